From an optimization exercise on the open Yosys and OpenROAD flow, aimed at a short achievable clock period and few clock cycles; shortcuts taken in it are not production practice. In this exercise RTL edits were held to simulation tests only and were not proved equivalent to the original. The runs stand in the order in which they began. Some may have run side by side, so a run need not build on the results above it, and the first need not be the original design. Some runs may be left out. An edit can pass the tests and still lose a function that they never use. No activity file was given, so power comes from the tool's default toggle rates.

<file path="design/flow/run.sh">
#!/bin/bash
# synth_recipe.tcl (not shown) runs the flow's synth.tcl, then flattens the netlist and writes it again
# the make line also repeats each setting of config.mk as NAME=value (left out here)
make -C /OpenROAD-flow-scripts/flow DESIGN_CONFIG=/design/flow/config.mk WORK_HOME=/design/flow/orfs CLKGATE_MAP_FILE= SYNTH_SCRIPT=/design/flow/synth_recipe.tcl finish
</file>
<file path="design/flow/config.mk">
export PLATFORM = sky130hd
export DESIGN_NAME = lcp_engine
export DESIGN_NICKNAME = lcp_engine
export VERILOG_FILES = /design/flow/design.v
export SDC_FILE = /design/flow/constraint.sdc
export NUM_CORES = 8
export LEC_CHECK = 0
export ABC_CLOCK_PERIOD_IN_PS = 1000
export CAP_MARGIN = 40
export CORE_MARGIN = 2
export CORE_UTILIZATION = 45
export PLACE_DENSITY = 0.7
export SETUP_SLACK_MARGIN = 4.5
export SLEW_MARGIN = 20
</file>
<file path="design/flow/constraint.sdc">
create_clock -name core_clock -period 10.0 [get_ports {clk}]
set_input_delay 2.0000 -clock core_clock [delete_from_list [all_inputs] [get_ports {clk}]]
set_output_delay 2.0000 -clock core_clock [all_outputs]
set_load 0.01 [all_outputs]
</file>
<file path="design/flow/design.v">
module lcp_engine #(
    parameter integer TICKS_PER_SECOND = 4,
    parameter integer TXQ_DEPTH        = 4,
    parameter integer RPTQ_DEPTH       = 8,
    parameter [0:0]   RST_ROLE         = 1'b0,
    parameter [23:0]  RST_LINKTO       = 24'd8,
    parameter [23:0]  RST_POLLTO       = 24'd200,
    parameter [23:0]  RST_RESPTO       = 24'd16,
    parameter [7:0]   RST_RETRY        = 8'd2,
    parameter [15:0]  RST_GAPADJ       = 16'd0
) (
    input  wire         clk,
    input  wire         rst,           
    input  wire         ev_valid,
    input  wire [31:0]  ev_data,
    output wire         ev_ready,
    input  wire [7:0]   rd_addr,
    output reg  [31:0]  rd_data,
    output wire         tx_valid,      
    output wire         tx_ready,      
    output wire [5:0]   tx_len,        
    output wire [143:0] tx_data,       
    output wire         rpt_valid,     
    output wire [31:0]  rpt_data,      
    output wire         irq
);
    localparam [31:0] POWERUP_TICKS = 5 * TICKS_PER_SECOND;
    localparam [1:0] LS_PU = 2'd0, LS_AWAIT = 2'd1, LS_ACTIVE = 2'd2, LS_FAILED = 2'd3;
    localparam [2:0] FC_POLL = 3'd1, FC_RESP = 3'd2, FC_DOWN = 3'd3, FC_CLOSED = 3'd4;
    localparam [7:0] RC_STATE = 8'h01, RC_CKSUM = 8'h10, RC_TYPE = 8'h11, RC_LEN = 8'h12,
                     RC_MTO = 8'h13, RC_INCOMP = 8'h14, RC_TFAULT = 8'h20, RC_BITCHG = 8'h30,
                     RC_IOOR = 8'h31, RC_LENMM = 8'h32, RC_LOCAL = 8'h33, RC_RESPTO = 8'h40,
                     RC_POLLTO = 8'h41, RC_UNEXP = 8'h50, RC_ILLEGAL = 8'h60, RC_CFGREJ = 8'h61,
                     RC_TXOVF = 8'h70;
    localparam [2:0] FT_ALL = 3'b001, FT_RECALL = 3'b100, FT_UPDATE = 3'b111;
    localparam [143:0] RECALL_FRAME = {128'd0, 8'h80, 8'h80};
    localparam [3:0] S_IDLE    = 4'd0,
                     S_SRSTATE = 4'd1,   
                     S_T3      = 4'd2,
                     S_T3B     = 4'd3,
                     S_T4      = 4'd4,
                     S_EMIT    = 4'd5,   
                     S_T6      = 4'd6,
                     S_CHG     = 4'd7,   
                     S_CHGFIN  = 4'd8,
                     S_LREF    = 4'd9,   
                     S_RCL     = 4'd10;  
    localparam [1:0] P_RETRY = 2'd1, P_FAILRESP = 2'd2, P_FAILPOLL = 2'd3;
    reg         busy;           
    reg [3:0]   st;
    reg [1:0]   pend;
    reg         sr_tick;        
    reg         emit_tick;      
    reg         chg_act;        
    reg [127:0] chg;            
    reg [1:0]   lstate;
    reg [2:0]   fcause;
    reg         prior_fail, heard, rpt_ovf;
    reg [31:0]  pu_cnt, resp_cnt, idle_cnt, txidle_cnt, asm_cnt;
    reg [31:0]  fail_base;      
    reg [7:0]   fail_pend;
    reg [23:0]  fail_hinc;      
    reg         fail_hmax;      
    reg [7:0]   retry_cnt;
    reg [5:0]   asm_len;
    reg [7:0]   asm_hdr;
    reg [5:0]   asm_n1;         
    reg [5:0]   asm_n2;         
    reg [7:0]   asm_sum;
    reg [127:0] asm_pay;        
    reg [127:0] vv, rr, stg;
    reg [5:0]   pw0, pw1, pw2, pw3;
    reg [2:0]   cfg_euc,   s_euc;
    reg         cfg_role,  s_role;
    reg [23:0]  cfg_linkto, s_linkto;
    reg [23:0]  cfg_pollto, s_pollto;
    reg [23:0]  cfg_respto, s_respto;
    reg [7:0]   cfg_retry, s_retry;
    reg [15:0]  cfg_gapadj, s_gapadj;
    reg [23:0]  cfg_pollint, s_pollint;
    reg [127:0] lmask;          
    reg [7:0]   vlen;           
    reg [4:0]   nb;             
    reg [23:0]  m1_linkto, m1_pollto, m1_respto, m1_pollint;    
    reg         z_linkto, z_pollto, z_respto, z_pollint;        
    reg         spec_ok;
    reg [7:0]   all_sum_r;      
    reg [5:0]   lw_r0, lw_r1, lw_r2, lw_r3;    
    reg [5:0]   lm_r0, lm_r1, lm_r2, lm_r3;    
    reg [5:0]   txq_len [0:TXQ_DEPTH-1];
    reg [143:0] txq_dat [0:TXQ_DEPTH-1];
    reg [$clog2(TXQ_DEPTH)-1:0] txq_rd, txq_wr;
    reg [$clog2(TXQ_DEPTH+1)-1:0] txq_cnt;
    reg         tq_pv;          
    reg [5:0]   tq_pl;
    reg [143:0] tq_pd;
    reg [3:0]   rq_pn;          
    reg [31:0]  rq_pw;
    reg [31:0]  rptq [0:RPTQ_DEPTH-1];
    reg [$clog2(RPTQ_DEPTH)-1:0] rptq_rd, rptq_wr;
    reg [$clog2(RPTQ_DEPTH+1)-1:0] rptq_cnt;
    function ge24;
        input [23:0] a;
        input [23:0] b;
        reg   [31:0] g0, e0;
        reg   [15:0] g1, e1;
        reg   [7:0]  g2, e2;
        reg   [3:0]  g3, e3;
        reg   [1:0]  g4, e4;
        integer i;
        begin
            g0 = {8'd0, a & ~b};
            e0 = {8'hFF, ~(a ^ b)};
            for (i = 0; i < 16; i = i + 1) begin
                g1[i] = g0[2*i+1] | (e0[2*i+1] & g0[2*i]);
                e1[i] = e0[2*i+1] & e0[2*i];
            end
            for (i = 0; i < 8; i = i + 1) begin
                g2[i] = g1[2*i+1] | (e1[2*i+1] & g1[2*i]);
                e2[i] = e1[2*i+1] & e1[2*i];
            end
            for (i = 0; i < 4; i = i + 1) begin
                g3[i] = g2[2*i+1] | (e2[2*i+1] & g2[2*i]);
                e3[i] = e2[2*i+1] & e2[2*i];
            end
            for (i = 0; i < 2; i = i + 1) begin
                g4[i] = g3[2*i+1] | (e3[2*i+1] & g3[2*i]);
                e4[i] = e3[2*i+1] & e3[2*i];
            end
            ge24 = g4[1] | (e4[1] & g4[0]) | (e4[1] & e4[0]);
        end
    endfunction
    function ge8;
        input [7:0] a;
        input [7:0] b;
        reg   [7:0] g0, e0;
        reg   [3:0] g1, e1;
        reg   [1:0] g2, e2;
        integer i;
        begin
            g0 = a & ~b;
            e0 = ~(a ^ b);
            for (i = 0; i < 4; i = i + 1) begin
                g1[i] = g0[2*i+1] | (e0[2*i+1] & g0[2*i]);
                e1[i] = e0[2*i+1] & e0[2*i];
            end
            for (i = 0; i < 2; i = i + 1) begin
                g2[i] = g1[2*i+1] | (e1[2*i+1] & g1[2*i]);
                e2[i] = e1[2*i+1] & e1[2*i];
            end
            ge8 = g2[1] | (e2[1] & g2[0]) | (e2[1] & e2[0]);
        end
    endfunction
    function [143:0] upd_frame;
        input [7:0] p;
        input       s;
        reg   [7:0] u;
        begin
            u = {s, p[6:0]};
            upd_frame = {120'd0, ~u[7:5] + 3'd1, ~u[4:0], u, 8'hE1};
        end
    endfunction
    wire [127:0] b15   = 128'd1 << 15;
    wire [127:0] wmask = lmask & ~b15;                       
    wire [7:0]   fail_lo;
    wire         fail_c8;
    lcp_add8c   u_flo (.a(fail_base[7:0]), .b(fail_pend), .s(fail_lo), .co(fail_c8));
    wire [31:0]  fail_cnt = (fail_c8 && fail_hmax) ? 32'hFFFFFFFF :
                            {fail_c8 ? fail_hinc : fail_base[31:8], fail_lo};
    wire [23:0]  fail_cnt_hinc;
    lcp_inc24   u_fhi (.x(fail_cnt[31:8]), .y(fail_cnt_hinc));
    wire [2:0] tq_vcnt = txq_cnt + {2'd0, tq_pv};
    wire [3:0] rq_vcnt = rptq_cnt + rq_pn;
    wire [3:0] rq_space = 4'd8 - rq_vcnt;
    wire tq_full = (tq_vcnt == 3'd4);
    wire tq_one  = (tq_vcnt == 3'd3);                        
    wire rq_full = (rq_vcnt == 4'd8);
    wire rq_le1  = rq_full || (rq_vcnt == 4'd7);             
    assign ev_ready  = !busy;
    assign tx_valid  = (txq_cnt != 0) || tq_pv;
    assign tx_ready  = tx_valid && (asm_len == 0);
    assign tx_len    = (txq_cnt != 0) ? txq_len[txq_rd] : tq_pl;
    assign tx_data   = (txq_cnt != 0) ? txq_dat[txq_rd] : tq_pd;
    assign rpt_valid = (rptq_cnt != 0) || (rq_pn != 0);
    assign rpt_data  = (rptq_cnt != 0) ? rptq[rptq_rd] : rq_pw;
    assign irq       = rpt_valid;
    wire [127:0] vmask = vv & lmask;
    wire [7:0]   all_hdr = {FT_ALL, nb};
    wire [7:0]   all_sum;
    lcp_sum17 u_asum (.x({vmask, all_hdr}), .s(all_sum));
    wire [143:0] all_frame = {8'd0, vmask, all_hdr} |
                             ({136'd0, 8'h00 - all_sum_r} << (8 * ({3'd0, nb} + 8'd1)));
    wire [127:0] lmask_cfg = {128{1'b1}} >> (8'd96 - {1'b0, cfg_euc, 4'd0});
    wire [23:0]  dec_linkto, dec_pollto, dec_respto, dec_pollint;
    lcp_dec24 u_d0 (.x(cfg_linkto),  .y(dec_linkto));
    lcp_dec24 u_d1 (.x(cfg_pollto),  .y(dec_pollto));
    lcp_dec24 u_d2 (.x(cfg_respto),  .y(dec_respto));
    lcp_dec24 u_d3 (.x(cfg_pollint), .y(dec_pollint));
    wire [31:0]  idle1, txidle1, ac1, pu1, resp1;
    lcp_sinc32 u_i0 (.x(idle_cnt),   .y(idle1));
    lcp_sinc32 u_i1 (.x(txidle_cnt), .y(txidle1));
    lcp_sinc32 u_i2 (.x(asm_cnt),    .y(ac1));
    lcp_sinc32 u_i3 (.x(pu_cnt),     .y(pu1));
    lcp_sinc32 u_i4 (.x(resp_cnt),   .y(resp1));
    wire to_poll1 = z_pollto  || (idle_cnt[31:24] != 0)   || ge24(idle_cnt[23:0],   m1_pollto);
    wire to_link1 = z_linkto  || (asm_cnt[31:24] != 0)    || ge24(asm_cnt[23:0],    m1_linkto);
    wire to_resp1 = z_respto  || (resp_cnt[31:24] != 0)   || ge24(resp_cnt[23:0],   m1_respto);
    wire to_pint1 = z_pollint || (txidle_cnt[31:24] != 0) || ge24(txidle_cnt[23:0], m1_pollint);
    wire to_pu1   = (pu_cnt[31:5] != 0) || (pu_cnt[4] && (pu_cnt[3] || pu_cnt[2] || (pu_cnt[1] && pu_cnt[0])));
    wire ge_poll  = (idle_cnt[31:24] != 0)   || ge24(idle_cnt[23:0],   s_pollto);
    wire ge_pint  = (txidle_cnt[31:24] != 0) || ge24(txidle_cnt[23:0], s_pollint);
    wire retry_lt = !ge8(retry_cnt, s_retry);
    wire [127:0] d0  = (vv ^ rr) & lmask;
    wire [6:0]   p0;                             
    wire [2:0]   c0;                             
    lcp_pe128   u_pe0 (.x(d0), .idx(p0));
    lcp_cnt3    u_c0  (.x(d0), .n(c0));
    wire [7:0]   pc0, pc0m2, pc0m1, pc0p1, pc0p2, pc0p3;
    lcp_sum5    u_pc0 (.a(pw0), .b(pw1), .c(pw2), .d(pw3), .e(8'h00), .s(pc0));
    lcp_sum5    u_pm2 (.a(pw0), .b(pw1), .c(pw2), .d(pw3), .e(8'hFE), .s(pc0m2));
    lcp_sum5    u_pm1 (.a(pw0), .b(pw1), .c(pw2), .d(pw3), .e(8'hFF), .s(pc0m1));
    lcp_sum5    u_pp1 (.a(pw0), .b(pw1), .c(pw2), .d(pw3), .e(8'h01), .s(pc0p1));
    lcp_sum5    u_pp2 (.a(pw0), .b(pw1), .c(pw2), .d(pw3), .e(8'h02), .s(pc0p2));
    lcp_sum5    u_pp3 (.a(pw0), .b(pw1), .c(pw2), .d(pw3), .e(8'h03), .s(pc0p3));
    wire [7:0]   plw0, plwm1;
    lcp_sum5    u_pl0 (.a(lw_r0), .b(lw_r1), .c(lw_r2), .d(lw_r3), .e(8'h00), .s(plw0));
    lcp_sum5    u_pl1 (.a(lw_r0), .b(lw_r1), .c(lw_r2), .d(lw_r3), .e(8'hFF), .s(plwm1));
    wire         h16 = heard && !to_poll1;
    wire [127:0] vT  = {vv[127:16], h16, vv[14:0]};
    wire [127:0] dT  = (vT ^ rr) & lmask;
    wire [127:0] dX  = d0 & ~b15;
    wire [6:0]   pX;
    wire [2:0]   cX;
    lcp_pe128   u_peX (.x(dX), .idx(pX));
    lcp_cnt3    u_cX  (.x(dX), .n(cX));
    wire         dT15 = h16 ^ rr[15];
    wire [6:0]   pT = (dX[14:0] != 15'd0 || !dT15) ? pX : 7'd15;
    wire [2:0]   cT = {cX[2] | (cX[1] & dT15), cX[1] | (cX[0] & dT15), cX[0] | dT15};
    wire         vTp = ~rr[pT];                  
    wire [127:0] fX, fT;                         
    lcp_first128 u_fX (.x(dX), .f(fX));
    assign fT = (dX[14:0] != 15'd0 || !dT15) ? fX : b15;
    wire [127:0] vL  = (stg & wmask) | (vv & ~wmask);
    wire [127:0] dL  = (vL ^ rr) & lmask;
    wire [6:0]   pL;
    wire [2:0]   cL;
    lcp_pe128   u_peL (.x(dL), .idx(pL));
    lcp_cnt3    u_cL  (.x(dL), .n(cL));
    wire [127:0] fL;
    lcp_first128 u_fL (.x(dL), .f(fL));
    wire [127:0] allB = asm_pay & lmask;
    wire [127:0] vA   = (allB & wmask) | (vv & ~wmask);
    wire [127:0] rA   = (allB & wmask) | (rr & ~wmask);
    wire [127:0] cA   = (vv ^ allB) & wmask;
    wire [2:0]   cAn;
    wire [6:0]   pA;
    lcp_cnt3    u_cA  (.x(cA), .n(cAn));
    lcp_pe128   u_peA (.x(cA), .idx(pA));
    wire [6:0]   pC;
    lcp_pe128   u_peC (.x(chg), .idx(pC));
    wire [5:0]   lw0, lw1, lw2, lw3, lm0, lm1, lm2, lm3;
    lcp_popc32  u_r0 (.x(dL[31:0]),   .n(lw0), .nm1(lm0));
    lcp_popc32  u_r1 (.x(dL[63:32]),  .n(lw1), .nm1(lm1));
    lcp_popc32  u_r2 (.x(dL[95:64]),  .n(lw2), .nm1(lm2));
    lcp_popc32  u_r3 (.x(dL[127:96]), .n(lw3), .nm1(lm3));
    wire        ev_sop     = ev_data[8];
    wire [7:0]  ev_byte    = ev_data[7:0];
    wire        rx_restart = ev_sop && (asm_len != 0);
    wire        rx_first   = rx_restart || (asm_len == 0);
    wire        rx_cmpl    = (asm_len != 0) && (asm_len == asm_n1);
    wire        rx_done    = !rx_restart && rx_cmpl;
    wire [7:0]  asm_nsum   = 8'h00 - asm_sum;
    wire        rx_sumok   = (ev_byte == asm_nsum);
    wire [7:0]  rx_sum;
    lcp_add8    u_rxs (.a(asm_sum), .b(ev_byte), .s(rx_sum));
    wire [5:0]  asm_len1   = asm_len + 6'd1;
    wire [2:0]  rx_type    = asm_hdr[7:5];
    wire [4:0]  rx_n       = asm_hdr[4:0];
    wire        rx_tvalid  = (rx_type == FT_ALL) || (rx_type == FT_RECALL) || (rx_type == FT_UPDATE);
    wire [4:0]  rx_explen  = (rx_type == FT_ALL) ? nb : (rx_type == FT_UPDATE) ? 5'd1 : 5'd0;
    wire [23:0] rx_info    = {10'd0, asm_len1, asm_hdr};
    wire [7:0]  up_byte  = asm_pay[7:0];
    wire [7:0]  up_point = (up_byte[6:0] == 7'd0) ? 8'd128 : {1'b0, up_byte[6:0]};
    wire [6:0]  up_idx   = up_byte[6:0] - 7'd1;        
    wire        up_state = up_byte[7];
    wire        up_oor   = !ge8(vlen, up_point);
    wire [3:0]  op = ev_data[31:28];
    reg  [27:0] resmask;
    always @* begin
        case (op)
            4'h1, 4'h6: resmask = 28'hFFFFE00;
            4'h2:       resmask = 28'hFFFFFF8;
            4'h7:       resmask = 28'hFFFF000;
            4'h8:       resmask = 28'hFFFFFE0;
            4'h9:       resmask = 28'h0000000;
            default:    resmask = 28'hFFFFFFF;
        endcase
    end
    wire op_reserved = (op == 4'h0) || (op == 4'hE) || (op == 4'hF);
    wire op_resbits  = (ev_data[27:0] & resmask) != 28'd0;
    wire op_badkind  = (op == 4'h2) && ev_data[2] && (ev_data[1] || ev_data[0]);
    wire [31:0] status = {15'd0, vv[15], 3'd0, rpt_valid, tx_ready, rpt_ovf, heard,
                          prior_fail, 1'b0, fcause, 2'd0, lstate};
    wire [15:0] rd_lo = 16'd1 << rd_addr[3:0];
    reg  [31:0] rd_g0, rd_g1, rd_g2;
    wire [31:0] rd_src0 [0:15];
    wire [31:0] rd_src1 [0:15];
    wire [31:0] rd_src2 [0:15];
    assign rd_src0[0]  = status;
    assign rd_src0[1]  = fail_cnt;
    assign rd_src0[2]  = {24'd0, retry_cnt};
    assign rd_src0[3]  = idle_cnt;
    assign rd_src0[4]  = resp_cnt;
    assign rd_src0[5]  = pu_cnt;
    assign rd_src0[6]  = txidle_cnt;
    assign rd_src0[7]  = {18'd0, (asm_len != 0) ? asm_n2 : 6'd0, 2'd0, asm_len};
    assign rd_src0[8]  = asm_cnt;
    assign rd_src0[9]  = {29'd0, tq_vcnt};
    assign rd_src0[10] = {28'd0, rq_vcnt};
    assign rd_src0[11] = {19'd0, nb, vlen};
    assign rd_src0[12] = 32'd0;
    assign rd_src0[13] = 32'd0;
    assign rd_src0[14] = 32'd0;
    assign rd_src0[15] = 32'd0;
    assign rd_src1[0]  = vv[31:0];
    assign rd_src1[1]  = vv[63:32];
    assign rd_src1[2]  = vv[95:64];
    assign rd_src1[3]  = vv[127:96];
    assign rd_src1[4]  = rr[31:0];
    assign rd_src1[5]  = rr[63:32];
    assign rd_src1[6]  = rr[95:64];
    assign rd_src1[7]  = rr[127:96];
    assign rd_src1[8]  = stg[31:0];
    assign rd_src1[9]  = stg[63:32];
    assign rd_src1[10] = stg[95:64];
    assign rd_src1[11] = stg[127:96];
    assign rd_src1[12] = 32'd0;
    assign rd_src1[13] = 32'd0;
    assign rd_src1[14] = 32'd0;
    assign rd_src1[15] = 32'd0;
    assign rd_src2[0]  = {29'd0, cfg_euc};
    assign rd_src2[1]  = {31'd0, cfg_role};
    assign rd_src2[2]  = {8'd0, cfg_linkto};
    assign rd_src2[3]  = {8'd0, cfg_pollto};
    assign rd_src2[4]  = {8'd0, cfg_respto};
    assign rd_src2[5]  = {24'd0, cfg_retry};
    assign rd_src2[6]  = {16'd0, cfg_gapadj};
    assign rd_src2[7]  = {8'd0, cfg_pollint};
    assign rd_src2[8]  = {29'd0, s_euc};
    assign rd_src2[9]  = {31'd0, s_role};
    assign rd_src2[10] = {8'd0, s_linkto};
    assign rd_src2[11] = {8'd0, s_pollto};
    assign rd_src2[12] = {8'd0, s_respto};
    assign rd_src2[13] = {24'd0, s_retry};
    assign rd_src2[14] = {16'd0, s_gapadj};
    assign rd_src2[15] = {8'd0, s_pollint};
    integer ri;
    always @* begin
        rd_g0 = 32'd0; rd_g1 = 32'd0; rd_g2 = 32'd0;
        for (ri = 0; ri < 16; ri = ri + 1) begin
            rd_g0 = rd_g0 | ({32{rd_lo[ri]}} & rd_src0[ri]);
            rd_g1 = rd_g1 | ({32{rd_lo[ri]}} & rd_src1[ri]);
            rd_g2 = rd_g2 | ({32{rd_lo[ri]}} & rd_src2[ri]);
        end
        rd_data = ({32{rd_addr[7:4] == 4'h0}} & rd_g0) |
                  ({32{rd_addr[7:4] == 4'h1}} & rd_g1) |
                  ({32{rd_addr[7:4] == 4'h2}} & rd_g2);
    end
    reg [1:0]   t_rc;           
    reg [31:0]  t_rw;           
    reg [2:0]   t_k;            
    reg         t_pcf;
    reg signed [3:0] t_adj;     
    reg         t_tq_we, t_tq_clear;
    reg [5:0]   t_tq_len;
    reg [143:0] t_tq_dat;
    reg [31:0]  t_txidle, t_pu, t_resp, t_asm_cnt;
    reg [5:0]   t_asm_len;
    reg [7:0]   t_retry;
    reg         t_prior;
    reg [1:0]   t_lstate;
    reg [2:0]   t_fcause;
    reg         t_ok, t_e;
    reg [1:0]   t_mc;           
    reg         t2_mto;
    reg [31:0]  t2_asm_cnt;
    reg [5:0]   t2_asm_len;
    reg [3:0]   t_dw;           
    reg [3:0]   t_up;           
    reg [3:0]   t_ew;           
    task trep;
        input [31:0] w;
        begin
            if (t_rc == 2'd0) t_rw = w;
            if (t_rc != 2'd2) t_rc = t_rc + 2'd1;
        end
    endtask
    task t_enter_failed;
        input [2:0] cause;
        begin
            t_lstate   = LS_FAILED;
            t_fcause   = cause;
            if (cause != FC_CLOSED) t_prior = 1'b1;
            t_asm_len  = 6'd0;
            t_asm_cnt  = 32'd0;
            t_tq_clear = 1'b1;
            t_pu       = 32'd0;
            t_resp     = 32'd0;
            trep({RC_STATE, 17'd0, cause, 2'd0, LS_FAILED});
        end
    endtask
    always @* begin
        t_rc = 2'd0; t_rw = 32'd0; t_k = 3'd0; t_pcf = 1'b0; t_adj = 4'sd0;
        t_tq_we = 1'b0; t_tq_clear = 1'b0; t_tq_len = 6'd0; t_tq_dat = 144'd0;
        t_txidle = txidle1; t_pu = pu_cnt; t_resp = resp_cnt;
        t_asm_len = asm_len; t_asm_cnt = asm_cnt;
        t_retry = retry_cnt; t_prior = prior_fail; t_lstate = lstate; t_fcause = fcause;
        t_ok = 1'b1; t_e = 1'b0; t_mc = 2'd0;
        t2_mto = 1'b0;
        t_dw = 4'd0; t_up = 4'd0; t_ew = 4'd0;
        if (d0[15] && !dT15) t_dw[0] = 1'b1;
        if (!d0[15] && dT15) t_up[0] = 1'b1;
        if (asm_len != 0) begin
            if (to_link1) begin
                t2_mto = 1'b1;
                trep({RC_MTO, 18'd0, asm_len});
                t_k = 3'd1;
                t_asm_len = 6'd0;
                t_asm_cnt = 32'd0;
            end else
                t_asm_cnt = ac1;
        end
        t2_asm_len = t_asm_len;
        t2_asm_cnt = t_asm_cnt;
        case (lstate)
        LS_PU: begin
            if ((!s_role && to_pu1) || (s_role && prior_fail)) begin
                if (!tq_full) begin
                    t_tq_we = 1'b1; t_tq_len = 6'd2; t_tq_dat = RECALL_FRAME; t_txidle = 32'd0;
                end else begin
                    trep({RC_TXOVF, 21'd0, FT_RECALL});
                    t_k = t_k + 3'd1;
                end
                t_prior = 1'b0; t_retry = 8'd0; t_resp = 32'd0; t_pu = 32'd0;
                t_lstate = LS_AWAIT;
                trep({RC_STATE, 22'd0, LS_AWAIT});
            end else if (!s_role)
                t_pu = pu1;
        end
        LS_AWAIT: begin
            if (to_resp1) begin
                trep({RC_RESPTO, 16'd0, retry_cnt});
                if (retry_lt) begin
                    t_retry = retry_cnt + 8'd1;
                    t_resp  = 32'd0;
                    if (!tq_full) begin
                        t_tq_we = 1'b1; t_tq_len = 6'd2; t_tq_dat = RECALL_FRAME; t_txidle = 32'd0;
                    end else begin
                        trep({RC_TXOVF, 21'd0, FT_RECALL});
                        t_k = t_k + 3'd1;
                    end
                end else
                    t_enter_failed(FC_RESP);
            end else
                t_resp = resp1;
        end
        LS_ACTIVE: begin
            if (to_poll1) begin
                trep({RC_POLLTO, 24'd0});
                t_enter_failed(FC_POLL);
            end else begin
                t_adj = {3'b000, dT15} - {3'b000, d0[15]};
                if (tq_full) begin
                    t_pcf = 1'b1;
                    t_mc  = cT[1] ? 2'd2 : {1'b0, cT[0]};
                end else if (cT[0]) begin
                    t_e = 1'b1;
                    t_tq_we = 1'b1; t_tq_len = 6'd3;
                    t_tq_dat = upd_frame({1'b0, pT} + 8'd1, vTp);
                    t_ew[pT[6:5]] = 1'b1;
                    t_txidle = 32'd0;
                    if (tq_one) begin
                        t_pcf = 1'b1;
                        t_adj = t_adj - 4'sd1;
                        t_mc  = cT[2] ? 2'd2 : {1'b0, cT[1]};
                    end else if (cT[1])
                        t_ok = 1'b0;
                end
                if (t_mc != 2'd0) begin
                    if (t_rc == 2'd0) t_rw = {RC_TXOVF, 21'd0, FT_UPDATE};
                    t_rc = (t_rc == 2'd0 && t_mc == 2'd1) ? 2'd1 : 2'd2;
                end
                if (!s_role && !z_pollint && !t_e && to_pint1) begin
                    if (tq_full) begin
                        trep({RC_TXOVF, 21'd0, FT_RECALL});
                        t_k = t_k + 3'd1;
                    end else begin
                        t_tq_we = 1'b1; t_tq_len = 6'd2; t_tq_dat = RECALL_FRAME; t_txidle = 32'd0;
                    end
                end
            end
        end
        default: ;
        endcase
        if (t_rc == 2'd2 && !rq_le1) t_ok = 1'b0;
    end
    reg  [3:0] t_sel;
    always @* begin
        case ({t_adj, t_k})
            7'b1110_000: t_sel = 4'hE;  7'b1110_001: t_sel = 4'hF;  7'b1110_010: t_sel = 4'h0;
            7'b1110_011: t_sel = 4'h1;
            7'b1111_000: t_sel = 4'hF;  7'b1111_001: t_sel = 4'h0;  7'b1111_010: t_sel = 4'h1;
            7'b1111_011: t_sel = 4'h2;
            7'b0000_001: t_sel = 4'h1;  7'b0000_010: t_sel = 4'h2;  7'b0000_011: t_sel = 4'h3;
            7'b0001_000: t_sel = 4'h1;  7'b0001_001: t_sel = 4'h2;  7'b0001_010: t_sel = 4'h3;
            default:     t_sel = 4'h0;
        endcase
    end
    reg  [7:0] t_fail;
    always @* begin
        if (!t_pcf)
            t_fail = {5'd0, t_k};
        else case (t_sel)
            4'hE:    t_fail = pc0m2;
            4'hF:    t_fail = pc0m1;
            4'h1:    t_fail = pc0p1;
            4'h2:    t_fail = pc0p2;
            4'h3:    t_fail = pc0p3;
            default: t_fail = pc0;
        endcase
    end
    reg [5:0] t_pw0, t_pw1, t_pw2, t_pw3;
    wire [5:0] pw0p1 = pw0 + 6'd1, pw1p1 = pw1 + 6'd1, pw2p1 = pw2 + 6'd1, pw3p1 = pw3 + 6'd1;
    wire [5:0] pw0m1 = pw0 - 6'd1, pw1m1 = pw1 - 6'd1, pw2m1 = pw2 - 6'd1, pw3m1 = pw3 - 6'd1;
    wire [5:0] pw0m2 = pw0 - 6'd2;
    always @* begin
        case ({t_up[0], t_dw[0], t_ew[0]})
            3'b100:  t_pw0 = pw0p1;
            3'b010,
            3'b001:  t_pw0 = pw0m1;
            3'b011:  t_pw0 = pw0m2;
            default: t_pw0 = pw0;
        endcase
        t_pw1 = t_ew[1] ? pw1m1 : pw1;
        t_pw2 = t_ew[2] ? pw2m1 : pw2;
        t_pw3 = t_ew[3] ? pw3m1 : pw3;
    end
    reg [1:0]   f_rc;
    reg [31:0]  f_rw;
    reg [7:0]   f_fail;
    reg         f_tq_we, f_tq_clear, f_tq_pop, f_rp_pop;
    reg [5:0]   f_tq_len;
    reg [143:0] f_tq_dat;
    reg         n_busy;
    reg [3:0]   n_st;
    reg         n_emit_tick, n_chg_act, n_sr_tick;
    reg [127:0] n_chg;
    reg [1:0]   n_lstate;
    reg [2:0]   n_fcause;
    reg         n_prior, n_heard;
    reg [31:0]  n_pu, n_resp, n_idle, n_txidle, n_asm_cnt;
    reg [7:0]   n_retry;
    reg [5:0]   n_asm_len, n_asm_n1, n_asm_n2;
    reg [7:0]   n_asm_hdr, n_asm_sum;
    reg [127:0] n_asm_pay, n_vv, n_rr, n_stg;
    reg [5:0]   n_pw0, n_pw1, n_pw2, n_pw3;
    reg         n_sess;         
    reg [2:0]   n_cfg_euc;
    reg         n_cfg_role;
    reg [23:0]  n_cfg_linkto, n_cfg_pollto, n_cfg_respto;
    reg [7:0]   n_cfg_retry;
    reg [15:0]  n_cfg_gapadj;
    reg [23:0]  n_cfg_pollint;
    reg [7:0]   f_idx;
    wire [127:0] f_sel;
    genvar gi;
    generate
        for (gi = 0; gi < 128; gi = gi + 1) begin : g_sel
            assign f_sel[gi] = (ev_data[7:0] == gi + 1);
        end
    endgenerate
    reg         f_valid, f_vb, f_rb, f_nv, f_dsb, f_alone, f_enq;
    reg         f_pdown, f_pup;
    task frep;
        input [31:0] w;
        begin
            if (f_rc == 2'd0) f_rw = w;
            if (f_rc != 2'd2) f_rc = f_rc + 2'd1;
        end
    endtask
    task f_enter_failed;
        input [2:0] cause;
        begin
            n_lstate   = LS_FAILED;
            n_fcause   = cause;
            if (cause != FC_CLOSED) n_prior = 1'b1;
            n_asm_len  = 6'd0;
            n_asm_cnt  = 32'd0;
            f_tq_clear = 1'b1;
            n_pu       = 32'd0;
            n_resp     = 32'd0;
            frep({RC_STATE, 17'd0, cause, 2'd0, LS_FAILED});
        end
    endtask
    task pw_step;
        input [1:0] w;
        input       down;
        input       up;
        begin
            case (w)
            2'd0: n_pw0 = pw0 + {5'd0, up} - {5'd0, down};
            2'd1: n_pw1 = pw1 + {5'd0, up} - {5'd0, down};
            2'd2: n_pw2 = pw2 + {5'd0, up} - {5'd0, down};
            default: n_pw3 = pw3 + {5'd0, up} - {5'd0, down};
            endcase
        end
    endtask
    always @* begin
        f_rc = 2'd0; f_rw = 32'd0; f_fail = 8'd0;
        f_tq_we = 1'b0; f_tq_clear = 1'b0; f_tq_pop = 1'b0; f_rp_pop = 1'b0;
        f_tq_len = 6'd0; f_tq_dat = 144'd0;
        n_busy = 1'b0; n_st = S_IDLE; n_emit_tick = emit_tick; n_chg_act = chg_act;
        n_sr_tick = sr_tick; n_chg = chg;
        n_lstate = lstate; n_fcause = fcause; n_prior = prior_fail; n_heard = heard;
        n_pu = pu_cnt; n_resp = resp_cnt; n_idle = idle_cnt; n_txidle = txidle_cnt;
        n_asm_cnt = asm_cnt; n_retry = retry_cnt;
        n_asm_len = asm_len; n_asm_hdr = asm_hdr; n_asm_sum = asm_sum; n_asm_pay = asm_pay;
        n_asm_n1 = asm_n1; n_asm_n2 = asm_n2;
        n_vv = vv; n_rr = rr; n_stg = stg;
        n_pw0 = pw0; n_pw1 = pw1; n_pw2 = pw2; n_pw3 = pw3;
        n_sess = 1'b0;
        n_cfg_euc = cfg_euc; n_cfg_role = cfg_role;
        n_cfg_linkto = cfg_linkto; n_cfg_pollto = cfg_pollto; n_cfg_respto = cfg_respto;
        n_cfg_retry = cfg_retry; n_cfg_gapadj = cfg_gapadj; n_cfg_pollint = cfg_pollint;
        f_idx = ev_data[7:0];
        f_valid = (f_idx != 8'd0) && ge8(vlen, f_idx);
        f_vb = |(vv & f_sel); f_rb = |(rr & f_sel);
        f_nv = 1'b0; f_dsb = 1'b0; f_alone = 1'b0; f_enq = 1'b0;
        f_pdown = 1'b0; f_pup = 1'b0;
        if (op_reserved)
            frep({RC_ILLEGAL, 18'd0, 2'd0, op});
        else if (op_resbits)
            frep({RC_ILLEGAL, 18'd0, 2'd1, op});
        else if (op_badkind)
            frep({RC_ILLEGAL, 18'd0, 2'd2, op});
        else case (op)
        4'h1: if (lstate != LS_FAILED) begin
            if (rx_restart) begin
                frep({RC_INCOMP, 18'd0, asm_len});
                f_fail = 8'd1;
            end
            n_asm_cnt = 32'd0;
            if (rx_first) begin
                n_asm_hdr = ev_byte;
                n_asm_n1  = {1'b0, ev_byte[4:0]} + 6'd1;
                n_asm_n2  = {1'b0, ev_byte[4:0]} + 6'd2;
                n_asm_sum = ev_byte;
            end else
                n_asm_sum = rx_sum;
            if (!rx_first && asm_len <= 6'd16)
                n_asm_pay[8*(asm_len-6'd1) +: 8] = ev_byte;
            if (!rx_done)
                n_asm_len = rx_first ? 6'd1 : asm_len1;
            else begin
                n_asm_len = 6'd0;
                if (!rx_sumok) begin
                    frep({RC_CKSUM, rx_info}); f_fail = 8'd1;
                end else if (!rx_tvalid) begin
                    frep({RC_TYPE, rx_info}); f_fail = 8'd1;
                end else if (rx_n != rx_explen) begin
                    frep({RC_LEN, rx_info}); f_fail = 8'd1;
                end else begin
                    n_heard = 1'b1;
                    n_idle  = 32'd0;
                    if (rx_type == FT_RECALL) begin
                        if (!tq_full && !spec_ok) begin
                            n_busy = 1'b1;
                            n_st = S_RCL;
                        end else if (!tq_full) begin
                            f_tq_we = 1'b1; f_tq_len = {1'b0, nb} + 6'd2; f_tq_dat = all_frame;
                            n_txidle = 32'd0;
                            n_rr = vv;
                            n_pw0 = 6'd0; n_pw1 = 6'd0; n_pw2 = 6'd0; n_pw3 = 6'd0;
                        end else begin
                            frep({RC_TXOVF, 21'd0, FT_ALL});
                            f_fail = 8'd1;
                        end
                    end else if (rx_type == FT_UPDATE) begin
                        if (lstate == LS_ACTIVE) begin
                            if (up_oor)
                                frep({RC_IOOR, 15'd0, 1'b1, up_point});
                            else if (up_point != 8'd16) begin
                                n_vv[up_idx] = up_state;
                                n_rr[up_idx] = up_state;
                                pw_step(up_idx[6:5], d0[up_idx], 1'b0);
                                if (vv[up_idx] != up_state)
                                    frep({RC_BITCHG, 15'd0, up_state, up_point});
                            end
                        end else
                            frep({RC_UNEXP, 18'd0, lstate, 1'b0, rx_type});
                    end else begin  
                        if (lstate == LS_PU)
                            frep({RC_UNEXP, 18'd0, lstate, 1'b0, rx_type});
                        else begin
                            n_vv = vA;
                            n_rr = rA;
                            n_pw0 = {5'd0, d0[15]}; n_pw1 = 6'd0; n_pw2 = 6'd0; n_pw3 = 6'd0;
                            if ((cAn[1] || (cAn[0] && lstate == LS_AWAIT)) && !rq_le1) begin
                                frep({RC_BITCHG, 15'd0, allB[pA], {1'b0, pA} + 8'd1});
                                n_chg = cA & ~(128'd1 << pA);
                                n_chg_act = (lstate == LS_AWAIT);
                                n_busy = 1'b1;
                                n_st = S_CHG;
                            end else begin
                                if (cAn[0]) begin
                                    frep({RC_BITCHG, 15'd0, allB[pA], {1'b0, pA} + 8'd1});
                                    if (cAn[1]) frep(32'd0);
                                end
                                if (lstate == LS_AWAIT) begin
                                    n_lstate = LS_ACTIVE;
                                    n_retry  = 8'd0;
                                    n_resp   = 32'd0;
                                    frep({RC_STATE, 22'd0, LS_ACTIVE});
                                end
                            end
                        end
                    end
                end
            end
        end
        4'h2: begin
            frep({RC_TFAULT, 21'd0, ev_data[2:0]});
            f_fail = 8'd1;
        end
        4'h3: if (lstate == LS_PU && s_role) begin
            if (!tq_full) begin
                f_tq_we = 1'b1; f_tq_len = 6'd2; f_tq_dat = RECALL_FRAME; n_txidle = 32'd0;
            end else begin
                frep({RC_TXOVF, 21'd0, FT_RECALL});
                f_fail = 8'd1;
            end
            n_prior = 1'b0; n_retry = 8'd0; n_resp = 32'd0; n_pu = 32'd0;
            n_lstate = LS_AWAIT;
            if (tq_full && !rq_le1) begin
                n_sr_tick = 1'b0;
                n_busy = 1'b1;
                n_st = S_SRSTATE;
            end else
                frep({RC_STATE, 22'd0, LS_AWAIT});
        end
        4'h4: if (lstate != LS_FAILED) f_enter_failed(FC_DOWN);
        4'h5: begin
            n_idle = idle1;
            if (t_ok) begin
                f_rc = t_rc; f_rw = t_rw; f_fail = t_fail;
                f_tq_we = t_tq_we; f_tq_len = t_tq_len; f_tq_dat = t_tq_dat; f_tq_clear = t_tq_clear;
                n_txidle = t_txidle; n_pu = t_pu; n_resp = t_resp;
                n_asm_len = t_asm_len; n_asm_cnt = t_asm_cnt;
                n_retry = t_retry; n_prior = t_prior; n_lstate = t_lstate; n_fcause = t_fcause;
                if (t_e) n_rr = rr ^ fT;
                n_vv[15] = h16;
                n_pw0 = t_pw0; n_pw1 = t_pw1; n_pw2 = t_pw2; n_pw3 = t_pw3;
            end else begin
                n_txidle = txidle1;
                n_asm_len = t2_asm_len; n_asm_cnt = t2_asm_cnt;
                if (t2_mto) begin
                    frep({RC_MTO, 18'd0, asm_len});
                    f_fail = 8'd1;
                end
                n_busy = 1'b1;
                if (lstate == LS_ACTIVE && !to_poll1) begin
                    n_vv[15] = h16;
                    if (!tq_full && cT[0]) begin
                        f_tq_we = 1'b1; f_tq_len = 6'd3;
                        f_tq_dat = upd_frame({1'b0, pT} + 8'd1, vTp);
                        n_rr = rr ^ fT;
                        n_txidle = 32'd0;
                        n_pw0 = t_pw0; n_pw1 = t_pw1; n_pw2 = t_pw2; n_pw3 = t_pw3;
                    end else begin
                        n_pw0 = pw0 + {5'd0, t_up[0]} - {5'd0, t_dw[0]};
                    end
                    n_emit_tick = 1'b1;
                    n_st = S_EMIT;
                end else
                    n_st = S_T3;
            end
        end
        4'h6: begin
            if (!f_valid)
                frep({RC_IOOR, 16'd0, f_idx});
            else begin
                f_nv = (f_idx != 8'd16) ? ev_data[8] : f_vb;      
                if (f_idx != 8'd16)
                    n_vv = (vv & ~f_sel) | (f_sel & {128{ev_data[8]}});
                frep({RC_LOCAL, 14'd0, (f_idx != 8'd16) && (f_vb != ev_data[8]), ev_data[8], f_idx});
                f_dsb = f_nv ^ f_rb;                                
                if (lstate == LS_ACTIVE) begin
                    f_alone = !c0[0] || (!c0[1] && {1'b0, p0} + 8'd1 == f_idx);
                    if (tq_full) begin
                        if ((!f_alone || f_dsb) && !rq_le1) begin
                            n_emit_tick = 1'b0; n_busy = 1'b1; n_st = S_EMIT;
                        end else begin
                            f_fail = (f_vb ^ f_rb) ? (f_dsb ? pc0 : pc0m1) : (f_dsb ? pc0p1 : pc0);
                            if (!f_alone || f_dsb) frep({RC_TXOVF, 21'd0, FT_UPDATE});
                        end
                    end else if (f_alone) begin
                        if (f_dsb) begin
                            f_enq = 1'b1;
                            f_tq_we = 1'b1; f_tq_len = 6'd3; f_tq_dat = upd_frame(f_idx, f_nv);
                            n_rr = (rr & ~f_sel) | (f_sel & {128{f_nv}});
                            n_txidle = 32'd0;
                        end
                    end else begin
                        n_emit_tick = 1'b0; n_busy = 1'b1; n_st = S_EMIT;
                    end
                end
                f_pdown = (f_vb ^ f_rb) && (!f_dsb || f_enq);
                f_pup   = !(f_vb ^ f_rb) && f_dsb && !f_enq;
                if (|f_sel[31:0]) n_pw0 = f_pup ? pw0p1 : f_pdown ? pw0m1 : pw0;
                if (|f_sel[63:32]) n_pw1 = f_pup ? pw1p1 : f_pdown ? pw1m1 : pw1;
                if (|f_sel[95:64]) n_pw2 = f_pup ? pw2p1 : f_pdown ? pw2m1 : pw2;
                if (|f_sel[127:96]) n_pw3 = f_pup ? pw3p1 : f_pdown ? pw3m1 : pw3;
            end
        end
        4'h7: n_stg[8*ev_data[11:8] +: 8] = ev_data[7:0];
        4'h8: begin
            if (ev_data[4:0] != nb)
                frep({RC_LENMM, 11'd0, nb, 3'd0, ev_data[4:0]});
            else begin
                n_vv = vL;
                if (lstate == LS_ACTIVE) begin
                    if (!cL[0]) begin
                        n_pw0 = 6'd0; n_pw1 = 6'd0; n_pw2 = 6'd0; n_pw3 = 6'd0;
                    end else if (!cL[1]) begin
                        n_pw0 = 6'd0; n_pw1 = 6'd0; n_pw2 = 6'd0; n_pw3 = 6'd0;
                        if (!tq_full) begin
                            f_tq_we = 1'b1; f_tq_len = 6'd3;
                            f_tq_dat = upd_frame({1'b0, pL} + 8'd1, vL[pL]);
                            n_rr = rr ^ fL;
                            n_txidle = 32'd0;
                        end else begin
                            f_fail = 8'd1;
                            frep({RC_TXOVF, 21'd0, FT_UPDATE});
                            case (pL[6:5])
                            2'd0: n_pw0 = 6'd1;
                            2'd1: n_pw1 = 6'd1;
                            2'd2: n_pw2 = 6'd1;
                            default: n_pw3 = 6'd1;
                            endcase
                        end
                    end else begin
                        n_pw0 = lw_r0; n_pw1 = lw_r1; n_pw2 = lw_r2; n_pw3 = lw_r3;
                        if (!tq_full) begin
                            f_tq_we = 1'b1; f_tq_len = 6'd3;
                            f_tq_dat = upd_frame({1'b0, pL} + 8'd1, vL[pL]);
                            n_rr = rr ^ fL;
                            n_txidle = 32'd0;
                            case (pL[6:5])
                            2'd0: n_pw0 = lm_r0;
                            2'd1: n_pw1 = lm_r1;
                            2'd2: n_pw2 = lm_r2;
                            default: n_pw3 = lm_r3;
                            endcase
                        end
                        if (spec_ok && (tq_full || tq_one) && (rq_le1 || (tq_one && !cL[2]))) begin
                            frep({RC_TXOVF, 21'd0, FT_UPDATE});
                            if (!(tq_one && !cL[2])) frep(32'd0);
                            f_fail = tq_one ? plwm1 : plw0;
                        end else begin
                            n_emit_tick = 1'b0; n_busy = 1'b1;
                            n_st = spec_ok ? S_EMIT : S_LREF;
                        end
                    end
                end
            end
        end
        4'h9: begin
            if (ev_data[27])
                frep({RC_CFGREJ, 20'd0, ev_data[27:24]});
            else case (ev_data[26:24])
                3'd0: if (ev_data[23:3] != 0 || ev_data[2:0] == 3'd7)
                          frep({RC_CFGREJ, 19'd0, 1'b1, ev_data[27:24]});
                      else n_cfg_euc = ev_data[2:0];
                3'd1: if (ev_data[23:1] != 0) frep({RC_CFGREJ, 19'd0, 1'b1, ev_data[27:24]});
                      else n_cfg_role = ev_data[0];
                3'd2: n_cfg_linkto = ev_data[23:0];
                3'd3: n_cfg_pollto = ev_data[23:0];
                3'd4: n_cfg_respto = ev_data[23:0];
                3'd5: if (ev_data[23:8] != 0) frep({RC_CFGREJ, 19'd0, 1'b1, ev_data[27:24]});
                      else n_cfg_retry = ev_data[7:0];
                3'd6: if (ev_data[23:16] != 0) frep({RC_CFGREJ, 19'd0, 1'b1, ev_data[27:24]});
                      else n_cfg_gapadj = ev_data[15:0];
                default: n_cfg_pollint = ev_data[23:0];
            endcase
        end
        4'hA: begin
            n_sess = 1'b1;
            n_vv = vv & lmask_cfg & ~b15;
            n_rr = 128'd0;
            n_lstate = LS_PU; n_fcause = 3'd0; n_heard = 1'b0;
            n_pu = 32'd0; n_resp = 32'd0; n_retry = 8'd0;
            n_idle = 32'd0; n_txidle = 32'd0; n_asm_cnt = 32'd0;
            n_asm_len = 6'd0;
            f_tq_clear = 1'b1;
            frep({RC_STATE, 24'd0});
        end
        4'hB: if (lstate != LS_FAILED) f_enter_failed(FC_CLOSED);
        4'hC: if (tq_vcnt != 0 && asm_len == 0) f_tq_pop = 1'b1;
        4'hD: if (rq_vcnt != 0) f_rp_pop = 1'b1;
        default: ;
        endcase
    end
    reg [3:0]   rp_n;           
    reg [31:0]  rp_word;
    reg         tq_req;
    reg [5:0]   tq_len;
    reg [143:0] tq_dat;
    reg         tq_clear, tq_pop, rp_pop;
    reg [7:0]   fail_add;
    reg         txidle_clr;
    task report;
        input [7:0]  code;
        input [23:0] info;
        begin
            rp_word = {code, info};
            if (rq_full) rpt_ovf <= 1'b1;
            else         rp_n = 4'd1;
        end
    endtask
    task bulk;
        input [7:0] n;
        begin
            rp_word = {RC_TXOVF, 21'd0, FT_UPDATE};
            if (!ge8({4'd0, rq_space}, n)) begin
                rp_n = rq_space;
                rpt_ovf <= 1'b1;
            end else
                rp_n = n[3:0];
        end
    endtask
    task enqueue;
        input [5:0]   len;
        input [143:0] dat;
        begin
            if (!tq_full) begin
                tq_req     = 1'b1;
                tq_len     = len;
                tq_dat     = dat;
                txidle_clr = 1'b1;
            end else begin
                fail_add = 8'd1;
                report(RC_TXOVF, {21'd0, dat[7:5]});
            end
        end
    endtask
    task enter_failed;
        input [2:0] cause;
        begin
            lstate   <= LS_FAILED;
            fcause   <= cause;
            if (cause != FC_CLOSED) prior_fail <= 1'b1;
            asm_len  <= 6'd0;
            asm_cnt  <= 32'd0;
            tq_clear = 1'b1;
            pu_cnt   <= 32'd0;
            resp_cnt <= 32'd0;
            report(RC_STATE, {17'd0, cause, 2'd0, LS_FAILED});
        end
    endtask
    task send_recall;
        begin
            enqueue(6'd2, RECALL_FRAME);
            prior_fail <= 1'b0;
            retry_cnt  <= 8'd0;
            resp_cnt   <= 32'd0;
            pu_cnt     <= 32'd0;
            lstate     <= LS_AWAIT;
        end
    endtask
    task pw_dec;
        input [1:0] w;
        begin
            case (w)
            2'd0: pw0 <= pw0 - 6'd1;
            2'd1: pw1 <= pw1 - 6'd1;
            2'd2: pw2 <= pw2 - 6'd1;
            default: pw3 <= pw3 - 6'd1;
            endcase
        end
    endtask
    integer q;
    wire tick_chg = (h16 != vv[15]) || (lstate == LS_ACTIVE && !to_poll1 && !tq_full && cT[0]);
    wire chg_now  = busy || (ev_valid && ((op == 4'h1 && rx_cmpl) || (op == 4'h5 && tick_chg) ||
                    op == 4'h6 || op == 4'h7 || op == 4'h8 || op == 4'hA));
    wire t6_may = !s_role && !z_pollint && (txidle_cnt != 0) && (lstate == LS_ACTIVE);
    task finish;
        begin
            busy <= 1'b0;
            st   <= S_IDLE;
        end
    endtask
    always @(posedge clk) begin
        rp_n = 4'd0; rp_word = 32'd0;
        tq_req = 1'b0; tq_len = 6'd0; tq_dat = 144'd0;
        tq_clear = 1'b0; tq_pop = 1'b0; rp_pop = 1'b0;
        fail_add = 8'd0; txidle_clr = 1'b0;
        if (rst) begin
            busy <= 1'b0; st <= S_IDLE; pend <= P_RETRY; sr_tick <= 1'b0; emit_tick <= 1'b0;
            chg_act <= 1'b0; chg <= 128'd0;
            lstate <= LS_PU; fcause <= 3'd0; prior_fail <= 1'b0; heard <= 1'b0; rpt_ovf <= 1'b0;
            pu_cnt <= 32'd0; resp_cnt <= 32'd0; idle_cnt <= 32'd0; txidle_cnt <= 32'd0;
            fail_base <= 32'd0; fail_pend <= 8'd0; fail_hinc <= 24'd1; fail_hmax <= 1'b0; asm_cnt <= 32'd0; retry_cnt <= 8'd0;
            asm_len <= 6'd0; asm_hdr <= 8'd0; asm_n1 <= 6'd1; asm_n2 <= 6'd2;
            asm_sum <= 8'd0; asm_pay <= 128'd0;
            vv <= 128'd0; rr <= 128'd0; stg <= 128'd0;
            pw0 <= 6'd0; pw1 <= 6'd0; pw2 <= 6'd0; pw3 <= 6'd0;
            cfg_euc <= 3'd0;           s_euc <= 3'd0;
            cfg_role <= RST_ROLE;      s_role <= RST_ROLE;
            cfg_linkto <= RST_LINKTO;  s_linkto <= RST_LINKTO;
            cfg_pollto <= RST_POLLTO;  s_pollto <= RST_POLLTO;
            cfg_respto <= RST_RESPTO;  s_respto <= RST_RESPTO;
            cfg_retry <= RST_RETRY;    s_retry <= RST_RETRY;
            cfg_gapadj <= RST_GAPADJ;  s_gapadj <= RST_GAPADJ;
            cfg_pollint <= 24'd0;      s_pollint <= 24'd0;
            lmask <= {96'd0, {32{1'b1}}}; vlen <= 8'd32; nb <= 5'd4;
            m1_linkto <= RST_LINKTO - 24'd1; z_linkto <= (RST_LINKTO == 24'd0);
            m1_pollto <= RST_POLLTO - 24'd1; z_pollto <= (RST_POLLTO == 24'd0);
            m1_respto <= RST_RESPTO - 24'd1; z_respto <= (RST_RESPTO == 24'd0);
            m1_pollint <= 24'hFFFFFF;        z_pollint <= 1'b1;
            txq_rd <= 0; txq_wr <= 0; txq_cnt <= 0;
            rptq_rd <= 0; rptq_wr <= 0; rptq_cnt <= 0;
            tq_pv <= 1'b0; tq_pl <= 6'd0; tq_pd <= 144'd0; rq_pn <= 4'd0; rq_pw <= 32'd0;
            spec_ok <= 1'b0;
        end else begin
            if (!busy) begin
                if (ev_valid) begin
                    rp_n     = {3'd0, f_rc != 2'd0 && !rq_full};
                    rp_word  = f_rw;
                    if ((f_rc != 2'd0 && rq_full) || (f_rc == 2'd2 && rq_le1))
                        rpt_ovf <= 1'b1;
                    tq_req   = f_tq_we;
                    tq_len   = f_tq_len;
                    tq_dat   = f_tq_dat;
                    tq_clear = f_tq_clear;
                    tq_pop   = f_tq_pop;
                    rp_pop   = f_rp_pop;
                    fail_add = f_fail;
                    busy <= n_busy; st <= n_st;
                    emit_tick <= n_emit_tick; chg_act <= n_chg_act; sr_tick <= n_sr_tick;
                    chg <= n_chg;
                    lstate <= n_lstate; fcause <= n_fcause; prior_fail <= n_prior; heard <= n_heard;
                    pu_cnt <= n_pu; resp_cnt <= n_resp; idle_cnt <= n_idle; txidle_cnt <= n_txidle;
                    asm_cnt <= n_asm_cnt; retry_cnt <= n_retry;
                    asm_len <= n_asm_len; asm_hdr <= n_asm_hdr; asm_sum <= n_asm_sum;
                    asm_n1 <= n_asm_n1; asm_n2 <= n_asm_n2;
                    asm_pay <= n_asm_pay;
                    vv <= n_vv; rr <= n_rr; stg <= n_stg;
                    pw0 <= n_pw0; pw1 <= n_pw1; pw2 <= n_pw2; pw3 <= n_pw3;
                    cfg_euc <= n_cfg_euc; cfg_role <= n_cfg_role;
                    cfg_linkto <= n_cfg_linkto; cfg_pollto <= n_cfg_pollto;
                    cfg_respto <= n_cfg_respto; cfg_retry <= n_cfg_retry;
                    cfg_gapadj <= n_cfg_gapadj; cfg_pollint <= n_cfg_pollint;
                    if (n_sess) begin
                        s_euc <= cfg_euc; s_role <= cfg_role; s_linkto <= cfg_linkto;
                        s_pollto <= cfg_pollto; s_respto <= cfg_respto; s_retry <= cfg_retry;
                        s_gapadj <= cfg_gapadj; s_pollint <= cfg_pollint;
                        lmask <= lmask_cfg;
                        vlen  <= 8'd32 + {1'b0, cfg_euc, 4'd0};
                        nb    <= 5'd4 + {1'b0, cfg_euc, 1'b0};
                        m1_linkto  <= dec_linkto;  z_linkto  <= (cfg_linkto == 24'd0);
                        m1_pollto  <= dec_pollto;  z_pollto  <= (cfg_pollto == 24'd0);
                        m1_respto  <= dec_respto;  z_respto  <= (cfg_respto == 24'd0);
                        m1_pollint <= dec_pollint; z_pollint <= (cfg_pollint == 24'd0);
                    end
                end
            end else begin
                case (st)
                S_SRSTATE: begin
                    report(RC_STATE, {22'd0, LS_AWAIT});
                    if (sr_tick) st <= S_T4;
                    else finish;
                end
                S_T3: begin
                    st <= S_T4;
                    case (lstate)
                    LS_PU: begin
                        if (!s_role) begin
                            if (to_pu1) begin
                                send_recall;
                                sr_tick <= 1'b1;
                                st <= S_SRSTATE;
                            end else
                                pu_cnt <= pu1;
                        end else if (prior_fail) begin
                            send_recall;
                            sr_tick <= 1'b1;
                            st <= S_SRSTATE;
                        end
                    end
                    LS_AWAIT: begin
                        if (to_resp1) begin
                            report(RC_RESPTO, {16'd0, retry_cnt});
                            if (retry_lt) begin
                                retry_cnt <= retry_cnt + 8'd1;
                                resp_cnt  <= 32'd0;
                                pend <= P_RETRY;
                            end else begin
                                resp_cnt <= resp1;
                                pend <= P_FAILRESP;
                            end
                            st <= S_T3B;
                        end else
                            resp_cnt <= resp1;
                    end
                    LS_ACTIVE: begin
                        if (ge_poll) begin
                            report(RC_POLLTO, 24'd0);
                            pend <= P_FAILPOLL;
                            st <= S_T3B;
                        end
                    end
                    default: ;
                    endcase
                end
                S_T3B: begin
                    case (pend)
                    P_RETRY:    enqueue(6'd2, RECALL_FRAME);
                    P_FAILRESP: enter_failed(FC_RESP);
                    default:    enter_failed(FC_POLL);
                    endcase
                    st <= S_T4;
                end
                S_T4: begin
                    vv[15] <= heard && !ge_poll;
                    if (lstate == LS_ACTIVE) begin
                        emit_tick <= 1'b1;
                        st <= S_EMIT;
                    end else
                        st <= S_T6;
                end
                S_EMIT: begin
                    if (!c0[0]) begin
                        if (emit_tick && t6_may) st <= S_T6;
                        else finish;
                    end else if (!tq_full) begin
                        enqueue(6'd3, upd_frame({1'b0, p0} + 8'd1, vv[p0]));
                        rr[p0] <= vv[p0];
                        pw_dec(p0[6:5]);
                        if (tq_one) begin
                            fail_add = pc0m1;
                            bulk(pc0m1);
                        end
                        if (tq_one || !c0[1])
                            finish;          
                    end else begin
                        fail_add = pc0;
                        bulk(pc0);
                        if (emit_tick && t6_may) st <= S_T6;
                        else finish;
                    end
                end
                S_LREF: begin
                    pw0 <= lw0; pw1 <= lw1; pw2 <= lw2; pw3 <= lw3;
                    st <= S_EMIT;
                end
                S_RCL: begin
                    enqueue({1'b0, nb} + 6'd2, all_frame);
                    rr <= vv;
                    pw0 <= 6'd0; pw1 <= 6'd0; pw2 <= 6'd0; pw3 <= 6'd0;
                    finish;
                end
                S_T6: begin
                    if (lstate == LS_ACTIVE && !s_role && s_pollint != 24'd0 && ge_pint)
                        enqueue(6'd2, RECALL_FRAME);
                    finish;
                end
                S_CHG: begin
                    if (chg == 128'd0 || rq_full) begin
                        if (chg != 128'd0) rpt_ovf <= 1'b1;
                        chg <= 128'd0;
                        if (chg_act) st <= S_CHGFIN;
                        else finish;
                    end else begin
                        report(RC_BITCHG, {15'd0, vv[pC], {1'b0, pC} + 8'd1});
                        chg[pC] <= 1'b0;
                    end
                end
                S_CHGFIN: begin
                    lstate    <= LS_ACTIVE;
                    retry_cnt <= 8'd0;
                    resp_cnt  <= 32'd0;
                    report(RC_STATE, {22'd0, LS_ACTIVE});
                    finish;
                end
                default: finish;
                endcase
                if (txidle_clr) txidle_cnt <= 32'd0;
            end
            spec_ok   <= !chg_now;
            all_sum_r <= all_sum;
            lw_r0 <= lw0; lw_r1 <= lw1; lw_r2 <= lw2; lw_r3 <= lw3;
            lm_r0 <= lm0; lm_r1 <= lm1; lm_r2 <= lm2; lm_r3 <= lm3;
            fail_base <= fail_cnt;
            fail_hinc <= fail_cnt_hinc;
            fail_hmax <= &fail_cnt[31:8];
            fail_pend <= fail_add;
            if (tq_pv) begin
                txq_len[txq_wr] <= tq_pl;
                txq_dat[txq_wr] <= tq_pd;
            end
            if (tq_clear) begin
                txq_rd <= 0; txq_wr <= 0; txq_cnt <= 0;
                tq_pv <= 1'b0;
            end else begin
                txq_wr  <= txq_wr + {1'b0, tq_pv};
                txq_rd  <= txq_rd + {1'b0, tq_pop};
                txq_cnt <= txq_cnt + {2'd0, tq_pv} - {2'd0, tq_pop};
                tq_pv <= tq_req;
                tq_pl <= tq_len;
                tq_pd <= tq_dat;
            end
            for (q = 0; q < RPTQ_DEPTH; q = q + 1)
                if ({1'b0, q[2:0] - rptq_wr} < rq_pn)
                    rptq[q] <= rq_pw;
            rptq_wr  <= rptq_wr + rq_pn[2:0];
            rptq_rd  <= rptq_rd + {2'd0, rp_pop};
            rptq_cnt <= rptq_cnt + rq_pn - {3'd0, rp_pop};
            rq_pn <= rp_n;
            rq_pw <= rp_word;
        end
    end
endmodule
module lcp_pe128 (
    input  wire [127:0] x,
    output wire [6:0]   idx
);
    wire [63:0] v1; wire [63:0]  i1;
    wire [31:0] v2; wire [63:0]  i2;
    wire [15:0] v3; wire [47:0]  i3;
    wire [7:0]  v4; wire [31:0]  i4;
    wire [3:0]  v5; wire [19:0]  i5;
    wire [1:0]  v6; wire [11:0]  i6;
    genvar j;
    generate
        for (j = 0; j < 64; j = j + 1) begin : g1
            assign v1[j] = x[2*j] | x[2*j+1];
            assign i1[j] = ~x[2*j];
        end
        for (j = 0; j < 32; j = j + 1) begin : g2
            assign v2[j] = v1[2*j] | v1[2*j+1];
            assign i2[2*j +: 2] = v1[2*j] ? {1'b0, i1[2*j]} : {1'b1, i1[2*j+1]};
        end
        for (j = 0; j < 16; j = j + 1) begin : g3
            assign v3[j] = v2[2*j] | v2[2*j+1];
            assign i3[3*j +: 3] = v2[2*j] ? {1'b0, i2[4*j +: 2]} : {1'b1, i2[4*j+2 +: 2]};
        end
        for (j = 0; j < 8; j = j + 1) begin : g4
            assign v4[j] = v3[2*j] | v3[2*j+1];
            assign i4[4*j +: 4] = v3[2*j] ? {1'b0, i3[6*j +: 3]} : {1'b1, i3[6*j+3 +: 3]};
        end
        for (j = 0; j < 4; j = j + 1) begin : g5
            assign v5[j] = v4[2*j] | v4[2*j+1];
            assign i5[5*j +: 5] = v4[2*j] ? {1'b0, i4[8*j +: 4]} : {1'b1, i4[8*j+4 +: 4]};
        end
        for (j = 0; j < 2; j = j + 1) begin : g6
            assign v6[j] = v5[2*j] | v5[2*j+1];
            assign i6[6*j +: 6] = v5[2*j] ? {1'b0, i5[10*j +: 5]} : {1'b1, i5[10*j+5 +: 5]};
        end
    endgenerate
    assign idx = v6[0] ? {1'b0, i6[5:0]} : {1'b1, i6[11:6]};
endmodule
module lcp_first128 (
    input  wire [127:0] x,
    output wire [127:0] f
);
    wire [127:0] o1 = x  | {x[126:0],  1'b0};
    wire [127:0] o2 = o1 | {o1[125:0], 2'b0};
    wire [127:0] o3 = o2 | {o2[123:0], 4'b0};
    wire [127:0] o4 = o3 | {o3[119:0], 8'b0};
    wire [127:0] o5 = o4 | {o4[111:0], 16'b0};
    wire [127:0] o6 = o5 | {o5[95:0],  32'b0};
    wire [127:0] o7 = o6 | {o6[63:0],  64'b0};
    assign f = x & ~{o7[126:0], 1'b0};
endmodule
module lcp_cnt3 (
    input  wire [127:0] x,
    output wire [2:0]   n
);
    function [2:0] s3;
        input [2:0] a;
        input [2:0] b;
        s3 = {a[2] | b[2] | (a[1] & b[0]) | (a[0] & b[1]),
              a[1] | b[1] | (a[0] & b[0]),
              a[0] | b[0]};
    endfunction
    wire [191:0] n1;    
    wire [95:0]  n2;    
    wire [47:0]  n3;
    wire [23:0]  n4;
    wire [11:0]  n5;
    wire [5:0]   n6;
    genvar j;
    generate
        for (j = 0; j < 64; j = j + 1) begin : g1
            assign n1[3*j +: 3] = {1'b0, x[2*j] & x[2*j+1], x[2*j] | x[2*j+1]};
        end
        for (j = 0; j < 32; j = j + 1) begin : g2
            assign n2[3*j +: 3] = s3(n1[6*j +: 3], n1[6*j+3 +: 3]);
        end
        for (j = 0; j < 16; j = j + 1) begin : g3
            assign n3[3*j +: 3] = s3(n2[6*j +: 3], n2[6*j+3 +: 3]);
        end
        for (j = 0; j < 8; j = j + 1) begin : g4
            assign n4[3*j +: 3] = s3(n3[6*j +: 3], n3[6*j+3 +: 3]);
        end
        for (j = 0; j < 4; j = j + 1) begin : g5
            assign n5[3*j +: 3] = s3(n4[6*j +: 3], n4[6*j+3 +: 3]);
        end
        for (j = 0; j < 2; j = j + 1) begin : g6
            assign n6[3*j +: 3] = s3(n5[6*j +: 3], n5[6*j+3 +: 3]);
        end
    endgenerate
    assign n = s3(n6[2:0], n6[5:3]);
endmodule
module lcp_popc32 (
    input  wire [31:0] x,
    output wire [5:0]  n,
    output wire [5:0]  nm1      
);
    wire [23:0] c3;     
    genvar j;
    generate
        for (j = 0; j < 8; j = j + 1) begin : g1
            wire [3:0] b = x[4*j +: 4];
            assign c3[3*j +: 3] = {&b, (b[0] & b[1]) ^ (b[2] & b[3]) ^ ((b[0] ^ b[1]) & (b[2] ^ b[3])),
                                   b[0] ^ b[1] ^ b[2] ^ b[3]};
        end
    endgenerate
    wire [5:0] r0 = {3'd0, c3[2:0]},   r1 = {3'd0, c3[5:3]},   r2 = {3'd0, c3[8:6]},   r3 = {3'd0, c3[11:9]};
    wire [5:0] r4 = {3'd0, c3[14:12]}, r5 = {3'd0, c3[17:15]}, r6 = {3'd0, c3[20:18]}, r7 = {3'd0, c3[23:21]};
    wire [5:0] a1s, a1k, a2s, a2k, b1s, b1k, b2s, b2k, c1s, c1k, e1s, e1k;
    lcp_csa6 k1 (.a(r0),  .b(r1),  .c(r2),  .s(a1s), .k(a1k));
    lcp_csa6 k2 (.a(r3),  .b(r4),  .c(r5),  .s(a2s), .k(a2k));
    lcp_csa6 k3 (.a(r6),  .b(r7),  .c(a1s), .s(b1s), .k(b1k));
    lcp_csa6 k4 (.a(a1k), .b(a2s), .c(a2k), .s(b2s), .k(b2k));
    lcp_csa6 k5 (.a(b1s), .b(b1k), .c(b2s), .s(c1s), .k(c1k));
    lcp_csa6 k6 (.a(c1s), .b(c1k), .c(b2k), .s(e1s), .k(e1k));
    wire [7:0] sum, summ1, f1s, f1k;
    lcp_add8 fin (.a({2'd0, e1s}), .b({2'd0, e1k}), .s(sum));
    lcp_csa8 km (.a({2'd0, e1s}), .b({2'd0, e1k}), .c(8'hFF), .s(f1s), .k(f1k));
    lcp_add8 fim (.a(f1s), .b(f1k), .s(summ1));
    assign n = sum[5:0];
    assign nm1 = summ1[5:0];
endmodule
module lcp_csa6 (
    input  wire [5:0] a, b, c,
    output wire [5:0] s, k
);
    assign s = a ^ b ^ c;
    assign k = {((a[4:0] & b[4:0]) | (a[4:0] & c[4:0]) | (b[4:0] & c[4:0])), 1'b0};
endmodule
module lcp_csa8 (
    input  wire [7:0] a, b, c,
    output wire [7:0] s, k
);
    assign s = a ^ b ^ c;
    assign k = {((a[6:0] & b[6:0]) | (a[6:0] & c[6:0]) | (b[6:0] & c[6:0])), 1'b0};
endmodule
module lcp_sum5 (
    input  wire [5:0] a, b, c, d,
    input  wire [7:0] e,
    output wire [7:0] s
);
    wire [7:0] s1, k1, s2, k2, s3, k3;
    lcp_csa8 k_1 (.a({2'd0, a}), .b({2'd0, b}), .c({2'd0, c}), .s(s1), .k(k1));
    lcp_csa8 k_2 (.a(s1), .b(k1), .c({2'd0, d}), .s(s2), .k(k2));
    lcp_csa8 k_3 (.a(s2), .b(k2), .c(e), .s(s3), .k(k3));
    lcp_add8 fin (.a(s3), .b(k3), .s(s));
endmodule
module lcp_sum17 (
    input  wire [135:0] x,
    output wire [7:0]   s
);
    wire [7:0] l1s0, l1k0, l1s1, l1k1, l1s2, l1k2, l1s3, l1k3, l1s4, l1k4;
    lcp_csa8 a0 (.a(x[7:0]),     .b(x[15:8]),    .c(x[23:16]),   .s(l1s0), .k(l1k0));
    lcp_csa8 a1 (.a(x[31:24]),   .b(x[39:32]),   .c(x[47:40]),   .s(l1s1), .k(l1k1));
    lcp_csa8 a2 (.a(x[55:48]),   .b(x[63:56]),   .c(x[71:64]),   .s(l1s2), .k(l1k2));
    lcp_csa8 a3 (.a(x[79:72]),   .b(x[87:80]),   .c(x[95:88]),   .s(l1s3), .k(l1k3));
    lcp_csa8 a4 (.a(x[103:96]),  .b(x[111:104]), .c(x[119:112]), .s(l1s4), .k(l1k4));
    wire [7:0] l2s0, l2k0, l2s1, l2k1, l2s2, l2k2, l2s3, l2k3;
    lcp_csa8 b0 (.a(l1s0), .b(l1k0), .c(l1s1), .s(l2s0), .k(l2k0));
    lcp_csa8 b1 (.a(l1k1), .b(l1s2), .c(l1k2), .s(l2s1), .k(l2k1));
    lcp_csa8 b2 (.a(l1s3), .b(l1k3), .c(l1s4), .s(l2s2), .k(l2k2));
    lcp_csa8 b3 (.a(l1k4), .b(x[127:120]), .c(x[135:128]), .s(l2s3), .k(l2k3));
    wire [7:0] l3s0, l3k0, l3s1, l3k1;
    lcp_csa8 c0 (.a(l2s0), .b(l2k0), .c(l2s1), .s(l3s0), .k(l3k0));
    lcp_csa8 c1 (.a(l2k1), .b(l2s2), .c(l2k2), .s(l3s1), .k(l3k1));
    wire [7:0] l4s0, l4k0, l4s1, l4k1;
    lcp_csa8 d0 (.a(l3s0), .b(l3k0), .c(l3s1), .s(l4s0), .k(l4k0));
    lcp_csa8 d1 (.a(l3k1), .b(l2s3), .c(l2k3), .s(l4s1), .k(l4k1));
    wire [7:0] l5s, l5k;
    lcp_csa8 e0 (.a(l4s0), .b(l4k0), .c(l4s1), .s(l5s), .k(l5k));
    wire [7:0] l6s, l6k;
    lcp_csa8 f0 (.a(l5s), .b(l5k), .c(l4k1), .s(l6s), .k(l6k));
    lcp_add8 fin (.a(l6s), .b(l6k), .s(s));
endmodule
module lcp_add8 (
    input  wire [7:0] a, b,
    output wire [7:0] s
);
    wire [7:0] p = a ^ b;
    wire [7:0] g = a & b;
    wire [7:0] g1, p1, g2, p2, g3;
    genvar i;
    generate
        for (i = 0; i < 8; i = i + 1) begin : l1
            if (i < 1) begin
                assign g1[i] = g[i]; assign p1[i] = p[i];
            end else begin
                assign g1[i] = g[i] | (p[i] & g[i-1]); assign p1[i] = p[i] & p[i-1];
            end
        end
        for (i = 0; i < 8; i = i + 1) begin : l2
            if (i < 2) begin
                assign g2[i] = g1[i]; assign p2[i] = p1[i];
            end else begin
                assign g2[i] = g1[i] | (p1[i] & g1[i-2]); assign p2[i] = p1[i] & p1[i-2];
            end
        end
        for (i = 0; i < 8; i = i + 1) begin : l3
            if (i < 4) assign g3[i] = g2[i];
            else       assign g3[i] = g2[i] | (p2[i] & g2[i-4]);
        end
    endgenerate
    assign s = p ^ {g3[6:0], 1'b0};
endmodule
module lcp_sinc32 (
    input  wire [31:0] x,
    output wire [31:0] y
);
    wire [31:0] s;
    genvar i;
    generate
        for (i = 0; i < 32; i = i + 1) begin : g
            if (i == 0) assign s[i] = ~x[0];
            else        assign s[i] = x[i] ^ (&x[i-1:0]);
        end
    endgenerate
    assign y = (&x) ? x : s;
endmodule
module lcp_dec24 (
    input  wire [23:0] x,
    output wire [23:0] y
);
    genvar i;
    generate
        for (i = 0; i < 24; i = i + 1) begin : g
            if (i == 0) assign y[i] = ~x[0];
            else        assign y[i] = x[i] ^ ~(|x[i-1:0]);
        end
    endgenerate
endmodule
module lcp_inc24 (
    input  wire [23:0] x,
    output wire [23:0] y
);
    genvar i;
    generate
        for (i = 0; i < 24; i = i + 1) begin : g
            if (i == 0) assign y[i] = ~x[0];
            else        assign y[i] = x[i] ^ (&x[i-1:0]);
        end
    endgenerate
endmodule
module lcp_add8c (
    input  wire [7:0] a, b,
    output wire [7:0] s,
    output wire       co
);
    wire [7:0] p = a ^ b;
    wire [7:0] g = a & b;
    wire [7:0] c;                
    genvar i, j;
    generate
        for (i = 0; i < 8; i = i + 1) begin : cl
            wire [i:0] t;
            for (j = 0; j <= i; j = j + 1) begin : ct
                if (j == i) assign t[j] = g[j];
                else        assign t[j] = g[j] & (&p[i:j+1]);
            end
            assign c[i] = |t;
        end
    endgenerate
    assign s  = p ^ {c[6:0], 1'b0};
    assign co = c[7];
endmodule
</file>
==> metrics.json, run 1 <==
{
  "status": {"value": "stopped before the end"},
  "stop_stage": {"value": "global routing"},
  "error_message": {"value": "[ERROR GRT-0116] Global routing finished with congestion. Check the congestion regions in the DRC Viewer."},
  "synth_seq_cells": {"value": 2306},
  "synth-simple-area-share": {"value": 16.84, "unit": "%"},
  "flip_flop_cell_with_the_highest_count_after_synthesis": {"value": "dfxtp_1"},
  "synth_compound_gate_area_share": {"value": 25.91, "unit": "%"},
  "clk_path_buf_depth": {"value": 4},
  "die_x": {"value": 630.9, "unit": "um"},
  "synth-adder-area-share": {"value": 7.252, "unit": "%"},
  "post_syn_area_per_cell": {"value": 8.168, "unit": "um2"},
  "std_cell_rows": {"value": 230},
  "dp_hpwl": {"value": 1197, "unit": "mm"},
  "synth-seq-area-share": {"value": 30.68, "unit": "%"},
  "dp_cells": {"value": 27350},
  "start_util": {"value": 45.12, "unit": "%"},
  "numCtsBuffers": {"value": 268},
  "grt_pass1_vias": {"value": 256120},
  "pin_count_of_the_biggest_net_entering_global_routing": {"value": 222},
  "synth_comb_area_leader": {"value": "compound AO/OA/AOI/OAI gates"},
  "netlist_area": {"value": 176800, "unit": "um2"},
  "synth.distinct_cells": {"value": 128},
  "overall_fraction_of_global_route_tracks_in_use": {"value": 89.17, "unit": "%"},
  "clk_root_buffer_cell": {"value": "clkbuf_16"},
  "postPlaceCellArea": {"value": 197400, "unit": "um2"},
  "ys.warnings.count": {"value": 3},
  "synth_xor_area_share": {"value": 4.901, "unit": "%"},
  "port_buffers": {"value": 249},
  "placement.setup.worst_slack": {"value": 1.199, "unit": "ns"},
  "die_height": {"value": 630.9, "unit": "um"},
  "synth_enable_flop_cells": {"value": 808},
  "place.gp.congestion": {"value": 1.388},
  "synthesis.instances": {"value": 21650},
  "ctsHtreeMaxLevel": {"value": 5},
  "global_route.overflow_total": {"value": 8043},
  "synthMuxAreaShare": {"value": 8.275, "unit": "%"},
  "boundaryPins": {"value": 262},
  "asyncSetResetFlopFracSynth": {"value": 0, "unit": "%"},
  "global_route_wire_length_before_repair": {"value": 2518, "unit": "mm"},
  "cts_num_sinks": {"value": 2306}
}
[layer usage]
layer,global-route usage (%),GRT overflow
met1,89.26,801
met2,100.4,4535
met3,79.42,756
met4,86.55,1870
met5,62.69,81
[how the worst max path moves through the flow]
stage,startpoint,slack [ns],endpoint,depth (start not counted)
3_5_place_dp,ev_data[0],1.20,flip-flop,30
3_3_place_gp,ev_data[23],0.93,flip-flop,17
4_1_cts,ev_data[0],3.77,flip-flop,26
2_1_floorplan,rst,2.15,txq_dat[2][100],5
[Yosys cell counts (56+ instances only)]
| cell type | n | area (um2) |
|---|---|---|
| a21boi_0 | 56 | 420.4 |
| edfxtp_1 | 808 | 24260 |
| o32ai_1 | 56 | 490.5 |
| mux4_2 | 271 | 6103 |
| nor2b_1 | 99 | 619.3 |
| nand3_1 | 593 | 2968 |
| clkbuf_1 | 1584 | 5946 |
| ha_1 | 693 | 8671 |
| a31oi_1 | 298 | 1864 |
| fa_1 | 199 | 3984 |
| a22o_1 | 225 | 1971 |
| o41ai_1 | 124 | 1086 |
| xor2_1 | 569 | 4984 |
| o221ai_1 | 163 | 1428 |
| a21oi_1 | 1819 | 9104 |
| buf_1 | 151 | 566.8 |
| or3_1 | 104 | 650.6 |
| nand2b_1 | 97 | 606.8 |
| nand4_1 | 219 | 1370 |
| o211ai_1 | 294 | 2207 |
| a221o_1 | 66 | 660.6 |
| mux2i_1 | 599 | 5996 |
| nor2_1 | 1708 | 6411 |
| xnor2_1 | 413 | 3617 |
| nor3_1 | 395 | 1977 |
| mux2_2 | 224 | 2522 |
| and2_1 | 169 | 1057 |
| a211oi_1 | 290 | 2177 |
| nand2_1 | 2533 | 9508 |
| buf_2 | 105 | 525.5 |
| a221oi_1 | 295 | 2584 |
| o2111ai_1 | 76 | 665.6 |
| a21o_1 | 98 | 735.7 |
| o31ai_1 | 91 | 683.2 |
| o22ai_1 | 196 | 1226 |
| inv_1 | 913 | 3427 |
| a311oi_1 | 56 | 490.5 |
| dfxtp_1 | 1498 | 29990 |
| o21a_1 | 82 | 615.6 |
| and3_1 | 155 | 969.7 |
| a22oi_1 | 526 | 3949 |
| nor4_1 | 231 | 1445 |
| o21ai_0 | 1554 | 7777 |
| o2bb2ai_1 | 60 | 525.5 |
[power by group through the flow]
stage	clock network (W)	registers, W	logic (W)
after CTS	0.0103	0.00965	0.00116
after detailed placement	0	0.00990	0.00102
after global placement	0	0.00989	0.000997
after floorplan	0	0.00989	0.000498
[kinds of logic after synthesis]
kind of cell,Yosys count
XOR/XNOR,985
AND/OR/NAND/NOR,6567
flip-flops,2306
buffers and inverters,2810
adder cells (fa/ha/maj),909
AO/OA/AOI/OAI,6977
other,1
multiplexers,1095
[per-stage QoR]
step	util [%]	total power, W	hold slack, ns
CTS	58.28	0.02109	0.4547
detailed placement	50.37	0.01091	0.4465
global placement	49.85	0.01089	0.4414
floorplan	-	0.01039	0.4320
[timing repair]
item | 4_1_cts
hold buffers | 0
gates cloned | 92
setup buffers | 706
pin swaps | 722
hold endpoints to repair | 0
resized for setup | 3350
setup endpoints to repair | 1547
Testbench counts, summed over its fixed seeds: cycles 13,164.
==> inputs of run 2 (changes only) <==
--- a/design/flow/config.mk
+++ b/design/flow/config.mk
@@ -10,4 +10,4 @@
 export CORE_MARGIN = 2
-export CORE_UTILIZATION = 45
-export PLACE_DENSITY = 0.7
+export CORE_UTILIZATION = 25
+export PLACE_DENSITY = 0.45
 export SETUP_SLACK_MARGIN = 4.5
==> run 2 against run 1 <==
The flow again stops in global routing. Area after synthesis unchanged. Synthesized cell count unchanged.
==> metrics.json, run 2 <==
{
  "status": {"value": "stopped before the end"},
  "stop_stage": {"value": "global routing"},
  "error_message": {"value": "[ERROR GRT-0232] Routing congestion too high. Check the congestion heatmap in the GUI."},
  "port_buffers": {"value": 249},
  "synthesis.instances": {"value": 21650},
  "synthTopCellsByCount": {"value": "2533 x nand2_1, 1819 x a21oi_1, 1708 x nor2_1"},
  "pin_count_of_the_biggest_net_entering_global_routing": {"value": 162},
  "start_util": {"value": 25.12, "unit": "%"},
  "flip_flop_cell_with_the_highest_count_after_synthesis": {"value": "dfxtp_1"},
  "die_x": {"value": 845.0, "unit": "um"},
  "synth.top_cells.by_area": {"value": "dfxtp_1 17%, edfxtp_1 14%, nand2_1 5.4%, a21oi_1 5.1%, ha_1 4.9%"},
  "overall_fraction_of_global_route_tracks_in_use": {"value": 55.45, "unit": "%"},
  "synth_seq_cells": {"value": 2306},
  "clk_path_buf_depth": {"value": 4},
  "numCtsBuffers": {"value": 300},
  "global_route.overflow_total": {"value": 1},
  "synth.top_cell.area_share": {"value": 16.96, "unit": "%"},
  "clk_root_buffer_cell": {"value": "clkbuf_16"},
  "synth.distinct_cells": {"value": 128},
  "synth_most_common_cell": {"value": "nand2_1"},
  "cts_num_sinks": {"value": 2306},
  "post_syn_area_per_cell": {"value": 8.168, "unit": "um2"},
  "place.gp.congestion": {"value": 1.263},
  "asyncSetResetFlopFracSynth": {"value": 0, "unit": "%"},
  "dp_hpwl": {"value": 1531, "unit": "mm"},
  "std_cell_rows": {"value": 308},
  "ys.warnings.count": {"value": 3},
  "cts_hold_repair.buffers": {"value": 0},
  "synth_enable_flop_cells": {"value": 808},
  "synth-seq-area-share": {"value": 30.68, "unit": "%"},
  "boundaryPins": {"value": 262},
  "ctsHtreeMaxLevel": {"value": 5},
  "die_height": {"value": 845.0, "unit": "um"},
  "synth_area_leader_cell": {"value": "dfxtp_1"},
  "placement.setup.worst_slack": {"value": 0.9386, "unit": "ns"},
  "netlist_area": {"value": 176800, "unit": "um2"}
}
run 2: cell counts after synthesis:
Identical to the previous run, type by type.
run 2: routing by layer:
layer  overflow  global-route usage (%)
met5          0                   18.24
met1          0                   58.89
met3          0                   38.73
met2          1                   69.93
met4          0                   50.75
run 2: power by group through the flow:
stage	clock [W]	combinational, W	sequential, W
floorplan	0	0.000498	0.00989
global placement	0	0.00113	0.00990
detailed placement	0	0.00115	0.00990
CTS	0.0118	0.00131	0.00966
run 2: worst max-delay path by stage:
stage | startpoint | to | slack, ns | cells past startpoint
2_1_floorplan | rst | txq_dat[2][100] | 2.15 | 5
3_3_place_gp | flip-flop | tq_pd[16] | 0.49 | 23
3_5_place_dp | ev_data[0] | flip-flop | 0.94 | 26
4_1_cts | fail_pend[1] | rd_data[23] | 3.53 | 16
run 2: stage by stage:
stage / cell area, um2 / cells / total power [W]
detailed placement: 208000 / 31939 / 0.01105
CTS: 242600 / 33416 / 0.02272
global placement: 204200 / 31595 / 0.01102
floorplan: 177300 / 21661 / 0.01039
run 2: cells by family after synthesis:
logic type / share of synthesized area [%]
mux: 8.275
flops: 30.68
other cells: 0.002121
buf+inv: 6.134
simple gates: 16.84
fa+ha+maj: 7.252
compound gates: 25.91
xor+xnor: 4.901
run 2: repair_timing:
action | in CTS
gates resized for setup | 3603
pin swaps | 743
gates cloned | 89
endpoints found under the setup margin | 1544
setup buffers | 849
==> inputs of run 3 (changes only) <==
==> design/flow/flow/run.sh (new file) <==
#!/bin/bash
# Layout flow: the standard flow (standard synthesis included, unchanged),
# allowing more rounds of the post-route antenna repair than ORFS's default 5,
# so that the routed layout ends with no antenna violations, on all 16 CPUs.
# Each stage's full output goes to a log file of its own in the work folder.
set -euo pipefail
cd "$(dirname "$0")/.."
bash standard.sh NUM_CORES=16 synth > flow_synth.log 2>&1
bash standard.sh NUM_CORES=16 floorplan > flow_floorplan.log 2>&1
bash standard.sh NUM_CORES=16 place > flow_place.log 2>&1
bash standard.sh NUM_CORES=16 cts > flow_cts.log 2>&1
bash standard.sh NUM_CORES=16 MAX_REPAIR_ANTENNAS_ITER_DRT=12 route > flow_route.log 2>&1
bash standard.sh NUM_CORES=16 MAX_REPAIR_ANTENNAS_ITER_DRT=12 finish > flow_finish.log 2>&1
==> design/flow/standard.sh (new file) <==
#!/bin/bash
# synth_recipe.tcl (not shown) runs the flow's synth.tcl, then flattens the netlist and writes it again
# the make line also repeats each setting of config.mk as NAME=value (left out here)
make -C /OpenROAD-flow-scripts/flow DESIGN_CONFIG=/design/flow/config.mk WORK_HOME=/design/flow/orfs CLKGATE_MAP_FILE= SYNTH_SCRIPT=/design/flow/synth_recipe.tcl "${@:-finish}"
--- a/design/flow/config.mk
+++ b/design/flow/config.mk
@@ -10,5 +10,5 @@
 export CORE_MARGIN = 2
-export CORE_UTILIZATION = 25
-export PLACE_DENSITY = 0.45
-export SETUP_SLACK_MARGIN = 4.5
+export CORE_UTILIZATION = 22
+export PLACE_DENSITY = 0.4
+export SETUP_SLACK_MARGIN = 2.5
 export SLEW_MARGIN = 20
removed: design/flow/run.sh
==> run 3 against run 2 <==
Now clean on timing, DRC and antenna. Synthesized cell count unchanged. Area after synthesis unchanged.
==> metrics.json, run 3 <==
{
  "die-area": {"value": 811000, "unit": "um2"},
  "pin_count_of_the_biggest_net_entering_global_routing": {"value": 146},
  "synth_enable_flop_cells": {"value": 808},
  "final_common_cell": {"value": "nand2_1"},
  "routed-via-count": {"value": 233628},
  "grt_pass1_vias": {"value": 196428},
  "max_freq": {"value": 0.1242, "unit": "GHz"},
  "flip_flop_cell_with_the_highest_count_after_synthesis": {"value": "dfxtp_1"},
  "crit_top_cell": {"value": "buf_4"},
  "flow.area_growth_from_synthesis": {"value": 28.75, "unit": "%"},
  "timing_hold_violations_final": {"value": 0},
  "worstSkewPairLatency": {"value": 1.14, "unit": "ns"},
  "drt_iter0_markers": {"value": 42119},
  "max_slew_margin": {"value": 19.79, "unit": "%"},
  "ctsHtreeMaxLevel": {"value": 5},
  "vias_per_cell": {"value": 6.688},
  "synth-seq-area-share": {"value": 30.68, "unit": "%"},
  "design.final.nets": {"value": 24229},
  "worst_ep_required_time": {"value": 10.93, "unit": "ns"},
  "worstPathBufferInverterCount": {"value": 6},
  "synthTopCellsByCount": {"value": "2533 x nand2_1, 1819 x a21oi_1, 1708 x nor2_1"},
  "worst_setup_hold_path_clk_slew": {"value": 0.06, "unit": "ns"},
  "mostFrequentLayoutCells": {"value": "2505 x nand2_1, 2444 x buf_4, 1791 x a21oi_1"},
  "vdd_ir_drop_max": {"value": 127.8, "unit": "uV"},
  "port_buffers": {"value": 249},
  "clk_path_buf_depth": {"value": 4},
  "netlist_area": {"value": 176800, "unit": "um2"},
  "final.setup.worst_slack": {"value": 1.949, "unit": "ns"},
  "die_x": {"value": 900.5, "unit": "um"},
  "die_height": {"value": 900.5, "unit": "um"},
  "avgRoutedWirePerCell": {"value": 59.18, "unit": "um"},
  "postPlaceCellArea": {"value": 211200, "unit": "um2"},
  "drv_cap": {"value": 0},
  "worst_setup_path_end_kind": {"value": "flip-flop"},
  "drive_above_1_share": {"value": 20.62, "unit": "%"},
  "cts_tree": {"value": "built"},
  "worstRegToRegCells": {"value": 21},
  "final.min_clock_period": {"value": 8.051, "unit": "ns"},
  "ys.warnings.count": {"value": 3},
  "crit_chain": {"value": "buf_6 > xnor2_2 > o21ai_0 > a221oi_1 > nand3_1 > a211oi_4 > o21ai_0 > nor4_2 > buf_6 > nand4_1 > buf_4 > or4_4 > a311oi_4 > or2_2 > nand2_2 > a21o_1 > buf_4 > a2111oi_1 > buf_2 > buf_4 > nor2_1"},
  "dp_hpwl": {"value": 1648, "unit": "mm"},
  "global_route.overflow_total": {"value": 0},
  "status": {"value": "finished clean"},
  "critical-path-slowest-cell": {"value": "xnor2_2"},
  "n_fill_cell": {"value": 86922},
  "setup.worst_path.class": {"value": "flip-flop to flip-flop"},
  "r2r-end": {"value": "tq_pd[16]"},
  "cts_hold_repair.buffers": {"value": 0},
  "r2r_setup_slack": {"value": 1.95, "unit": "ns"},
  "min_delay_path_depth": {"value": 2},
  "critPathMaxStageDelay": {"value": 0.79, "unit": "ns"},
  "setup-tns-final": {"value": 0, "unit": "ns"},
  "clock-skew-final": {"value": 0.1256, "unit": "ns"},
  "synth_most_common_cell": {"value": "nand2_1"},
  "final_wl": {"value": 2067, "unit": "mm"},
  "period_utilisation_layout": {"value": 80.51, "unit": "%"},
  "timing_max_transition_violations_final": {"value": 0},
  "worstMarginPinSlew": {"value": 1.203, "unit": "ns"},
  "place.gp.congestion": {"value": 1.199},
  "overall_fraction_of_global_route_tracks_in_use": {"value": 48.72, "unit": "%"},
  "synth.distinct_cells": {"value": 128},
  "finalInstanceArea": {"value": 227700, "unit": "um2"},
  "setup_viol": {"value": 0},
  "grt_setup_unrepaired": {"value": "true"},
  "std_cell_rows": {"value": 329},
  "power_leakage": {"value": 86.69, "unit": "nW"},
  "numCtsBuffers": {"value": 314},
  "asyncSetResetFlopFracSynth": {"value": 0, "unit": "%"},
  "global_route_wire_length_before_repair": {"value": 2522, "unit": "mm"},
  "synthesis.instances": {"value": 21650},
  "worst_hold_path_type": {"value": "flip-flop to flip-flop"},
  "drt_drc_violations_left": {"value": 0},
  "antenna_found_initial": {"value": 565},
  "synth_seq_cells": {"value": 2306},
  "hold_start": {"value": "s_respto[16]"},
  "synth_area_leader_cell": {"value": "dfxtp_1"},
  "synth.top_cells.by_area": {"value": "dfxtp_1 17%, edfxtp_1 14%, nand2_1 5.4%, a21oi_1 5.1%, ha_1 4.9%"},
  "worst_path_dominant_cell_family": {"value": "compound AO/OA/AOI/OAI gates"},
  "placement.setup.worst_slack": {"value": 0.4536, "unit": "ns"},
  "cts_num_sinks": {"value": 2306},
  "synth.top_cell.area_share": {"value": 16.96, "unit": "%"},
  "timing.critical_path.fanout_max": {"value": 21},
  "crit_path_start_kind": {"value": "flip-flop"},
  "start_util": {"value": 22.05, "unit": "%"},
  "post_syn_area_per_cell": {"value": 8.168, "unit": "um2"},
  "clk_root_buffer_cell": {"value": "clkbuf_16"},
  "cp.arrival": {"value": 8.98, "unit": "ns"},
  "power-per-cell-area": {"value": 102.2, "unit": "nW/um2"},
  "timing.hold.worst_endpoint": {"value": "s_respto[16]"},
  "whs": {"value": 0.4547, "unit": "ns"},
  "core_area": {"value": 801900, "unit": "um2"},
  "boundaryPins": {"value": 262},
  "drt_pass1_iterations": {"value": 10},
  "postRouteAntennaNets": {"value": 0}
}
==> run 3: cell type report <==
class	instances	area, um2	share of cell area [%]
clock buffer	429	8894	3.906
antenna	790	1977	0.8683
timing repair buffer	3193	28340	12.45
clock inverter	145	1846	0.8106
sequential	2306	54570	23.97
inverter	934	3546	1.557
tap	10592	13250	5.821
multi-input combinational	16545	115200	50.62
==> run 3: metal layers <==
layer  share of wire, %  wire (um)  up-vias  track usage, %
li1                   -          -    84430               -
met1                 37     773000   119859           55.27
met2                 38     792900    22385           64.45
met3                 13     275000     6810           27.31
met4                 11     222400      144           42.49
met5               0.18       3783        -           4.121
==> run 3: cell families (layout without fill, tap and decap cells) <==
| group | count (synthesis) | count (layout) | synth area share (%) |
|---|---|---|---|
| AO/OA/AOI/OAI | 6977 | 6977 | 25.91 |
| AND/OR/NAND/NOR | 6567 | 6567 | 16.84 |
| buffers and inverters | 2810 | 4701 | 6.134 |
| flip-flops | 2306 | 2306 | 30.68 |
| multiplexers | 1095 | 1095 | 8.275 |
| XOR/XNOR | 985 | 985 | 4.901 |
| adder cells (fa/ha/maj) | 909 | 909 | 7.252 |
| other | 1 | 802 | 0.002121 |
==> run 3: stage by stage <==
stage                     cells  power, W  util [%]
after CTS                 33991   0.02327     27.82
after detailed placement  33389   0.01111     26.34
after global placement    33018   0.01109     25.82
after floorplan           21661   0.01039         -
after global routing      34333   0.02365     28.20
final                     34934   0.02327     28.39
==> run 3: worst register-to-register path, stage by stage (launching register included) <==
cell and delay, ns:
dfxtp_2 0.43, buf_6 0.33, xnor2_2 0.81, o21ai_0 0.54, a221oi_1 0.67, nand3_1 0.31
a211oi_4 0.51, o21ai_0 0.23, nor4_2 0.33, buf_6 0.30, nand4_1 0.14, buf_4 0.26
or4_4 0.62, a311oi_4 0.51, or2_2 0.29, nand2_2 0.20, a21o_1 0.25, buf_4 0.27
a2111oi_1 0.53, buf_2 0.22, buf_4 0.11, nor2_1 0.03
==> run 3: what timing repair did <==
item / 4_1_cts / 5_1_grt
pin swaps: 27 / 27
endpoints found under the setup margin: 514 / 478
gates resized for setup: 217 / 204
setup buffers: 27 / 49
gates cloned: 1 / 3
==> run 3: how the worst max path moves through the flow <==
stage / from / end / cells past startpoint / slack (ns)
final: flip-flop / tq_pd[16] / 21 / 1.95
after global routing: flip-flop / tq_pd[16] / 23 / 2.32
after CTS: fail_pend[1] / rd_data[17] / 15 / 2.36
after detailed placement: ev_data[0] / flip-flop / 29 / 0.45
after global placement: ev_data[0] / flip-flop / 29 / 0.46
after floorplan: rst / txq_dat[2][100] / 5 / 2.15
==> run 3: report_power, final <==
group,switching (W),total [W],internal (W)
registers,0.0000191,0.00968,0.00966
clock network,0.00536,0.0123,0.00690
logic,0.00102,0.00133,0.000302
total,0.00640,0.0233,0.0169

## static timing again, ports no longer ideal
The flow's constraints put no driver on any port. The routed layout listed below was extracted and timed again, unchanged, in two steps.
Step 1 assumes that a clkbuf_16 drives the clock port and a buf_2 every other input.
Step 2 also shifts input and output timing later by t, the mid clock arrival at the registers, as if the neighbouring blocks saw the same clock.
Slacks: ideal ports / drivers / drivers and shift; pairs: ideal ports / drivers.
run: run 3
shift t [ns]: 1.252
setup slack, ns: 1.949 / 1.949 / 1.040
worst hold slack (ns): 0.455 / 0.455 / 0.455
latest minus earliest clock arrival (ns): 0.126 / 0.126
worst register clock-pin slew, ns: 0.08 / 0.08
After both steps setup and hold are still met in run 3. The setup slack of run 3 moves by 0.000 ns with the drivers and by -0.909 ns with both steps.
